Source: an optimization exercise on an open RTL-to-GDS flow (aim: a short achievable clock period and few clock cycles per item). Production flows keep margins and buffers that such runs may drop. Function was checked by simulation only, so behaviour that the tests miss may differ from the original. The runs stand in the order in which they began. Some may have run side by side, so a run need not build on the results above it, and the first need not be the original design. Not every run is shown, and edits may drop behaviour that the tests do not exercise. Power and IR drop assume default switching activity.

$ cat constraint.sdc
create_clock -name core_clock -period 20.0 [get_ports {clk}]
set_input_delay 4.0000 -clock core_clock [delete_from_list [all_inputs] [get_ports {clk}]]
set_output_delay 4.0000 -clock core_clock [all_outputs]
set_load 0.01 [all_outputs]
$ cat run.sh
#!/bin/bash
# synth_recipe.tcl (not shown) runs the flow's synth.tcl, then flattens the netlist and writes it again
# the make line also repeats each setting of config.mk as NAME=value (left out here)
make -C /OpenROAD-flow-scripts/flow DESIGN_CONFIG=/design/flow/config.mk WORK_HOME=/design/flow/orfs CLKGATE_MAP_FILE= SYNTH_SCRIPT=/design/flow/synth_recipe.tcl finish
$ cat design.v
module sce_line_filter (
    input  wire        clk,
    input  wire        rst,         
    input  wire        start,
    input  wire [15:0] len,         
    input  wire [31:0] radius,      
    input  wire        fp_mode,     
    output wire        idle,
    input  wire        in_valid,
    input  wire [31:0] in_data,
    output wire        in_ready,
    output reg         out_valid,
    output reg  [31:0] out_data,
    input  wire        out_ready
);
    localparam integer NTAPS  = 17;
    localparam integer HALF   = 8;
    localparam integer KTOTAL = 754;
    localparam [NTAPS*8-1:0] KROM = {
        8'd9,  8'd16, 8'd24, 8'd35, 8'd47, 8'd59, 8'd70, 8'd77,
        8'd80,
        8'd77, 8'd70, 8'd59, 8'd47, 8'd35, 8'd24, 8'd16, 8'd9
    };
    reg        busy;
    reg [15:0] len_r;
    reg [31:0] radius_r;
    reg        fp_r;
    reg [16:0] steps;      
    reg        win_has;    
    reg [31:0] win [0:NTAPS-1];
    wire [16:0] total_steps = {1'b0, len_r} + HALF;
    wire        more_steps  = busy && (steps < total_steps);
    wire        padding     = steps >= {1'b0, len_r};
    wire out_free = !out_valid || out_ready;
    wire emit     = win_has && out_free;
    wire win_free = !win_has || emit;
    assign in_ready = more_steps && !padding && win_free;
    wire   step     = more_steps && win_free && (padding || in_valid);
    wire [31:0] new_word = padding ? 32'd0 : in_data;
    assign idle = !busy;
    wire [16:0] cpos = steps - (HALF + 1);
    wire fast = !fp_r
             && ({16'd0, radius_r} < {16'd0, cpos})
             && ({16'd0, cpos} + {17'd0, radius_r} < {32'd0, len_r});
    wire [31:0] conv_word;
    genvar c, k;
    generate
        for (c = 0; c < 4; c = c + 1) begin : g_chan
            wire [17:0] prod [0:NTAPS-1];
            wire [17:0] acc  [0:NTAPS];
            assign acc[0] = 18'd0;
            for (k = 0; k < NTAPS; k = k + 1) begin : g_tap
                assign prod[k] = win[k][31-8*c -: 8] * KROM[8*k +: 8];
                assign acc[k+1] = acc[k] + prod[k];
            end
            wire [17:0] quot = acc[NTAPS] / KTOTAL;
            assign conv_word[31-8*c -: 8] = quot[7:0];
        end
    endgenerate
    integer i;
    always @(posedge clk) begin
        if (rst) begin
            busy      <= 1'b0;
            win_has   <= 1'b0;
            out_valid <= 1'b0;
            steps     <= 17'd0;
        end else begin
            if (idle && start && len != 16'd0) begin
                busy     <= 1'b1;
                len_r    <= len;
                radius_r <= radius;
                fp_r     <= fp_mode;
                steps    <= 17'd0;
                win_has  <= 1'b0;
                for (i = 0; i < NTAPS; i = i + 1)
                    win[i] <= 32'd0;
            end else begin
                if (step) begin
                    for (i = 0; i < NTAPS - 1; i = i + 1)
                        win[i] <= win[i+1];
                    win[NTAPS-1] <= new_word;
                    steps        <= steps + 17'd1;
                end
                if (step && steps >= HALF)
                    win_has <= 1'b1;
                else if (emit)
                    win_has <= 1'b0;
                if (emit) begin
                    out_valid <= 1'b1;
                    out_data  <= fast ? win[HALF] : conv_word;
                end else if (out_ready) begin
                    out_valid <= 1'b0;
                end
                if (busy && !more_steps && !win_has && out_free)
                    busy <= 1'b0;
            end
        end
    end
endmodule
$ cat config.mk
export PLATFORM = sky130hd
export DESIGN_NAME = sce_line_filter
export DESIGN_NICKNAME = sce_line_filter
export VERILOG_FILES = /design/flow/design.v
export SDC_FILE = /design/flow/constraint.sdc
export NUM_CORES = 4
export LEC_CHECK = 0
export CAP_MARGIN = 20
export CORE_MARGIN = 2
export CORE_UTILIZATION = 40
export SLEW_MARGIN = 20
==> results of run 1 <==
[layout by cell type (no fill, tap or decap), types with 19 or more instances in the layout]
master and instances:
nor2b_1 39, clkbuf_16 86, nor3_1 94, o21a_1 29, inv_1 2068, or3_1 39, and3_1 36, nor4_1 31
fa_1 1429, nor2_1 450, o22ai_1 19, o21ai_0 161, dfxtp_1 20, a31oi_1 40, edfxtp_1 625, o21bai_1 67
a211o_1 24, buf_4 22, a21o_1 103, nand2_1 213, a21oi_1 283, or2_2 29, o31ai_1 24, ha_1 1292
nand2b_1 48, o211ai_1 60, a211oi_1 37, and2_1 440, xor2_1 118, xnor2_1 195, nand3_1 107, nand4_1 41
o21ai_1 23, mux2_2 27, clkdlybuf4s50_1 120, mux2i_1 39
[cell type report]
| type | count | area, sq um | area share |
|---|---|---|---|
| Sequential cell | 645 | 19200 | 0.189 |
| Inverter | 2068 | 7760 | 0.0766 |
| Clock buffer | 95 | 2190 | 0.0216 |
| Antenna cell | 9 | 22.5 | 0.000222 |
| Tap cell | 3132 | 3920 | 0.0387 |
| Multi-Input combinational cell | 6003 | 66200 | 0.653 |
| Timing Repair Buffer | 143 | 1390 | 0.0137 |
| Clock inverter | 64 | 767 | 0.00757 |
[registers in the layout, summed over array words and instances (netlist names)]
register and count:
fp_r 1, out_data 32, win 544, radius_r 32
busy 1, out_valid 1, win_has 1, steps 17
len_r 16
[per-layer routing]
| layer | global-route usage | share of wire | up-vias |
|---|---|---|---|
| met2 | 0.375 | 0.50 | 1262 |
| met1 | 0.290 | 0.44 | 31800 |
| met5 | 0 | 0 | - |
| li1 | - | - | 29200 |
| met4 | 0.0538 | 0.027 | 0 |
| met3 | 0.0218 | 0.038 | 257 |
[stage by stage]
step | hold slack (ps) | cells | setup WS [ps]
2_1_floorplan | 476 | 8876 | 4710
3_3_place_gp | 503 | 12000 | 2800
3_5_place_dp | 512 | 12000 | 2430
4_1_cts | 531 | 12200 | 2410
5_1_grt | 565 | 12200 | 1280
6_report | 521 | 12200 | 2380
[Yosys cell counts, types with 31 or more instances]
cell,count
xor2_1,118
a21o_1,103
a21oi_1,284
edfxtp_1,625
clkbuf_1,112
nor2_1,452
ha_1,1292
o21bai_1,67
nor2b_1,39
a31oi_1,40
nand3_1,108
or3_1,39
nor3_1,94
and2_1,440
and3_1,37
o21ai_0,161
a211oi_1,37
fa_1,1429
nor4_1,31
nand2_1,213
nand4_1,41
o211ai_1,60
xnor2_1,196
mux2i_1,39
inv_1,2068
nand2b_1,48
[worst paths after layout]
| check | from | to | slack, ps | depth (start not counted) |
|---|---|---|---|---|
| worst min register to register | out_valid | out_valid | 520 | 2 |
| worst max-delay path | win[10][30] | out_data[24] | 2380 | 55 |
| worst max register to register | win[10][30] | out_data[24] | 2380 | 55 |
| worst min-delay path | out_valid | out_valid | 520 | 2 |
[kinds of logic (layout without fill, tap and decap cells)]
group | Yosys count | after routing | synth area share
AOI/OAI and AO/OA | 1205 | 1205 | 0.0933
xor gates and xnor gates | 320 | 320 | 0.0304
adders and majority gates | 2735 | 2735 | 0.479
buffers and inverters | 2228 | 2370 | 0.0902
DFF | 645 | 645 | 0.205
muxes | 71 | 71 | 0.00808
other | 0 | 9 | 0
and+or+nand+nor | 1672 | 1672 | 0.0941
[worst max-delay path: cells and delay by family (launching register included)]
kind	cells	cell delay (ps)
mux	2	660
compound gates	25	6440
buf+inv	5	250
flops	1	480
simple gates	7	2920
xor+xnor	1	220
fa+ha+maj	15	6340
==> key figures, run 1 <==
Run status
  • Outcome: finished clean

Logic synthesis
  • Area contributors post-synth: fa_1 31%, edfxtp_1 20%, ha_1 17%
  • Synthesized flop and latch total: 645
  • Number of enable flip-flop cells after synthesis: 625
  • Primary FF master, synth: edfxtp_1
  • Top-area cell type share of the netlist area: 0.305
  • Asr flop ratio synth: 0
  • Area leader, netlist: fa_1
  • Syn Inst Count: 8876
  • Syn Area/Cell: 10.6 sq um
  • Synthesized net count: 11.7k
  • Synth cell types: 138
  • Register area share after synthesis: 0.205
  • YS warnings: 2
  • Post-synthesis cell area: 93700 sq um

Routing
  • Routed WL: 250 mm
  • Remaining routing DRC violations: 0
  • Wire length per cell: 20.6 um
  • Vias per cell: 5.14
  • Vias: 62.5k
  • Detailed Routing Iterations Pass 1: 6
  • Initial DRC count: 3773
  • Post-route ant nets: 0

Finish
  • Nets@finish: 11.8k
  • Fill count: 22.1k
  • Share of layout cells above drive strength 1: 0.0417
  • Post-Layout Inst Area: 101000 sq um
  • Area growth, synth to finish: 8.17%
  • Finished Core Util: 0.435

Timing
  • Final number of max-transition violations: 0
  • Slew headroom: 0.245
  • Max Clk Rate: 56.8 MHz
  • Period utilization: 0.881
  • Final min period: 17620 ps
  • Worst Tran Pin Value: 1120 ps
  • Endpoints failing hold: 0
  • Worst clock skew: 77.2 ps
  • Setup TNS Final: 0 ps
  • RSZ-0062 raised after global routing: no
  • Count of final setup violators: 0

Setup path
  • Kind of critical path: reg2reg
  • Slowest Stage Delay on Critical Path: 710 ps
  • Crit-path max FO: 16
  • Req. time, crit path: 20480 ps
  • Worst path arrival time: 18100 ps
  • Crit path top cell by count: fa_1
  • CP max-delay cell: a21oi_1
  • CP endpoint kind: flop
  • Critical path launch point type: flop

Floorplan
  • Die area: 238000 sq um
  • Core outline area: 233000 sq um
  • Rows: 177
  • Die height: 488 um
  • I/O pins: 121
  • Die X: 488 um
  • Initial Util: 0.403

Clock tree
  • H-Tree Depth: 3
  • Num CTS Buffers: 86
  • # Post-CTS Setup Buffers: 0
  • CTS tree: done
  • Cts repair resizes: 0
  • Clk slew on worst S/H paths: 60 ps
  • CTS Hold Bufs: 0
  • Root buffer cell: clkbuf_16
  • Clock Path Buffers: 3
  • Clock sinks: 645
  • Clock latency at the later pin of the worst-skew pair: 770 ps

Placement
  • Post-DP HPWL: 211 mm
  • Final GP Congestion: 0.920
  • Dpl cell area: 98400 sq um
  • Port Buffers: 120

Global route
  • Tot GR Track Use: 0.217
  • Vias in the first global route: 67.5k
  • Largest net degree at the start of global routing: 141
  • Initial antenna violation count: 11
  • First-pass GRT wire length: 397 mm
  • GR Overflow Total: 0

Hold path
  • Hold Crit Class: reg2reg

Job
  • Max Cap Viol: 0
Testbench counts, summed over its fixed seeds: cycles 11,662, items 10,254.
Power of run 1 is left out: the tool's default activity adds up to more than one toggle a clock period on the data nets, which glitch-free logic cannot reach.
==> run 2, diff against run 1 <==
==> design.v (replaced) <==
module sce_line_filter (
    input  wire        clk,
    input  wire        rst,         
    input  wire        start,
    input  wire [15:0] len,         
    input  wire [31:0] radius,      
    input  wire        fp_mode,     
    output wire        idle,
    input  wire        in_valid,
    input  wire [31:0] in_data,
    output wire        in_ready,
    output reg         out_valid,
    output reg  [31:0] out_data,
    input  wire        out_ready
);
    localparam integer NTAPS = 17;
    localparam integer HALF  = 8;
    localparam integer FAW   = 5;
    localparam integer CAP   = (1 << FAW) - 1;
    reg        idle_r;       
    reg        in_ready_r;
    reg [15:0] rem;          
    reg [5:0]  occ;          
    reg        tk;           
    reg        otk;          
    reg        lc;           
    reg        st;           
    reg        rst_q;
    assign idle     = idle_r;
    assign in_ready = in_ready_r;
    wire start_take = start & idle_r & ~rst;
    wire in_take    = in_valid & in_ready_r & ~rst;
    wire out_take   = out_valid & out_ready & ~rst;
    wire credit = ({1'b0, occ} + {6'd0, tk}) <= CAP - 2;
    always @(posedge clk) begin
        if (rst) begin
            idle_r     <= 1'b1;
            in_ready_r <= 1'b0;
            rem        <= 16'd0;
        end else if (start_take) begin
            rem        <= len;
            idle_r     <= (len == 16'd0);
            in_ready_r <= (len != 16'd0) & credit;
        end else if (in_take) begin
            rem        <= rem - 16'd1;
            idle_r     <= (rem == 16'd1);
            in_ready_r <= (rem != 16'd1) & credit;
        end else begin
            in_ready_r <= ~idle_r & credit;
        end
    end
    reg [31:0] d_in;
    reg [15:0] len_q;
    reg [31:0] rad_q;
    reg        fp_q;
    always @(posedge clk) begin
        d_in  <= in_data;
        len_q <= len;
        rad_q <= radius;
        fp_q  <= fp_mode;
        tk    <= in_take;
        st    <= start_take;
        lc    <= idle_r;
        otk   <= out_take;
        rst_q <= rst;
    end
    always @(posedge clk) begin
        if (rst | rst_q)
            occ <= 6'd0;
        else
            occ <= occ + {5'd0, tk} - {5'd0, otk};
    end
    reg [15:0] len_r;
    reg [31:0] rad_r;
    reg        fp_r;
    reg        thr_ok;       
    reg [15:0] lo_t;         
    reg [15:0] hi_t;
    reg [15:0] pcq;          
    wire [16:0] hi_w = {1'b0, len_r} - {1'b0, rad_r[15:0]};
    always @(posedge clk) begin
        if (st) begin
            len_r <= len_q;
            rad_r <= rad_q;
            fp_r  <= fp_q;
        end
        thr_ok <= ~fp_r & ~(|rad_r[31:16]) & ~hi_w[16];
        lo_t   <= rad_r[15:0];
        hi_t   <= hi_w[15:0];
        if (st)
            pcq <= 16'd0;
        else if (tk)
            pcq <= pcq + 16'd1;
    end
    wire fast_in = thr_ok & (pcq > lo_t) & (pcq < hi_t);
    reg [31:0] wd [0:NTAPS-1];
    reg [NTAPS-1:0] wv;
    reg [NTAPS-1:0] wf;
    reg        fresh;        
    wire adv = tk | lc;
    integer i;
    always @(posedge clk) begin
        if (adv) begin
            for (i = 0; i < NTAPS - 1; i = i + 1)
                wd[i] <= wd[i+1];
            wd[NTAPS-1] <= d_in;
            wf <= {fast_in, wf[NTAPS-1:1]};
        end
        if (rst_q)
            wv <= {NTAPS{1'b0}};
        else if (adv)
            wv <= {tk, wv[NTAPS-1:1]};
        fresh <= adv & ~rst_q;
    end
    wire [NTAPS-1:0] tap_ok;
    genvar k, c;
    generate
        for (k = 0; k < NTAPS; k = k + 1) begin : g_mask
            if (k < HALF)
                assign tap_ok[k] = &wv[HALF-1:k];
            else if (k == HALF)
                assign tap_ok[k] = 1'b1;
            else
                assign tap_ok[k] = &wv[k:HALF+1];
        end
    endgenerate
    reg        v1, f1;
    reg [31:0] x1;
    reg        v2, f2;
    reg [31:0] x2;
    reg        v3, f3;
    reg [31:0] x3;
    reg        v4, f4;
    reg [31:0] x4;
    reg        v5;
    reg [31:0] r5;
    wire [31:0] q4;
    generate
        for (c = 0; c < 4; c = c + 1) begin : g_ch
            wire [7:0] tap [0:NTAPS-1];
            for (k = 0; k < NTAPS; k = k + 1) begin : g_tap
                assign tap[k] = tap_ok[k] ? wd[k][31-8*c -: 8] : 8'd0;
            end
            reg [8:0]  p1 [0:HALF-1];
            reg [7:0]  m1;
            reg [17:0] ga2, gb2, gc2;
            reg [17:0] acc3;
            reg [32:0] ha4, hb4;
            integer j;
            always @(posedge clk) begin
                for (j = 0; j < HALF; j = j + 1)
                    p1[j] <= {1'b0, tap[j]} + {1'b0, tap[NTAPS-1-j]};
                m1 <= tap[HALF];
                ga2 <= ({9'd0, p1[0]} << 3) + {9'd0, p1[0]}
                     + ({9'd0, p1[1]} << 4)
                     + ({9'd0, p1[2]} << 4) + ({9'd0, p1[2]} << 3)
                     + ({9'd0, p1[3]} << 5) + ({9'd0, p1[3]} << 1) + {9'd0, p1[3]};
                gb2 <= ({9'd0, p1[4]} << 5) + ({9'd0, p1[4]} << 4) - {9'd0, p1[4]}
                     + ({9'd0, p1[5]} << 6) - ({9'd0, p1[5]} << 2) - {9'd0, p1[5]}
                     + ({9'd0, p1[6]} << 6) + ({9'd0, p1[6]} << 3) - ({9'd0, p1[6]} << 1);
                gc2 <= ({9'd0, p1[7]} << 6) + ({9'd0, p1[7]} << 4) - ({9'd0, p1[7]} << 1) - {9'd0, p1[7]}
                     + ({10'd0, m1} << 6) + ({10'd0, m1} << 4);
                acc3 <= ga2 + gb2 + gc2;
                ha4 <= ({15'd0, acc3} << 15) - ({15'd0, acc3} << 13) - ({15'd0, acc3} << 11);
                hb4 <= ({15'd0, acc3} << 8) + ({15'd0, acc3} << 4) + ({15'd0, acc3} << 2) + {15'd0, acc3};
            end
            wire [32:0] prod = ha4 - hb4;
            assign q4[31-8*c -: 8] = prod[31:24];
        end
    endgenerate
    always @(posedge clk) begin
        v1 <= fresh & wv[HALF] & ~rst_q;
        f1 <= wf[HALF];
        x1 <= wd[HALF];
        v2 <= v1 & ~rst_q;  f2 <= f1;  x2 <= x1;
        v3 <= v2 & ~rst_q;  f3 <= f2;  x3 <= x2;
        v4 <= v3 & ~rst_q;  f4 <= f3;  x4 <= x3;
        v5 <= v4 & ~rst_q;
        r5 <= f4 ? x4 : q4;
    end
    reg [31:0]    fmem [0:CAP];
    reg [FAW-1:0] wptr, rptr;
    wire        f_ne  = (rptr != wptr);
    wire        avail = (f_ne | v5) & ~rst_q;
    wire [31:0] cand  = f_ne ? fmem[rptr] : r5;
    wire        load  = avail & (~out_valid | out_ready);
    always @(posedge clk) begin
        if (v5 & ~rst_q)
            fmem[wptr] <= r5;
    end
    always @(posedge clk) begin
        if (rst) begin
            out_valid <= 1'b0;
            wptr      <= {FAW{1'b0}};
            rptr      <= {FAW{1'b0}};
        end else begin
            if (v5 & ~rst_q)
                wptr <= wptr + 1'b1;
            if (load) begin
                out_valid <= 1'b1;
                out_data  <= cand;
                rptr      <= rptr + 1'b1;
            end else if (out_ready) begin
                out_valid <= 1'b0;
            end
        end
    end
endmodule
==> key figures, run 2 <==
Run status
  • Outcome: finished clean

Hold path
  • Hold Crit Class: reg2reg

Global route
  • GR Overflow Total: 0 (unchanged)
  • Largest net degree at the start of global routing: 168 (+19%)
  • First-pass GRT wire length: 479 mm (+21%)
  • Initial antenna violation count: 12 (+1)
  • Tot GR Track Use: 0.171 (-0.0452)
  • Vias in the first global route: 84.0k (+24%)

Finish
  • Share of layout cells above drive strength 1: 0.0926 (+0.0509)
  • Largest register FFs: 1024 (+88%)
  • Fill count: 30.7k (+39%)
  • Area growth, synth to finish: 12.6%
  • Nets@finish: 12.9k (+9.8%)
  • Most flops, register: fmem
  • Most frequent cells in the layout: 1658 x edfxtp_1, 1439 x inv_1, 1228 x ha_1, 1098 x dfxtp_1, 710 x fa_1
  • Largest regs: fmem x1024, wd x544, g_ch.p1 x288
  • Finished Core Util: 0.452 (+0.0166)
  • Post-Layout Inst Area: 158000 sq um (+56%)
  • Leading cell type in the layout, fill and taps excluded: edfxtp_1
  • Non-filler instance count after layout: 15.8k (+30%)

Power and ir drop
  • Total power: 20.4 mW
  • Power per cell area: 130 nW/um^2
  • Leakage: 65.6 nW
  • Worst vdd ir: 0.000141 V

Logic synthesis
  • Area leader, netlist: edfxtp_1
  • Number of enable flip-flop cells after synthesis: 1658 (+170%)
  • Syn Inst Count: 10.6k (+19%)
  • Synth cell types: 93 (-33%)
  • Register area share after synthesis: 0.515 (+0.311)
  • Post-synth top cells: 1658 x edfxtp_1, 1439 x inv_1, 1228 x ha_1, 1117 x dfxtp_1, 710 x fa_1
  • Area contributors post-synth: edfxtp_1 36%, dfxtp_1 16%, ha_1 11%
  • Primary FF master, synth: edfxtp_1
  • Most frequent cell after synthesis: edfxtp_1
  • YS warnings: 6 (+4)
  • Synthesized flop and latch total: 2775 (+330%)
  • Top-area cell type share of the netlist area: 0.356 (+0.0503)
  • Post-synthesis cell area: 140000 sq um (+49%)
  • Syn Area/Cell: 13.3 sq um (+26%)
  • Asr flop ratio synth: 0 (unchanged)
  • Synthesized net count: 12.6k (+7.7%)

Placement
  • Port Buffers: 120 (unchanged)
  • Cell total after placement: 15.2k (+27%)
  • Pre-CTS WS: 13590 ps (+11150 ps)
  • Final GP Congestion: 0.848 (-7.8%)
  • Dpl cell area: 147000 sq um (+50%)
  • Post-DP HPWL: 214 mm (+1.4%)

Clock tree
  • CTS Hold Bufs: 0 (unchanged)
  • H-Tree Depth: 5 (+2)
  • # Post-CTS Setup Buffers: 0 (unchanged)
  • Clock Path Buffers: 4 (+1)
  • Num CTS Buffers: 308 (+260%)
  • Clk slew on worst S/H paths: 60 ps (about the same)
  • Clock latency at the later pin of the worst-skew pair: 910 ps (+140 ps)
  • Root buffer cell: clkbuf_16
  • Cts repair resizes: 0 (unchanged)
  • Clock sinks: 2775 (+330%)
  • CTS tree: done

Setup path
  • CP endpoint kind: primary output
  • Buf/Inv on CP: 1 (-4)
  • Critical path launch point type: flop
  • Slowest Stage Delay on Critical Path: 590 ps (-120 ps)
  • Req. time, crit path: 16000 ps (-4480 ps)
  • Crit path max-delay family: buffers and inverters
  • Cell Chain, Critical Path: clkdlybuf4s50_1
  • Worst path arrival time: 1930 ps (-16170 ps)
  • Kind of critical path: reg2out
  • Crit-path max FO: 6 (-10)
  • CP max-delay cell: clkdlybuf4s50_1

Timing
  • Max Clk Rate: 169 MHz (+200%)
  • Slew headroom: 0.216 (-0.0287)
  • Period utilization: 0.297 (-0.584)
  • Setup ws final: 14070 ps (+11690 ps)
  • Count of final setup violators: 0 (unchanged)
  • Final number of max-transition violations: 0 (unchanged)
  • Final hold slack: 317 ps (-204 ps)
  • Setup TNS Final: 0 ps (unchanged)
  • RSZ-0062 raised after global routing: no
  • Worst clock skew: 55.6 ps (-21.6 ps)
  • Endpoints failing hold: 0 (unchanged)
  • Worst Tran Pin Value: 1180 ps (+53.4 ps)
  • Final min period: 5930 ps (-11690 ps)

Floorplan
  • Die X: 596 um (+22%)
  • Die height: 596 um (+22%)
  • I/O pins: 121 (unchanged)
  • Die area: 355000 sq um (+49%)
  • Core outline area: 349000 sq um (+50%)
  • Rows: 217 (+23%)
  • Initial Util: 0.401 (-0.00123)

Routing
  • Vias per cell: 5.06 (-1.5%)
  • Initial DRC count: 5587 (+48%)
  • Routed WL: 305 mm (+22%)
  • Detailed Routing Iterations Pass 1: 6 (unchanged)
  • Wire length per cell: 19.4 um (-5.9%)
  • Post-route ant nets: 0 (unchanged)
  • Remaining routing DRC violations: 0 (unchanged)
  • Vias: 79.7k (+28%)

Job
  • Max Cap Viol: 0 (unchanged)
-- run 2: path summary, 6_finish.rpt --
check,cells after the start,slack [ps],end,start
setup / recovery,1,14070,idle,idle_r
hold / removal,0,320,x4[1],x3[1]
setup reg to reg,20,14500,g_ch[2].gb2[16],g_ch[2].p1[4][0]
hold reg to reg,0,320,x4[1],x3[1]
-- run 2: power breakdown --
part           switching, mW  internal [mW]  total, mW
registers              0.621           7.09       7.71
logic                   3.86           3.05       6.91
clock network           2.39           3.44       5.83
total                   6.87           13.6       20.4
-- run 2: cell families after synthesis --
kind of cell	count (synthesis)	synth area share
DFF	2775	0.515
adders and majority gates	1938	0.211
and+or+nand+nor	1642	0.0610
buffers and inverters	1640	0.0442
AOI/OAI and AO/OA	1498	0.0696
xor gates and xnor gates	715	0.0447
muxes	356	0.0540
-- run 2: final cells by class --
class,count,area (sq um),share of cell area
repair buffers,213,1920,0.0122
multi-input cells,6149,61900,0.393
inverters,1440,5410,0.0343
diodes,6,15.0,0.0000952
clock inverters,147,1880,0.0119
clock buffers,421,8610,0.0546
well taps,4599,5750,0.0365
flip-flops and latches,2775,72200,0.458
-- run 2: routing by layer --
| layer | global-route usage | vias up | wire, um |
|---|---|---|---|
| met1 | 0.241 | 40000 | 142000 |
| met4 | 0.0398 | 0 | 6070 |
| met3 | 0.0226 | 392 | 14600 |
| met5 | 0 | - | 0 |
| li1 | - | 37600 | - |
| met2 | 0.282 | 1686 | 143000 |
Testbench counts for the RTL of run 2, summed over its fixed seeds: cycles 10,510, items 10,254.
==> run 3, diff against run 2 <==
==> flow/run.sh (new file) <==
#!/bin/bash
# Own layout flow: the standard ORFS flow, with
#  - the port buffers made with buf_4 cells (instead of the default delay-buffer cell),
#  - the timing repair steps asked to leave a larger setup margin, so the resizer
#    keeps working on paths that already meet the 20 ns clock.
# The SDC, clock period, I/O delays and loads are the standard flow's, unchanged.
set -euo pipefail
here=$(pwd)
bash standard.sh \
  "BUFFER_PORTS_ARGS=-buffer_cell sky130_fd_sc_hd__buf_4" \
  "SETUP_SLACK_MARGIN=${SETUP_MARGIN_NS:-15}" \
  finish > "$here/standard_flow.log" 2>&1
==> standard.sh (new file) <==
#!/bin/bash
# synth_recipe.tcl (not shown) runs the flow's synth.tcl, then flattens the netlist and writes it again
# the make line also repeats each setting of config.mk as NAME=value (left out here)
make -C /OpenROAD-flow-scripts/flow DESIGN_CONFIG=/design/flow/config.mk WORK_HOME=/design/flow/orfs CLKGATE_MAP_FILE= SYNTH_SCRIPT=/design/flow/synth_recipe.tcl "${@:-finish}"
--- a/config.mk
+++ b/config.mk
@@ -7,2 +7,3 @@
 export LEC_CHECK = 0
+export ABC_CLOCK_PERIOD_IN_PS = 4000
 export CAP_MARGIN = 20
removed: run.sh
==> key figures, run 3 <==
Routing
  • Routed WL: 308 mm (+1.0%)
  • Initial DRC count: 5360 (-4.1%)
  • Vias per cell: 5.06 (about the same)
  • Post-route ant nets: 0 (unchanged)
  • Vias: 79.9k (+0.25%)
  • Wire length per cell: 19.5 um (+0.87%)
  • Remaining routing DRC violations: 0 (unchanged)
  • Detailed Routing Iterations Pass 1: 5 (-1)

Finish
  • Largest register FFs: 1024 (unchanged)
  • Leading cell type in the layout, fill and taps excluded: edfxtp_1
  • Share of layout cells above drive strength 1: 0.116 (+0.0229)
  • Largest regs: fmem x1024, wd x544, g_ch.p1 x288
  • Non-filler instance count after layout: 15.8k (+0.17%)
  • Fill count: 30.6k (-0.30%)
  • Multi-input gate area: 62600 sq um (+1.1%)
  • Finished Core Util: 0.455 (+0.00299)
  • Most frequent cells in the layout: 1658 x edfxtp_1, 1428 x inv_1, 1203 x ha_1, 1082 x dfxtp_1, 702 x fa_1
  • Area growth, synth to finish: 13.4%
  • Register Area: 72200 sq um (about the same)
  • Most flops, register: fmem
  • Nets@finish: 12.9k (+0.15%)

Hold path
  • Hold depth: 0 (unchanged)
  • WHS Endpoint: x3[12]
  • Hold Crit Class: reg2reg
  • Worst hold start: x2[12]

Floorplan
  • Die area: 355000 sq um (unchanged)
  • Initial Util: 0.401 (unchanged)
  • Core outline area: 349000 sq um (unchanged)
  • Die X: 596 um (unchanged)
  • Die height: 596 um (unchanged)
  • I/O pins: 121 (unchanged)
  • Rows: 217 (unchanged)

Placement
  • Cell total after placement: 15.2k (-0.020%)
  • Post-DP HPWL: 213 mm (-0.45%)
  • Pre-CTS WS: 13380 ps (-211 ps)
  • Port Buffers: 120 (unchanged)
  • Final GP Congestion: 0.849 (+0.15%)

Timing
  • Slew headroom: 0.242 (+0.0257)
  • Worst clock skew: 73.7 ps (+18.1 ps)
  • Setup TNS Final: 0 ps (unchanged)
  • RSZ-0062 raised after global routing: yes
  • Final number of max-transition violations: 0 (unchanged)
  • Period utilization: 0.284 (-0.0127)
  • Count of final setup violators: 0 (unchanged)
  • Endpoints failing hold: 0 (unchanged)
  • Max Clk Rate: 176 MHz (+4.5%)
  • Final min period: 5680 ps (-254 ps)
  • Setup ws final: 14320 ps (+254 ps)
  • Worst Tran Pin Value: 1140 ps (-40.1 ps)

Logic synthesis
  • Register area share after synthesis: 0.515 (unchanged)
  • Area leader, netlist: edfxtp_1
  • Primary FF master, synth: edfxtp_1
  • Synth cell types: 93 (unchanged)
  • Post-synthesis cell area: 140000 sq um (unchanged)
  • Asr flop ratio synth: 0 (unchanged)
  • Syn Area/Cell: 13.3 sq um (unchanged)
  • YS warnings: 6 (unchanged)
  • Synthesized net count: 12.6k (unchanged)
  • Area contributors post-synth: edfxtp_1 36%, dfxtp_1 16%, ha_1 11%
  • Syn Inst Count: 10.6k (unchanged)
  • Synthesized flop and latch total: 2775 (unchanged)
  • Top-area cell type share of the netlist area: 0.356 (unchanged)
  • Most frequent cell after synthesis: edfxtp_1
  • Number of enable flip-flop cells after synthesis: 1658 (unchanged)
  • Post-synth top cells: 1658 x edfxtp_1, 1439 x inv_1, 1228 x ha_1, 1117 x dfxtp_1, 710 x fa_1

Setup path
  • Worst path arrival time: 1680 ps (-250 ps)
  • Req. time, crit path: 16000 ps (about the same)
  • Kind of critical path: reg2out
  • FF-to-FF path depth: 20 (unchanged)
  • Crit path max-delay family: flip-flops
  • CP endpoint kind: primary output
  • Buf/Inv on CP: 1 (unchanged)
  • Critical path launch point type: flop
  • R2r setup slk: 15010 ps (+510 ps)
  • Reg2reg end: g_ch[2].gb2[16]
  • CP max-delay cell: edfxtp_1
  • Crit-path max FO: 1 (-5)
  • Reg2reg start: g_ch[2].p1[4][0]
  • Cell Chain, Critical Path: buf_6
  • Slowest Stage Delay on Critical Path: 550 ps (-40 ps)

Run status
  • Outcome: finished clean

Power and ir drop
  • Power per cell area: 129 nW/um^2 (-0.20%)
  • Total power: 20.5 mW (+0.46%)
  • Worst vdd ir: 0.000126 V (-11%)
  • Leakage: 66.1 nW (+0.77%)

Clock tree
  • Num CTS Buffers: 310 (+0.65%)
  • Clk slew on worst S/H paths: 60 ps (about the same)
  • H-Tree Depth: 5 (unchanged)
  • CTS Hold Bufs: 0 (unchanged)
  • Clock Path Buffers: 4 (unchanged)
  • CTS tree: done
  • Root buffer cell: clkbuf_16
  • Clock latency at the later pin of the worst-skew pair: 930 ps (+20 ps)
  • Clock sinks: 2775 (unchanged)

Global route
  • Initial antenna violation count: 7 (-5)
  • Largest net degree at the start of global routing: 159 (-5.4%)
  • Tot GR Track Use: 0.172 (+0.000732)
  • First-pass GRT wire length: 480 mm (about the same)
  • Vias in the first global route: 83.4k (-0.71%)
  • GR Overflow Total: 0 (unchanged)

Job
  • Max Cap Viol: 0 (unchanged)
## run 3: cell types whose count changed in the layout (fill, tap and decap cells not counted), moves of 8 or more
| cell | previous run | this run |
|---|---|---|
| dfxtp_1 | 1098 | 1082 |
| ha_4 | 0 | 22 |
| buf_6 | 0 | 37 |
| buf_4 | 91 | 182 |
| dfxtp_2 | 15 | 25 |
| ha_1 | 1228 | 1203 |
| a21oi_2 | 2 | 17 |
| a21oi_1 | 488 | 470 |
| inv_2 | 0 | 10 |
| clkinv_1 | 18 | 29 |
| fa_1 | 710 | 702 |
| fa_2 | 0 | 8 |
| clkdlybuf4s50_1 | 119 | 0 |
| inv_1 | 1439 | 1428 |
## run 3: repair_timing
item / in CTS / in global routing
pin swaps: 23 / 62
resized for setup: 102 / 83
setup buffers: 7 / 14
endpoints found under the setup margin: 82 / 82
## run 3: how the worst max path moves through the flow
| stage | endpoint | slack (ps) | cells after the start | from |
|---|---|---|---|---|
| global placement | out_data[29] | 13430 | 9 | rptr[0] |
| finish | out_data[10] | 14320 | 1 | out_data[10] |
| detailed placement | out_data[31] | 13380 | 9 | rptr[0] |
| global route | out_data[10] | 14260 | 1 | out_data[10] |
| CTS | out_data[10] | 14240 | 1 | out_data[10] |
| floorplan | out_data[0] | 14670 | 4 | out_ready |
## run 3: cell type report
type	instances	area share
diodes	4	0.0000630
clock buffers	423	0.0551
clock inverters	155	0.0123
inverters	1440	0.0341
multi-input cells	6149	0.395
flip-flops and latches	2775	0.455
well taps	4599	0.0362
repair buffers	231	0.0128
## run 3: logic make-up after synthesis
| family | after synthesis | share of synthesized area |
|---|---|---|
| flops | 2775 | 0.515 |
| simple gates | 1642 | 0.0610 |
| mux | 356 | 0.0540 |
| fa+ha+maj | 1938 | 0.211 |
| buf+inv | 1640 | 0.0442 |
| xor+xnor | 715 | 0.0447 |
| compound gates | 1498 | 0.0696 |
## run 3: per-layer routing
layer  vias up  track usage  routed length (um)
li1      37700            -                   -
met5         -            0                  13
met4         2       0.0361                5930
met3       382       0.0262               15600
met2      1638        0.285              144000
met1     40100        0.239              142000
## run 3: through the flow
stage               instance area [sq um]  hold slack [ps]
floorplan                          140000              310
global placement                   147000              310
detailed placement                 147000              312
CTS                                158000              318
global route                       159000              327
finish                             159000              321
## run 3: power breakdown
group / internal, mW / total, mW / switching [mW]
Sequential: 7.09 / 7.75 / 0.655
Clock: 3.54 / 5.92 / 2.38
Combinational: 3.04 / 6.87 / 3.83
==> run 4, diff against run 3 <==
--- a/design.v
+++ b/design.v
@@ -20,4 +20,6 @@
     reg        idle_r;       
-    reg        in_ready_r;
-    reg [15:0] rem;          
+    reg        in_ready_r;   
+    reg        idle_i;       
+    reg        rdy_i;        
+    reg [15:0] rem_d;        
     reg [5:0]  occ;          
@@ -28,8 +30,10 @@
     reg        rst_q;
+    reg [15:0] len_q;
     assign idle     = idle_r;
     assign in_ready = in_ready_r;
-    wire start_take = start & idle_r & ~rst;
-    wire in_take    = in_valid & in_ready_r & ~rst;
-    wire out_take   = out_valid & out_ready & ~rst;
+    wire start_take = start & idle_i & ~rst;
+    wire in_take    = in_valid & rdy_i & ~rst;
     wire credit = ({1'b0, occ} + {6'd0, tk}) <= CAP - 2;
+    wire last1 = st ? (len_q == 16'd1) : tk ? (rem_d == 16'd2) : (rem_d == 16'd1);
+    wire len_nz = |len;
     always @(posedge clk) begin
@@ -38,17 +42,21 @@
             in_ready_r <= 1'b0;
-            rem        <= 16'd0;
         end else if (start_take) begin
-            rem        <= len;
-            idle_r     <= (len == 16'd0);
-            in_ready_r <= (len != 16'd0) & credit;
+            idle_r     <= ~len_nz;
+            in_ready_r <= len_nz & credit;
         end else if (in_take) begin
-            rem        <= rem - 16'd1;
-            idle_r     <= (rem == 16'd1);
-            in_ready_r <= (rem != 16'd1) & credit;
+            idle_r     <= last1;
+            in_ready_r <= ~last1 & credit;
         end else begin
-            in_ready_r <= ~idle_r & credit;
-        end
+            in_ready_r <= ~idle_i & credit;
+        end
+        idle_i <= rst | (idle_i & ~(start & len_nz)) | (in_take & last1);
+        rdy_i  <= ~rst & credit & ((start_take & len_nz) | (in_take & ~last1) | (~in_take & ~idle_i));
+    end
+    always @(posedge clk) begin
+        if (st)
+            rem_d <= len_q;
+        else if (tk)
+            rem_d <= rem_d - 16'd1;
     end
     reg [31:0] d_in;
-    reg [15:0] len_q;
     reg [31:0] rad_q;
@@ -62,4 +70,3 @@
         st    <= start_take;
-        lc    <= idle_r;
-        otk   <= out_take;
+        lc    <= idle_i;
         rst_q <= rst;
@@ -185,3 +192,8 @@
     wire [31:0] cand  = f_ne ? fmem[rptr] : r5;
-    wire        load  = avail & (~out_valid | out_ready);
+    reg         ov_i;        
+    wire        load  = avail & (~ov_i | out_ready);
+    always @(posedge clk) begin
+        otk  <= ov_i & out_ready & ~rst;
+        ov_i <= ~rst & (load | (ov_i & ~out_ready));
+    end
     always @(posedge clk) begin
@@ -200,3 +212,2 @@
                 out_valid <= 1'b1;
-                out_data  <= cand;
                 rptr      <= rptr + 1'b1;
@@ -207,2 +218,8 @@
     end
+    always @(posedge clk) begin
+        if (rst_q)
+            out_data <= 32'd0;
+        else if (load)
+            out_data <= cand;
+    end
 endmodule
==> key figures, run 4 <==
Run status
  • Outcome: finished clean

Setup path
  • Reg2reg end: g_ch[3].gb2[17]
  • Worst path arrival time: 1440 ps (-240 ps)
  • Crit path max-delay family: flip-flops
  • Buf/Inv on CP: 1 (unchanged)
  • CP endpoint kind: primary output
  • Req. time, crit path: 16000 ps (about the same)
  • Reg2reg start: g_ch[3].p1[4][0]
  • Crit-path max FO: 2 (+1)
  • Kind of critical path: reg2out
  • FF-to-FF path depth: 26 (+30%)
  • Slowest Stage Delay on Critical Path: 360 ps (-190 ps)
  • Cell Chain, Critical Path: buf_6
  • Critical path launch point type: flop
  • CP max-delay cell: dfxtp_4
  • R2r setup slk: 14780 ps (-230 ps)

Logic synthesis
  • Synthesized net count: 12.9k (+2.4%)
  • Synthesized flop and latch total: 2778 (+0.11%)
  • Primary FF master, synth: edfxtp_1
  • Post-synth top cells: 1642 x edfxtp_1, 1448 x inv_1, 1231 x ha_1, 1136 x dfxtp_1, 710 x fa_1
  • Number of enable flip-flop cells after synthesis: 1642 (-0.97%)
  • Syn Area/Cell: 13.0 sq um (-2.1%)
  • Register area share after synthesis: 0.511 (-0.00385)
  • Most frequent cell after synthesis: edfxtp_1
  • Top-area cell type share of the netlist area: 0.350 (-0.00558)
  • Syn Inst Count: 10.9k (+2.8%)
  • Synth cell types: 89 (-4.3%)
  • Post-synthesis cell area: 141000 sq um (+0.61%)
  • YS warnings: 6 (unchanged)
  • Area leader, netlist: edfxtp_1
  • Asr flop ratio synth: 0 (unchanged)
  • Area contributors post-synth: edfxtp_1 35%, dfxtp_1 16%, ha_1 11%

Floorplan
  • Core outline area: 350000 sq um (+0.31%)
  • Die X: 597 um (+0.30%)
  • Die area: 357000 sq um (+0.61%)
  • Die height: 597 um (+0.30%)
  • Rows: 217 (unchanged)
  • Initial Util: 0.403 (+0.00121)
  • I/O pins: 121 (unchanged)

Placement
  • Cell total after placement: 15.4k (+1.8%)
  • Post-DP HPWL: 217 mm (+1.9%)
  • Final GP Congestion: 0.864 (+1.7%)
  • Port Buffers: 120 (unchanged)

Clock tree
  • Clock sinks: 2778 (+0.11%)
  • Root buffer cell: clkbuf_16
  • H-Tree Depth: 5 (unchanged)
  • CTS tree: done
  • Num CTS Buffers: 308 (-0.65%)
  • Clock latency at the later pin of the worst-skew pair: 940 ps (about the same)
  • Clock Path Buffers: 4 (unchanged)
  • Clk slew on worst S/H paths: 60 ps (about the same)

Routing
  • Post-route ant nets: 0 (unchanged)
  • Remaining routing DRC violations: 0 (unchanged)
  • Routed WL: 316 mm (+2.6%)
  • Detailed Routing Iterations Pass 1: 6 (+1)
  • Vias per cell: 5.12 (+1.2%)
  • Wire length per cell: 19.7 um (+0.70%)
  • Vias: 82.4k (+3.2%)
  • Initial DRC count: 5658 (+5.6%)

Timing
  • Endpoints failing hold: 0 (unchanged)
  • Final min period: 5440 ps (-232 ps)
  • Count of final setup violators: 0 (unchanged)
  • Final number of max-transition violations: 0 (unchanged)
  • Setup TNS Final: 0 ps (unchanged)
  • Worst clock skew: 91.2 ps (+17.5 ps)
  • Period utilization: 0.272 (-0.0116)
  • Final hold slack: 287 ps (-34.3 ps)
  • Slew headroom: 0.256 (+0.0147)
  • Worst Tran Pin Value: 1110 ps (-22.0 ps)
  • RSZ-0062 raised after global routing: yes
  • Max Clk Rate: 184 MHz (+4.3%)

Finish
  • Area growth, synth to finish: 13.4% (about the same)
  • Largest register FFs: 1024 (unchanged)
  • Share of layout cells above drive strength 1: 0.120 (+0.00425)
  • Nets@finish: 13.2k (+2.4%)
  • Finished Core Util: 0.457 (+0.00163)
  • Largest regs: fmem x1024, wd x544, g_ch.p1 x288
  • Most flops, register: fmem
  • Fill count: 30.7k (+0.36%)
  • Most frequent cells in the layout: 1642 x edfxtp_1, 1424 x inv_1, 1198 x ha_1, 1064 x dfxtp_1, 705 x fa_1
  • Leading cell type in the layout, fill and taps excluded: edfxtp_1
  • Non-filler instance count after layout: 16.1k (+1.9%)

Power and ir drop
  • Switching Fraction: 0.337 (+0.00230)
  • Leakage: 66.6 nW (+0.71%)
  • Power per cell area: 127 nW/um^2 (-1.6%)
  • Worst vdd ir: 0.000147 V (+16%)
  • Switch Pwr: 6.85 mW (-0.30%)
  • Reg power frac: 0.380 (+0.003)
  • Comb pwr share: 0.329 (-0.005)
  • Clock network power share: 0.291 (+0.003)
  • Power Internal: 13.5 mW (-1.3%)

Hold path
  • WHS Endpoint: x3[13]
  • Hold depth: 0 (unchanged)
  • Worst hold start: x2[13]
  • Hold Crit Class: reg2reg

Global route
  • Initial antenna violation count: 20 (+13)
  • Tot GR Track Use: 0.176 (+0.00365)
  • Vias in the first global route: 86.0k (+3.1%)
  • First-pass GRT wire length: 493 mm (+2.7%)
  • Largest net degree at the start of global routing: 102 (-36%)
  • GR Overflow Total: 0 (unchanged)

Job
  • Max Cap Viol: 0 (unchanged)
run 4: layer usage:
| layer | vias up | share of wire | track usage |
|---|---|---|---|
| met5 | - | 0 | 0 |
| met4 | 0 | 0.023 | 0.0425 |
| met3 | 481 | 0.051 | 0.0239 |
| met2 | 1990 | 0.47 | 0.291 |
| met1 | 41200 | 0.46 | 0.244 |
| li1 | 38700 | - | - |
run 4: cell families (layout without fill, tap and decap cells):
family	count (synthesis)	after routing	synth area share
other	0	8	0
adders and majority gates	1941	1941	0.210
AOI/OAI and AO/OA	1613	1613	0.0725
buffers and inverters	1669	2281	0.0448
xor gates and xnor gates	738	738	0.0459
and+or+nand+nor	1735	1735	0.0638
muxes	383	383	0.0513
DFF	2778	2778	0.511
run 4: power by group through the flow:
stage	Clock (mW)	Combinational (mW)	Sequential, mW
finish	5.93	6.69	7.73
global route	6.30	7.56	7.81
CTS	6.07	6.68	7.73
detailed placement	0	6.63	7.84
global placement	0	6.47	7.81
floorplan	0	5.17	7.54
run 4: worst max path at each step:
stage                                 from              end  slack, ps  cells past startpoint
after floorplan           g_ch[3].p1[4][0]  g_ch[3].gb2[17]      15000                     22
after global placement           out_ready     out_data[10]      14060                      9
after detailed placement         out_ready      out_data[2]      14030                      9
after CTS                      out_data[9]      out_data[9]      14480                      1
after global routing           out_data[9]      out_data[9]      14490                      1
final                         out_data[18]     out_data[18]      14560                      1
run 4: timing repair:
item	CTS	global route
pin swaps	39	61
hold buffers	0	0
gates resized for setup	136	97
endpoints found under the setup margin	48	54
setup buffers	40	18
gates cloned	0	0
hold endpoints to repair	0	0
run 4: final cells by class:
type	count	area, sq um	share of cell area
diodes	8	20.0	0.000125
clock buffers	405	8660	0.0542
clock inverters	164	2080	0.0130
inverters	1450	5450	0.0341
multi-input cells	6410	63500	0.397
flip-flops and latches	2778	72200	0.452
well taps	4599	5750	0.0360
repair buffers	262	2140	0.0134
run 4: metrics by stage:
step           cell area [sq um]  setup slack, ps  power [mW]
2_1_floorplan             141000            15000        12.7
3_3_place_gp              148000            14060        14.3
3_5_place_dp              148000            14030        14.5
4_1_cts                   159000            14480        20.5
5_1_grt                   160000            14490        21.7
6_report                  160000            14560        20.3
Testbench counts for the RTL of run 4, summed over its fixed seeds: cycles 10,510, items 10,254.
==> run 5, diff against run 4 <==
--- a/config.mk
+++ b/config.mk
@@ -10,3 +10,3 @@
 export CORE_MARGIN = 2
-export CORE_UTILIZATION = 40
+export CORE_UTILIZATION = 60
 export SLEW_MARGIN = 20
==> key figures, run 5 <==
Run status
  • Outcome: finished clean

Logic synthesis
  • YS warnings: 6 (unchanged)
  • Synthesized net count: 12.9k (unchanged)
  • Most frequent cell after synthesis: edfxtp_1
  • Register area share after synthesis: 0.511 (unchanged)
  • Top-area cell type share of the netlist area: 0.350 (unchanged)
  • Synthesized flop and latch total: 2778 (unchanged)
  • Post-synth top cells: 1642 x edfxtp_1, 1448 x inv_1, 1231 x ha_1, 1136 x dfxtp_1, 710 x fa_1
  • Area contributors post-synth: edfxtp_1 35%, dfxtp_1 16%, ha_1 11%
  • Post-synthesis cell area: 141000 sq um (unchanged)
  • Number of enable flip-flop cells after synthesis: 1642 (unchanged)
  • Asr flop ratio synth: 0 (unchanged)
  • Area leader, netlist: edfxtp_1
  • Primary FF master, synth: edfxtp_1
  • Synth cell types: 89 (unchanged)
  • Syn Inst Count: 10.9k (unchanged)
  • Syn Area/Cell: 13.0 sq um (unchanged)

Setup path
  • CP endpoint kind: primary output
  • Setup crit start: out_data[31]
  • Crit-path max FO: 2 (unchanged)
  • Req. time, crit path: 16000 ps (about the same)
  • CP max-delay cell: dfxtp_2
  • Reg2reg start: g_ch[3].p1[4][0]
  • Kind of critical path: reg2out
  • Buf/Inv on CP: 1 (unchanged)
  • Crit path max-delay family: flip-flops
  • Critical path launch point type: flop
  • Worst path arrival time: 1440 ps (about the same)
  • Cell Chain, Critical Path: buf_6
  • Slowest Stage Delay on Critical Path: 360 ps (about the same)

Finish
  • Largest regs: fmem x1024, wd x544, g_ch.p1 x288
  • Nets@finish: 13.2k (-0.14%)
  • Post-Layout Inst Area: 157000 sq um (-1.6%)
  • Leading cell type in the layout, fill and taps excluded: edfxtp_1
  • Area growth, synth to finish: 11.6%
  • Fill count: 16.9k (-45%)
  • Finished Core Util: 0.675 (+0.218)
  • Largest register FFs: 1024 (unchanged)
  • Most flops, register: fmem
  • Register Area: 72200 sq um (about the same)
  • Multi-input gate area: 63500 sq um (about the same)
  • Most frequent cells in the layout: 1642 x edfxtp_1, 1426 x inv_1, 1205 x ha_1, 1067 x dfxtp_1, 703 x fa_1
  • Share of layout cells above drive strength 1: 0.115 (-0.00437)

Timing
  • Slew headroom: 0.182 (-0.0743)
  • Count of final setup violators: 0 (unchanged)
  • Final hold slack: 315 ps (+28.1 ps)
  • Final number of max-transition violations: 0 (unchanged)
  • Max Clk Rate: 184 MHz (about the same)
  • Setup ws final: 14560 ps (+4.40 ps)
  • Worst Tran Pin Value: 1210 ps (+100 ps)
  • Setup TNS Final: 0 ps (unchanged)
  • Period utilization: 0.272 (about the same)
  • Worst clock skew: 64.2 ps (-27.0 ps)
  • Endpoints failing hold: 0 (unchanged)
  • Final min period: 5440 ps (-4.40 ps)
  • RSZ-0062 raised after global routing: yes

Global route
  • Initial antenna violation count: 13 (-35%)
  • Vias in the first global route: 85.3k (-0.77%)
  • Largest net degree at the start of global routing: 137 (+34%)
  • First-pass GRT wire length: 486 mm (-1.4%)
  • GR Overflow Total: 0 (unchanged)
  • Tot GR Track Use: 0.265 (+0.0888)

Job
  • Max Cap Viol: 0 (unchanged)

Routing
  • Routed WL: 311 mm (-1.5%)
  • Vias: 82.2k (-0.18%)
  • Initial DRC count: 5379 (-4.9%)
  • Wire length per cell: 21.4 um (+8.7%)
  • Vias per cell: 5.64 (+10%)
  • Post-route ant nets: 0 (unchanged)
  • Remaining routing DRC violations: 0 (unchanged)
  • Detailed Routing Iterations Pass 1: 6 (unchanged)

Floorplan
  • Core outline area: 233000 sq um (-33%)
  • Die area: 239000 sq um (-33%)
  • I/O pins: 121 (unchanged)
  • Die height: 489 um (-18%)
  • Die X: 489 um (-18%)
  • Rows: 177 (-18%)
  • Initial Util: 0.605 (+0.202)

Clock tree
  • Clock Path Buffers: 4 (unchanged)
  • Clock latency at the later pin of the worst-skew pair: 950 ps (about the same)
  • Clock sinks: 2778 (unchanged)
  • H-Tree Depth: 5 (unchanged)
  • CTS tree: done
  • Num CTS Buffers: 307 (-0.32%)
  • CTS Hold Bufs: 0 (unchanged)
  • Clk slew on worst S/H paths: 60 ps (about the same)
  • Root buffer cell: clkbuf_16

Placement
  • Final GP Congestion: 0.858 (-0.71%)
  • Post-DP HPWL: 216 mm (-0.21%)
  • Dpl cell area: 146000 sq um (-1.3%)
  • Pre-CTS WS: 14050 ps (+18.3 ps)
  • Port Buffers: 120 (unchanged)

Hold path
  • Hold Crit Class: reg2reg
  • Worst hold start: x3[16]

Power and ir drop
  • Power per cell area: 128 nW/um^2 (+0.35%)
  • Worst vdd ir: 0.000143 V (-2.6%)
  • Leakage: 66.3 nW (-0.46%)
## run 5: logic make-up (layout without fill, tap and decap cells)
| logic type | after synthesis | count (layout) | share of synthesized area |
|---|---|---|---|
| buffers and inverters | 1669 | 2239 | 0.0448 |
| muxes | 383 | 383 | 0.0513 |
| other | 0 | 7 | 0 |
| AOI/OAI and AO/OA | 1613 | 1613 | 0.0725 |
| adders and majority gates | 1941 | 1941 | 0.210 |
| xor gates and xnor gates | 738 | 738 | 0.0459 |
| DFF | 2778 | 2778 | 0.511 |
| and+or+nand+nor | 1735 | 1735 | 0.0638 |
## run 5: worst register-to-register path, stage by stage, from the launching register on
cell and delay (ps):
dfxtp_4 360, inv_4 40, fa_1 510, inv_2 50
ha_4 220, a31o_2 210, a21o_1 190, a21oi_2 190
o21ai_2 80, a21o_1 200, a21oi_2 170, o31ai_2 90
xnor2_1 170, fa_1 440, ha_1 280, inv_1 40
ha_1 290, ha_2 200, or2_2 310, or4_4 540
a31o_1 230, a21oi_2 120, xor2_1 140
## run 5: report_power, final
group	switching [mW]	total (mW)	leakage [nW]	internal, mW
clock	2.25	5.70	5.00	3.45
combinational	3.73	6.65	36.4	2.92
sequential	0.693	7.74	24.8	7.04
total	6.67	20.1	66.3	13.4
## run 5: cell type report
class / count / share of cell area
flip-flops and latches: 2778 / 0.459
clock buffers: 400 / 0.0540
repair buffers: 244 / 0.0130
multi-input cells: 6410 / 0.403
diodes: 7 / 0.000111
clock inverters: 145 / 0.0108
inverters: 1450 / 0.0347
well taps: 3132 / 0.0249
## run 5: final timing paths
check | end | cells past startpoint | slack, ps
worst max-delay path | out_data[31] | 1 | 14560
worst min-delay path | x4[16] | 0 | 320
worst max register to register | g_ch[3].gb2[17] | 22 | 14840
worst min register to register | x4[16] | 0 | 320
## run 5: timing repair
action | in CTS | in global routing
endpoints found under the setup margin | 47 | 230
pin swaps | 24 | 60
resized for setup | 121 | 111
setup buffers | 23 | 18
## run 5: per-stage QoR
step | instances | power (mW)
global route | 14600 | 21.4
global placement | 14000 | 14.3
finish | 14600 | 20.1
CTS | 14500 | 20.2
detailed placement | 14000 | 14.4
floorplan | 10900 | 12.7
## run 5: routing by layer
metal,routed length (um),global-route usage,up-vias
met5,0,0,-
li1,-,-,38600
met1,134000,0.358,41200
met2,154000,0.452,1919
met3,14400,0.0285,505
met4,8990,0.0796,0
==> run 6, diff against run 5 <==
--- a/design.v
+++ b/design.v
@@ -152,3 +152,3 @@
             reg [7:0]  m1;
-            reg [17:0] ga2, gb2, gc2;
+            reg [17:0] ga2, gb2, gc2, gd2;
             reg [17:0] acc3;
@@ -162,10 +162,10 @@
                      + ({9'd0, p1[1]} << 4)
-                     + ({9'd0, p1[2]} << 4) + ({9'd0, p1[2]} << 3)
-                     + ({9'd0, p1[3]} << 5) + ({9'd0, p1[3]} << 1) + {9'd0, p1[3]};
-                gb2 <= ({9'd0, p1[4]} << 5) + ({9'd0, p1[4]} << 4) - {9'd0, p1[4]}
-                     + ({9'd0, p1[5]} << 6) - ({9'd0, p1[5]} << 2) - {9'd0, p1[5]}
+                     + ({9'd0, p1[2]} << 4) + ({9'd0, p1[2]} << 3);
+                gb2 <= ({9'd0, p1[3]} << 5) + ({9'd0, p1[3]} << 1) + {9'd0, p1[3]}
+                     + ({9'd0, p1[4]} << 5) + ({9'd0, p1[4]} << 4) - {9'd0, p1[4]};
+                gc2 <= ({9'd0, p1[5]} << 6) - ({9'd0, p1[5]} << 2) - {9'd0, p1[5]}
                      + ({9'd0, p1[6]} << 6) + ({9'd0, p1[6]} << 3) - ({9'd0, p1[6]} << 1);
-                gc2 <= ({9'd0, p1[7]} << 6) + ({9'd0, p1[7]} << 4) - ({9'd0, p1[7]} << 1) - {9'd0, p1[7]}
+                gd2 <= ({9'd0, p1[7]} << 6) + ({9'd0, p1[7]} << 4) - ({9'd0, p1[7]} << 1) - {9'd0, p1[7]}
                      + ({10'd0, m1} << 6) + ({10'd0, m1} << 4);
-                acc3 <= ga2 + gb2 + gc2;
+                acc3 <= ga2 + gb2 + gc2 + gd2;
                 ha4 <= ({15'd0, acc3} << 15) - ({15'd0, acc3} << 13) - ({15'd0, acc3} << 11);
@@ -218,7 +218,10 @@
     end
-    always @(posedge clk) begin
+    reg [31:0] od_i;
+    always @(posedge clk) begin
+        if (load)
+            od_i <= cand;
         if (rst_q)
             out_data <= 32'd0;
-        else if (load)
-            out_data <= cand;
+        else
+            out_data <= load ? cand : od_i;
     end
==> key figures, run 6 <==
Logic synthesis
  • Primary FF master, synth: edfxtp_1
  • Number of enable flip-flop cells after synthesis: 1642 (unchanged)
  • Post-synth top cells: 1642 x edfxtp_1, 1355 x inv_1, 1245 x ha_1, 1241 x dfxtp_1, 686 x fa_1
  • Post-synthesis cell area: 143000 sq um (+1.3%)
  • Syn Inst Count: 10.9k (+0.018%)
  • Fraction of the mapped netlist area in simple logic gates: 0.0650 (+0.00112)
  • Register area share after synthesis: 0.519 (+0.00804)
  • Synth cell types: 85 (-4.5%)
  • Synthesized net count: 12.9k (-0.062%)
  • Most frequent cell after synthesis: edfxtp_1
  • Xor and xnor fraction of the mapped netlist area: 0.0467 (+0.000811)
  • Synthesized flop and latch total: 2883 (+3.8%)
  • YS warnings: 6 (unchanged)
  • Largest family of logic cells by synthesized area: adder cells
  • Area contributors post-synth: edfxtp_1 35%, dfxtp_1 17%, ha_1 11%
  • Area leader, netlist: edfxtp_1
  • Compound-Gate Fraction of Synth Area: 0.0691 (-0.00340)
  • Adder-Cell Fraction of Synth Area: 0.205 (-0.00489)
  • Multiplexer share of the synthesized area: 0.0529 (+0.00162)
  • Top-area cell type share of the netlist area: 0.345 (-0.00458)
  • Syn Area/Cell: 13.1 sq um (+1.3%)
  • Asr flop ratio synth: 0 (unchanged)

Setup path
  • CP max-delay cell: dfxtp_4
  • Worst path arrival time: 1410 ps (-30 ps)
  • Reg2reg start: g_ch[2].p1[7][5]
  • Reg2reg end: g_ch[2].gd2[17]
  • FF-to-FF path depth: 22 (unchanged)
  • Buf/Inv on CP: 1 (unchanged)
  • Cell Chain, Critical Path: buf_6
  • Kind of critical path: reg2out
  • Crit path max-delay family: flip-flops
  • Critical path launch point type: flop
  • Req. time, crit path: 16000 ps (about the same)
  • Crit-path max FO: 1 (-1)
  • CP endpoint kind: primary output
  • R2r setup slk: 15290 ps (+450 ps)
  • Slowest Stage Delay on Critical Path: 360 ps (about the same)

Power and ir drop
  • Leakage: 67.0 nW (+1.1%)
  • Worst vdd ir: 0.000144 V (+0.97%)
  • Comb pwr share: 0.331 (about the same)
  • Switch Pwr: 6.72 mW (+0.67%)
  • Power Internal: 13.7 mW (+2.0%)
  • Clock network power share: 0.284 (about the same)
  • Reg power frac: 0.385 (about the same)
  • Switching Fraction: 0.329 (-0.00292)
  • Power per cell area: 129 nW/um^2 (+0.83%)

Routing
  • Post-route ant nets: 0 (unchanged)
  • Vias: 81.9k (-0.37%)
  • Remaining routing DRC violations: 0 (unchanged)
  • Met2 Routed Length: 146 mm (-5.3%)
  • Detailed Routing Iterations Pass 1: 6 (unchanged)
  • DRT met1 WL: 140 mm (+4.5%)
  • Wire length per cell: 21.0 um (-1.6%)
  • Initial DRC count: 5882 (+9.4%)
  • Highest metal used: met4
  • DR WL met3: 14.7 mm (+1.6%)
  • Vias per cell: 5.61 (-0.67%)
  • Routed WL: 307 mm (-1.3%)

Placement
  • Post-DP HPWL: 211 mm (-2.3%)
  • Final GP Congestion: 0.872 (+1.6%)
  • Dpl cell area: 148000 sq um (+1.3%)
  • Port Buffers: 120 (unchanged)
  • Cell total after placement: 14.0k (+0.46%)

Clock tree
  • Clock sinks: 2883 (+3.8%)
  • H-Tree Depth: 5 (unchanged)
  • CTS tree: done
  • CTS Hold Bufs: 0 (unchanged)
  • Num CTS Buffers: 319 (+3.9%)
  • Root buffer cell: clkbuf_16
  • Clk slew on worst S/H paths: 60 ps (about the same)
  • Clock Path Buffers: 4 (unchanged)
  • Clock latency at the later pin of the worst-skew pair: 960 ps (about the same)

Finish
  • Finished Core Util: 0.668 (-0.00708)
  • Most flops, register: fmem
  • Largest regs: fmem x1024, wd x544, g_ch.p1 x288
  • Fill count: 17.1k (+1.1%)
  • Post-Layout Inst Area: 158000 sq um (+0.73%)
  • Most frequent cells in the layout: 1642 x edfxtp_1, 1350 x inv_1, 1245 x ha_1, 1188 x dfxtp_1, 686 x fa_1
  • Non-filler instance count after layout: 14.6k (+0.30%)
  • Area growth, synth to finish: 11.0%
  • Nets@finish: 13.2k (-0.083%)
  • Leading cell type in the layout, fill and taps excluded: edfxtp_1
  • Largest register FFs: 1024 (unchanged)
  • Share of layout cells above drive strength 1: 0.103 (-0.0123)

Floorplan
  • Core outline area: 237000 sq um (+1.8%)
  • Rows: 179 (+1.1%)
  • Die X: 492 um (+0.65%)
  • Die height: 492 um (+0.65%)
  • Initial Util: 0.602 (-0.00284)
  • Die area: 242000 sq um (+1.3%)
  • I/O pins: 121 (unchanged)

Global route
  • Tot GR Track Use: 0.256 (-0.00825)
  • Vias in the first global route: 84.8k (-0.55%)
  • First-pass GRT wire length: 482 mm (-0.74%)
  • Largest net degree at the start of global routing: 135 (-1.5%)
  • GR Overflow Total: 0 (unchanged)
  • Initial antenna violation count: 12 (-1)

Timing
  • Count of final setup violators: 0 (unchanged)
  • Final min period: 5410 ps (-25.4 ps)
  • Max Clk Rate: 185 MHz (+0.47%)
  • Slew headroom: 0.257 (+0.0747)
  • Worst Tran Pin Value: 1110 ps (-99.2 ps)
  • Final number of max-transition violations: 0 (unchanged)
  • Period utilization: 0.271 (-0.00127)
  • Setup TNS Final: 0 ps (unchanged)
  • Endpoints failing hold: 0 (unchanged)
  • RSZ-0062 raised after global routing: yes
  • Worst clock skew: 101 ps (+37.1 ps)

Hold path
  • Worst hold start: x3[15]
  • WHS Endpoint: x4[15]
  • Hold depth: 0 (unchanged)
  • Hold Crit Class: reg2reg

Job
  • Max Cap Viol: 0 (unchanged)

Run status
  • Outcome: finished clean
## run 6: metrics by stage
stage / hold slack [ps] / power, mW / setup slack [ps]
final: 274 / 20.4 / 14590
after global routing: 276 / 21.7 / 14510
after CTS: 271 / 20.5 / 14510
after detailed placement: 312 / 14.6 / 14180
after global placement: 310 / 14.5 / 14130
after floorplan: 310 / 12.9 / 15000
## run 6: cell families (layout without fill, tap and decap cells)
kind of cell | Yosys count | in the layout
compound gates | 1572 | 1572
xor+xnor | 761 | 761
fa+ha+maj | 1931 | 1931
buf+inv | 1561 | 2140
flops | 2883 | 2883
mux | 355 | 355
other cells | 0 | 5
simple gates | 1796 | 1796
## run 6: power groups by stage
stage / sequential (mW) / combinational [mW] / clock, mW
finish: 7.85 / 6.76 / 5.80
global route: 7.93 / 7.65 / 6.15
CTS: 7.85 / 6.76 / 5.92
detailed placement: 7.95 / 6.69 / 0
global placement: 7.94 / 6.58 / 0
floorplan: 7.80 / 5.13 / 0
## run 6: worst max path at each step
stage / from / endpoint / cells past startpoint
final: out_data[24] / out_data[24] / 1
after global routing: out_data[24] / out_data[24] / 1
after CTS: out_data[24] / out_data[24] / 1
after detailed placement: len[10] / in_ready_r / 7
after global placement: len[10] / in_ready_r / 7
after floorplan: out_ready / flop / 6
## run 6: routing by layer
layer / global-route usage / up-vias
met1: 0.370 / 40800
met5: 0 / -
met4: 0.0625 / 0
met3: 0.0284 / 475
li1: - / 38700
met2: 0.418 / 1955
## run 6: cell type report
class	count	area, sq um	share of cell area
Tap cell	3167	3960	0.0250
Timing Repair Buffer	215	1760	0.0111
Clock buffer	409	8810	0.0556
Inverter	1356	5100	0.0322
Antenna cell	5	12.5	0.0000790
Clock inverter	160	1580	0.0100
Multi-Input combinational cell	6415	63000	0.398
Sequential cell	2883	74200	0.469
## run 6: repair_timing
action / 4_1_cts / 5_1_grt
setup buffers: 0 / 1
pin swaps: 0 / 3
gates cloned: 0 / 0
setup endpoints to repair: 51 / 54
gates resized for setup: 72 / 35
endpoints found under the hold margin: 0 / 0
Testbench counts for the RTL of run 6, summed over its fixed seeds: cycles 10,510, items 10,254.
==> run 7, diff against run 6 <==
--- a/config.mk
+++ b/config.mk
@@ -10,3 +10,3 @@
 export CORE_MARGIN = 2
-export CORE_UTILIZATION = 60
+export CORE_UTILIZATION = 72
 export SLEW_MARGIN = 20
==> key figures, run 7 <==
Timing
  • Period utilization: 0.272 (+0.00177)
  • Slew headroom: 0.149 (-0.107)
  • RSZ-0062 raised after global routing: yes
  • Max Clk Rate: 183 MHz (-0.65%)
  • Final number of max-transition violations: 0 (unchanged)
  • Endpoints failing hold: 0 (unchanged)
  • Count of final setup violators: 0 (unchanged)
  • Final hold slack: 305 ps (+31.0 ps)
  • Final min period: 5450 ps (+35.3 ps)
  • Worst clock skew: 68.2 ps (-33.1 ps)
  • Worst Tran Pin Value: 1260 ps (+148 ps)
  • Setup ws final: 14550 ps (-35.3 ps)
  • Setup TNS Final: 0 ps (unchanged)

Routing
  • Vias per cell: 6.15 (+9.6%)
  • Remaining routing DRC violations: 0 (unchanged)
  • Routed WL: 337 mm (+9.7%)
  • Detailed Routing Iterations Pass 1: 8 (+2)
  • Vias: 86.4k (+5.4%)
  • Initial DRC count: 8682 (+48%)
  • Wire length per cell: 24.0 um (+14%)
  • Post-route ant nets: 0 (unchanged)

Setup path
  • CP endpoint kind: primary output
  • Buf/Inv on CP: 1 (unchanged)
  • Critical path launch point type: flop
  • Crit-path max FO: 1 (unchanged)
  • Worst path arrival time: 1450 ps (+40 ps)
  • Kind of critical path: reg2out
  • Req. time, crit path: 16000 ps (about the same)
  • Cell Chain, Critical Path: buf_6
  • Crit path max-delay family: flip-flops
  • Slowest Stage Delay on Critical Path: 370 ps (about the same)
  • CP max-delay cell: dfxtp_4

Power and ir drop
  • Power per cell area: 129 nW/um^2 (+0.36%)
  • Leakage: 66.6 nW (-0.54%)
  • Reg power frac: 0.388 (+0.003)
  • Comb pwr share: 0.338 (+0.007)
  • Power Internal: 13.5 mW (-1.5%)
  • Worst vdd ir: 0.000199 V (+38%)
  • Switch Pwr: 6.82 mW (+1.5%)
  • Switching Fraction: 0.336 (+0.00667)
  • Clock network power share: 0.274 (-0.010)

Logic synthesis
  • Syn Area/Cell: 13.1 sq um (unchanged)
  • Area leader, netlist: edfxtp_1
  • Synthesized flop and latch total: 2883 (unchanged)
  • Post-synthesis cell area: 143000 sq um (unchanged)
  • Synthesized net count: 12.9k (unchanged)
  • Most frequent cell after synthesis: edfxtp_1
  • Number of enable flip-flop cells after synthesis: 1642 (unchanged)
  • Top-area cell type share of the netlist area: 0.345 (unchanged)
  • Post-synth top cells: 1642 x edfxtp_1, 1355 x inv_1, 1245 x ha_1, 1241 x dfxtp_1, 686 x fa_1
  • YS warnings: 6 (unchanged)
  • Register area share after synthesis: 0.519 (unchanged)
  • Synth cell types: 85 (unchanged)
  • Area contributors post-synth: edfxtp_1 35%, dfxtp_1 17%, ha_1 11%
  • Primary FF master, synth: edfxtp_1
  • Asr flop ratio synth: 0 (unchanged)
  • Syn Inst Count: 10.9k (unchanged)

Global route
  • GR Overflow Total: 0 (unchanged)
  • Initial antenna violation count: 15 (+3)
  • Largest net degree at the start of global routing: 137 (+1.5%)
  • Vias in the first global route: 89.8k (+5.8%)
  • Tot GR Track Use: 0.336 (+0.0800)
  • First-pass GRT wire length: 519 mm (+7.7%)

Finish
  • Largest regs: fmem x1024, wd x544, g_ch.p1 x288
  • Most flops, register: fmem
  • Leading cell type in the layout, fill and taps excluded: edfxtp_1
  • Largest register FFs: 1024 (unchanged)
  • Share of layout cells above drive strength 1: 0.100 (-0.00295)
  • Nets@finish: 13.2k (-0.14%)
  • Area growth, synth to finish: 10.1%
  • Most frequent cells in the layout: 1642 x edfxtp_1, 1352 x inv_1, 1245 x ha_1, 1179 x dfxtp_1, 686 x fa_1
  • Finished Core Util: 0.797 (+0.129)

Placement
  • Post-DP HPWL: 216 mm (+2.4%)
  • Port Buffers: 120 (unchanged)
  • Final GP Congestion: 0.892 (+2.4%)
  • Pre-CTS WS: 14170 ps (-10.0 ps)

Run status
  • Outcome: finished clean

Floorplan
  • Core outline area: 197000 sq um (-17%)
  • Die area: 202000 sq um (-17%)
  • Die X: 449 um (-8.6%)
  • Initial Util: 0.724 (+0.122)
  • I/O pins: 121 (unchanged)
  • Die height: 449 um (-8.6%)
  • Rows: 163 (-8.9%)

Clock tree
  • Root buffer cell: clkbuf_16
  • Clk slew on worst S/H paths: 70 ps (about the same)
  • CTS tree: done
  • Num CTS Buffers: 303 (-5.0%)
  • Clock sinks: 2883 (unchanged)
  • Clock latency at the later pin of the worst-skew pair: 960 ps (about the same)
  • H-Tree Depth: 5 (unchanged)
  • Clock Path Buffers: 4 (unchanged)

Job
  • Max Cap Viol: 0 (unchanged)

Hold path
  • Hold Crit Class: reg2reg
[run 7: power groups by stage]
stage | logic, mW | clock network [mW] | registers, mW
3_5_place_dp | 6.72 | 0 | 7.96
6_report | 6.86 | 5.57 | 7.87
5_1_grt | 7.71 | 5.82 | 7.94
4_1_cts | 6.82 | 5.60 | 7.86
3_3_place_gp | 6.52 | 0 | 7.93
2_1_floorplan | 5.13 | 0 | 7.80
[run 7: metal layers]
layer | routed length [um] | vias to the layer above | GRT usage
met1 | 133000 | 42800 | 0.452
met2 | 162000 | 4036 | 0.557
met4 | 15200 | 2 | 0.134
met5 | 8 | - | 0
li1 | - | 38600 | -
met3 | 26800 | 930 | 0.0494
[run 7: worst paths after layout]
| kind | from | end | slack (ps) | depth (start not counted) |
|---|---|---|---|---|
| setup / recovery | out_data[0] | out_data[0] | 14550 | 1 |
| hold / removal | x3[11] | x4[11] | 310 | 0 |
| setup reg to reg | flop | out_data[29] | 15170 | 9 |
| hold reg to reg | x3[11] | x4[11] | 310 | 0 |
[run 7: cells by family (layout without fill, tap and decap cells)]
group / after synthesis / count (layout) / share of synthesized area
muxes: 355 / 355 / 0.0529
DFF: 2883 / 2883 / 0.519
and+or+nand+nor: 1796 / 1796 / 0.0650
adders and majority gates: 1931 / 1931 / 0.205
xor gates and xnor gates: 761 / 761 / 0.0467
buffers and inverters: 1561 / 2107 / 0.0415
other: 0 / 7 / 0
AOI/OAI and AO/OA: 1572 / 1572 / 0.0691
[run 7: cell type report]
type / instances / area (sq um)
sequential: 2883 / 74200
inverter: 1356 / 5100
clock inverter: 115 / 1110
timing repair buffer: 212 / 1750
fill: 11200 / 40100
antenna: 7 / 17.5
tap: 2640 / 3300
clock buffer: 424 / 8600
multi-input combinational: 6415 / 63000
[run 7: metrics by stage]
stage / instance area, sq um / total power, mW / cells
after detailed placement: 147000 / 14.7 / 13500
final: 157000 / 20.3 / 14100
after floorplan: 143000 / 12.9 / 10900
after global routing: 157000 / 21.5 / 14000
after CTS: 157000 / 20.3 / 14000
after global placement: 147000 / 14.5 / 13500
[run 7: repair_timing]
item                       4_1_cts  5_1_grt
resized for setup               67       25
setup endpoints to repair       35       46
pin swaps                        0        3
hold buffers                     0        0
setup buffers                    1        2
==> run 8, diff against run 7 <==
--- a/design.v
+++ b/design.v
@@ -105,3 +105,2 @@
     reg [NTAPS-1:0] wf;
-    reg        fresh;        
     wire adv = tk | lc;
@@ -119,6 +118,15 @@
             wv <= {tk, wv[NTAPS-1:1]};
-        fresh <= adv & ~rst_q;
-    end
+    end
+    wire [31:0]      sd [0:NTAPS-1];
+    wire [NTAPS-1:0] sv = {tk, wv[NTAPS-1:1]};
+    genvar k, c;
+    generate
+        for (k = 0; k < NTAPS; k = k + 1) begin : g_sh
+            if (k == NTAPS - 1)
+                assign sd[k] = d_in;
+            else
+                assign sd[k] = wd[k+1];
+        end
+    endgenerate
     wire [NTAPS-1:0] tap_ok;
-    genvar k, c;
     generate
@@ -126,3 +134,3 @@
             if (k < HALF)
-                assign tap_ok[k] = &wv[HALF-1:k];
+                assign tap_ok[k] = &sv[HALF-1:k];
             else if (k == HALF)
@@ -130,3 +138,3 @@
             else
-                assign tap_ok[k] = &wv[k:HALF+1];
+                assign tap_ok[k] = &sv[k:HALF+1];
         end
@@ -141,4 +149,2 @@
     reg [31:0] x4;
-    reg        v5;
-    reg [31:0] r5;
     wire [31:0] q4;
@@ -148,3 +154,3 @@
             for (k = 0; k < NTAPS; k = k + 1) begin : g_tap
-                assign tap[k] = tap_ok[k] ? wd[k][31-8*c -: 8] : 8'd0;
+                assign tap[k] = tap_ok[k] ? sd[k][31-8*c -: 8] : 8'd0;
             end
@@ -178,5 +184,5 @@
     always @(posedge clk) begin
-        v1 <= fresh & wv[HALF] & ~rst_q;
-        f1 <= wf[HALF];
-        x1 <= wd[HALF];
+        v1 <= adv & sv[HALF] & ~rst_q;
+        f1 <= wf[HALF+1];
+        x1 <= sd[HALF];
         v2 <= v1 & ~rst_q;  f2 <= f1;  x2 <= x1;
@@ -184,5 +190,5 @@
         v4 <= v3 & ~rst_q;  f4 <= f3;  x4 <= x3;
-        v5 <= v4 & ~rst_q;
-        r5 <= f4 ? x4 : q4;
-    end
+    end
+    wire        v5 = v4;
+    wire [31:0] r5 = f4 ? x4 : q4;
     reg [31:0]    fmem [0:CAP];
--- a/config.mk
+++ b/config.mk
@@ -10,3 +10,3 @@
 export CORE_MARGIN = 2
-export CORE_UTILIZATION = 72
+export CORE_UTILIZATION = 60
 export SLEW_MARGIN = 20
==> key figures, run 8 <==
Routing
  • Routed WL: 323 mm (-4.0%)
  • Wire length per cell: 22.2 um (-7.4%)
  • Detailed Routing Iterations Pass 1: 5 (-3)
  • Vias per cell: 5.71 (-7.1%)
  • Post-route ant nets: 0 (unchanged)
  • Initial DRC count: 6165 (-29%)
  • Remaining routing DRC violations: 0 (unchanged)
  • Vias: 83.2k (-3.7%)

Logic synthesis
  • Post-synth top cells: 1609 x edfxtp_1, 1328 x inv_1, 1245 x ha_1, 1206 x dfxtp_1, 686 x fa_1
  • Syn Inst Count: 10.8k (-0.25%)
  • YS warnings: 6 (unchanged)
  • Multiplexer share of the synthesized area: 0.0534 (+0.000493)
  • Number of enable flip-flop cells after synthesis: 1609 (-2.0%)
  • Most frequent cell after synthesis: edfxtp_1
  • Synthesized net count: 12.8k (-0.21%)
  • Synthesized flop and latch total: 2815 (-2.4%)
  • Area leader, netlist: edfxtp_1
  • Primary FF master, synth: edfxtp_1
  • Largest family of logic cells by synthesized area: adder cells
  • Synth cell types: 93 (+9.4%)
  • Asr flop ratio synth: 0 (unchanged)
  • Xor and xnor fraction of the mapped netlist area: 0.0467 (about the same)
  • Area contributors post-synth: edfxtp_1 34%, dfxtp_1 17%, ha_1 11%
  • Syn Area/Cell: 13.1 sq um (-0.51%)
  • Fraction of the mapped netlist area in simple logic gates: 0.0671 (+0.00212)
  • Post-synthesis cell area: 142000 sq um (-0.76%)
  • Adder-Cell Fraction of Synth Area: 0.207 (+0.00157)
  • Compound-Gate Fraction of Synth Area: 0.0726 (+0.00343)
  • Top-area cell type share of the netlist area: 0.341 (-0.00435)
  • Register area share after synthesis: 0.511 (-0.00797)

Power and ir drop
  • Worst vdd ir: 0.000135 V (-32%)
  • Power per cell area: 131 nW/um^2 (+1.6%)
  • Leakage: 66.4 nW (-0.32%)

Run status
  • Outcome: finished clean

Timing
  • Period utilization: 0.272 (about the same)
  • Worst clock skew: 130 ps (+61.4 ps)
  • Final number of max-transition violations: 0 (unchanged)
  • Slew headroom: 0.246 (+0.0965)
  • Max Clk Rate: 184 MHz (about the same)
  • Setup TNS Final: 0 ps (unchanged)
  • Count of final setup violators: 0 (unchanged)
  • Setup ws final: 14550 ps (+3.80 ps)
  • Worst Tran Pin Value: 1120 ps (-146 ps)
  • Endpoints failing hold: 0 (unchanged)
  • Final min period: 5450 ps (-3.80 ps)
  • Final hold slack: 233 ps (-72.2 ps)
  • RSZ-0062 raised after global routing: yes

Setup path
  • Slowest Stage Delay on Critical Path: 360 ps (about the same)
  • CP endpoint kind: primary output
  • Crit-path max FO: 1 (unchanged)
  • Worst path arrival time: 1450 ps (about the same)
  • Buf/Inv on CP: 1 (unchanged)
  • CP max-delay cell: dfxtp_2
  • Kind of critical path: reg2out
  • Critical path launch point type: flop
  • Crit path max-delay family: flip-flops
  • Cell Chain, Critical Path: buf_6
  • Req. time, crit path: 16000 ps (about the same)

Global route
  • GR Overflow Total: 0 (unchanged)
  • Initial antenna violation count: 15 (unchanged)
  • First-pass GRT wire length: 495 mm (-4.6%)
  • Vias in the first global route: 84.8k (-5.5%)
  • Largest net degree at the start of global routing: 181 (+32%)
  • Tot GR Track Use: 0.269 (-0.0675)

Placement
  • Dpl cell area: 147000 sq um (-0.25%)
  • Pre-CTS WS: 14110 ps (-56.9 ps)
  • Port Buffers: 120 (unchanged)
  • Cell total after placement: 14.0k (+3.6%)
  • Post-DP HPWL: 226 mm (+4.3%)
  • Final GP Congestion: 0.888 (-0.54%)

Clock tree
  • Clock Path Buffers: 4 (unchanged)
  • Clk slew on worst S/H paths: 60 ps (about the same)
  • CTS Hold Bufs: 0 (unchanged)
  • H-Tree Depth: 5 (unchanged)
  • Root buffer cell: clkbuf_16
  • Clock sinks: 2815 (-2.4%)
  • Clock latency at the later pin of the worst-skew pair: 980 ps (+20 ps)
  • CTS tree: done
  • Num CTS Buffers: 312 (+3.0%)

Finish
  • Share of layout cells above drive strength 1: 0.105 (+0.00466)
  • Area growth, synth to finish: 11.0%
  • Largest regs: fmem x1024, wd x512, g_ch.p1 x288
  • Fill count: 17.1k (+52%)
  • Most frequent cells in the layout: 1609 x edfxtp_1, 1327 x inv_1, 1245 x ha_1, 1158 x dfxtp_1, 686 x fa_1
  • Most flops, register: fmem
  • Post-Layout Inst Area: 157000 sq um (about the same)
  • Multi-input gate area: 63700 sq um (+1.1%)
  • Nets@finish: 13.2k (-0.053%)
  • Register Area: 72600 sq um (-2.3%)
  • Leading cell type in the layout, fill and taps excluded: edfxtp_1
  • Non-filler instance count after layout: 14.6k (+3.6%)
  • Largest register FFs: 1024 (unchanged)

Floorplan
  • Rows: 178 (+9.2%)
  • Die X: 490 um (+9.0%)
  • Core outline area: 235000 sq um (+19%)
  • Initial Util: 0.603 (-0.121)
  • I/O pins: 121 (unchanged)
  • Die height: 490 um (+9.0%)
  • Die area: 240000 sq um (+19%)

Job
  • Max Cap Viol: 0 (unchanged)

Hold path
  • Hold Crit Class: reg2reg
[run 8: metal layers]
metal / up-vias / part of all wire / global-route usage
met1: 41700 / 0.46 / 0.401
met4: 2 / 0.022 / 0.0656
met3: 442 / 0.063 / 0.0377
met5: - / 0.000040 / 0
li1: 38700 / - / -
met2: 2254 / 0.45 / 0.418
[run 8: kinds of logic (layout without fill, tap and decap cells)]
group,Yosys count,count (layout)
simple gates,1842,1842
compound gates,1601,1601
xor+xnor,755,755
other cells,0,6
fa+ha+maj,1931,1931
mux,356,356
flops,2815,2815
buf+inv,1532,2104
[run 8: repair_timing]
action,in CTS,in global routing
resized for setup,83,13
endpoints found under the hold margin,0,0
setup buffers,0,6
setup endpoints to repair,49,52
cloned,0,0
pin swaps,0,1
[run 8: metrics by stage]
| stage | utilization | power [mW] |
|---|---|---|
| global placement | 0.624 | 14.8 |
| detailed placement | 0.625 | 15.0 |
| global route | 0.669 | 21.9 |
| finish | 0.669 | 20.6 |
| CTS | 0.669 | 20.7 |
| floorplan | - | 13.1 |
[run 8: worst register-to-register path, delay by kind of cell (launching register included)]
family	cells	cell delay (ps)
xor+xnor	2	370
compound gates	10	1920
flops	1	520
buf+inv	2	140
fa+ha+maj	5	1570
simple gates	1	180
[run 8: path summary, 6_finish.rpt]
| check | from | cells after the start | endpoint | slack (ps) |
|---|---|---|---|---|
| min | x3[13] | 0 | x4[13] | 230 |
| max | out_data[13] | 1 | out_data[13] | 14550 |
| min reg2reg | x3[13] | 0 | x4[13] | 230 |
| max reg2reg | g_ch[3].p1[7][0] | 20 | g_ch[3].gd2[17] | 15260 |
[run 8: where the power goes]
group          switching (mW)  leakage, nW  internal (mW)
clock network            2.30         5.02           3.38
logic                    4.12         36.4           3.10
registers               0.474         25.0           7.27
total                    6.89         66.4           13.7
[run 8: final cells by class]
type	instances	area share
Antenna cell	6	0.0000955
Clock buffer	418	0.0562
Clock inverter	136	0.00858
Inverter	1329	0.0318
Multi-Input combinational cell	6485	0.405
Sequential cell	2815	0.462
Tap cell	3150	0.0251
Timing Repair Buffer	221	0.0118
Testbench counts for the RTL of run 8, summed over its fixed seeds: cycles 10,494, items 10,254.
==> run 9, diff against run 8 <==
--- a/flow/run.sh
+++ b/flow/run.sh
@@ -4,3 +4,5 @@
 #  - the timing repair steps asked to leave a larger setup margin, so the resizer
-#    keeps working on paths that already meet the 20 ns clock.
+#    keeps working on paths that already meet the 20 ns clock,
+#  - before detailed placement, each flip-flop that drives an output port's buffer
+#    moved next to that buffer (flow/pull_out_flops.tcl).
 # The SDC, clock period, I/O delays and loads are the standard flow's, unchanged.
@@ -11,2 +13,3 @@
   "SETUP_SLACK_MARGIN=${SETUP_MARGIN_NS:-15}" \
+  "PRE_DETAIL_PLACE_TCL=$here/flow/pull_out_flops.tcl" \
   finish > "$here/standard_flow.log" 2>&1
==> flow/pull_out_flops.tcl (new file) <==
# Before detailed placement: put each flip-flop that drives an output port's
# buffer right next to that buffer, so the register-to-port wire is short.
# Detailed placement then legalises the moved cells as usual.
set block [ord::get_db_block]
set moved 0
foreach bterm [$block getBTerms] {
  if {[$bterm getIoType] ne "OUTPUT"} { continue }
  set net [$bterm getNet]
  if {$net eq "NULL"} { continue }
  set buf ""
  foreach it [$net getITerms] { if {[$it isOutputSignal]} { set buf [$it getInst] } }
  if {$buf eq ""} { continue }
  set n2 ""
  foreach it [$buf getITerms] { if {[$it isInputSignal]} { set n2 [$it getNet] } }
  if {$n2 eq "" || $n2 eq "NULL"} { continue }
  set ff ""
  foreach it [$n2 getITerms] { if {[$it isOutputSignal]} { set ff [$it getInst] } }
  if {$ff eq ""} { continue }
  if {![string match "*df*" [[$ff getMaster] getName]]} { continue }
  # only flip-flops that drive nothing but this buffer
  if {[llength [$n2 getITerms]] != 2} { continue }
  set loc [$buf getLocation]
  $ff setLocation [lindex $loc 0] [lindex $loc 1]
  incr moved
}
puts "pull_out_flops: moved $moved flip-flops next to their output buffers"
==> key figures, run 9 <==
Setup path
  • Req. time, crit path: 16000 ps (about the same)
  • Crit-path max FO: 1 (unchanged)
  • Slowest Stage Delay on Critical Path: 320 ps (-40 ps)
  • Reg2reg start: g_ch[2].p1[7][2]
  • Worst path arrival time: 1410 ps (-40 ps)
  • Setup crit start: out_data[11]
  • Cell Chain, Critical Path: buf_6
  • R2r setup slk: 15270 ps (about the same)
  • Reg2reg end: g_ch[2].gd2[17]
  • Critical path launch point type: flop
  • Buf/Inv on CP: 1 (unchanged)
  • CP max-delay cell: dfxtp_2
  • Crit path max-delay family: flip-flops
  • FF-to-FF path depth: 20 (unchanged)
  • CP endpoint kind: primary output
  • Kind of critical path: reg2out

Clock tree
  • Root buffer cell: clkbuf_16
  • Clock sinks: 2815 (unchanged)
  • H-Tree Depth: 5 (unchanged)
  • Num CTS Buffers: 313 (+0.32%)
  • Clock latency at the later pin of the worst-skew pair: 980 ps (about the same)
  • CTS tree: done
  • Clk slew on worst S/H paths: 60 ps (about the same)
  • Clock Path Buffers: 4 (unchanged)

Routing
  • Vias per cell: 5.73 (+0.35%)
  • Vias: 83.5k (+0.35%)
  • Initial DRC count: 6349 (+3.0%)
  • Remaining routing DRC violations: 0 (unchanged)
  • Detailed Routing Iterations Pass 1: 8 (+3)
  • Wire length per cell: 22.2 um (about the same)
  • Post-route ant nets: 0 (unchanged)
  • Routed WL: 323 mm (about the same)

Logic synthesis
  • Synth cell types: 93 (unchanged)
  • Synthesized net count: 12.8k (unchanged)
  • Syn Inst Count: 10.8k (unchanged)
  • Synthesized flop and latch total: 2815 (unchanged)
  • Syn Area/Cell: 13.1 sq um (unchanged)
  • YS warnings: 6 (unchanged)
  • Post-synthesis cell area: 142000 sq um (unchanged)
  • Top-area cell type share of the netlist area: 0.341 (unchanged)
  • Area contributors post-synth: edfxtp_1 34%, dfxtp_1 17%, ha_1 11%
  • Area leader, netlist: edfxtp_1
  • Register area share after synthesis: 0.511 (unchanged)
  • Asr flop ratio synth: 0 (unchanged)
  • Post-synth top cells: 1609 x edfxtp_1, 1328 x inv_1, 1245 x ha_1, 1206 x dfxtp_1, 686 x fa_1
  • Primary FF master, synth: edfxtp_1
  • Number of enable flip-flop cells after synthesis: 1609 (unchanged)
  • Most frequent cell after synthesis: edfxtp_1

Run status
  • Outcome: finished clean

Placement
  • Final GP Congestion: 0.888 (unchanged)
  • Port Buffers: 120 (unchanged)
  • Post-DP HPWL: 225 mm (about the same)
  • Cell total after placement: 14.0k (unchanged)

Hold path
  • Hold Crit Class: reg2reg
  • WHS Endpoint: x4[13]
  • Worst hold start: x3[13]
  • Hold depth: 0 (unchanged)

Timing
  • Setup TNS Final: 0 ps (unchanged)
  • Period utilization: 0.270 (-0.00186)
  • Count of final setup violators: 0 (unchanged)
  • Slew headroom: 0.268 (+0.0224)
  • Final number of max-transition violations: 0 (unchanged)
  • Max Clk Rate: 185 MHz (+0.69%)
  • Worst clock skew: 125 ps (-4.21 ps)
  • RSZ-0062 raised after global routing: yes
  • Worst Tran Pin Value: 1100 ps (-19.4 ps)
  • Endpoints failing hold: 0 (unchanged)
  • Final min period: 5410 ps (-37.1 ps)

Finish
  • Fill count: 17.0k (-0.46%)
  • Area growth, synth to finish: 11.0% (about the same)
  • Most flops, register: fmem
  • Largest register FFs: 1024 (unchanged)
  • Leading cell type in the layout, fill and taps excluded: edfxtp_1
  • Largest regs: fmem x1024, wd x512, g_ch.p1 x288
  • Nets@finish: 13.2k (unchanged)
  • Share of layout cells above drive strength 1: 0.105 (+0.000577)
  • Most frequent cells in the layout: 1609 x edfxtp_1, 1328 x inv_1, 1245 x ha_1, 1158 x dfxtp_1, 686 x fa_1
  • Non-filler instance count after layout: 14.6k (unchanged)

Global route
  • Largest net degree at the start of global routing: 181 (unchanged)
  • Vias in the first global route: 84.6k (-0.26%)
  • Initial antenna violation count: 17 (+2)
  • First-pass GRT wire length: 494 mm (-0.20%)
  • Tot GR Track Use: 0.268 (-0.000399)
  • GR Overflow Total: 0 (unchanged)

Floorplan
  • Rows: 178 (unchanged)
  • Die height: 490 um (unchanged)
  • Die area: 240000 sq um (unchanged)
  • Core outline area: 235000 sq um (unchanged)
  • Die X: 490 um (unchanged)
  • Initial Util: 0.603 (unchanged)
  • I/O pins: 121 (unchanged)

Job
  • Max Cap Viol: 0 (unchanged)

Power and ir drop
  • Worst vdd ir: 0.000120 V (-11%)
  • Power per cell area: 131 nW/um^2 (about the same)
  • Total power: 20.6 mW (about the same)
  • Leakage: 66.4 nW (about the same)
run 9: cell counts after synthesis:
No cell type changed its count.
run 9: cell families (layout without fill, tap and decap cells):
| kind of cell | after synthesis | count (layout) | synth area share |
|---|---|---|---|
| adders and majority gates | 1931 | 1931 | 0.207 |
| AOI/OAI and AO/OA | 1601 | 1601 | 0.0726 |
| DFF | 2815 | 2815 | 0.511 |
| other | 0 | 2 | 0 |
| xor gates and xnor gates | 755 | 755 | 0.0467 |
| and+or+nand+nor | 1842 | 1842 | 0.0671 |
| muxes | 356 | 356 | 0.0534 |
| buffers and inverters | 1532 | 2108 | 0.0419 |
run 9: how the worst max path moves through the flow:
stage               slack, ps  cells past startpoint           end
floorplan               15000                      7          flop
global placement        14190                      6   out_data[0]
detailed placement      13730                      6  out_data[23]
CTS                     14520                      1  out_data[11]
global route            14530                      1  out_data[13]
finish                  14590                      1  out_data[11]
run 9: timing repair:
action                     CTS  global route
setup buffers                4             1
gates resized for setup     69            19
pin swaps                    1             2
hold buffers                 0             0
setup endpoints to repair   53            62
run 9: metrics by stage:
step,worst slack [ps],instance area [sq um],hold slack (ps),utilization
4_1_cts,14520,157000,245,0.669
5_1_grt,14530,157000,263,0.669
3_3_place_gp,14190,147000,310,0.624
3_5_place_dp,13730,147000,312,0.625
6_report,14590,157000,246,0.669
2_1_floorplan,15000,142000,310,-
run 9: area by class of cell:
cell class	instances	area (sq um)	share of cell area
Clock buffer	406	8720	0.0555
Clock inverter	153	1500	0.00955
Timing Repair Buffer	220	1850	0.0118
Antenna cell	2	5.00	0.0000318
Sequential cell	2815	72500	0.461
Multi-Input combinational cell	6485	63700	0.405
Inverter	1329	5000	0.0318
Tap cell	3150	3940	0.0251
run 9: where the power goes:
group          switching [mW]  total (mW)  internal, mW
Clock                    2.31        5.69          3.38
Combinational            4.12        7.22          3.10
Sequential              0.462        7.73          7.27
run 9: metal layers:
layer	routed length [um]	track usage	vias to the layer above
li1	-	-	38800
met3	20600	0.0365	505
met2	147000	0.419	2289
met1	148000	0.401	41900
met5	20	0	-
met4	7270	0.0634	2

-- static timing again, ports no longer ideal --
In the flow no input, the clock included, has a driving cell. The finished layouts below were timed again as built, in two steps.
Step 1, drivers: a clkbuf_16 drives clk and a buf_2 each remaining input, both assumed.
Step 2 adds t to the input delays and takes it off the output delays; t is the mean of the earliest and latest rising clock arrival at the registers after step 1. Input paths then give back, and output paths get back, about the clock's delay inside the block.
a / b / c = no drivers / after step 1 / after step 2; a / b = the first two.
| run | t (ns) | slack for setup (ns) | latest minus earliest clock arrival (ns) | worst data-port slew with drivers (ns) | pins driven straight from the clock port |
|---|---|---|---|---|---|
| run 1 | 0.814 | 2.380 / 2.380 / 2.380 | 0.080 / 0.079 | 0.12 | 1 |
| run 2 | 0.978 | 14.069 / 13.974 / 13.534 | 0.059 / 0.059 | 0.09 | 1 |
| run 3 | 1.007 | 14.324 / 14.217 / 14.160 | 0.088 / 0.088 | 0.09 | 1 |
| run 4 | 0.997 | 14.556 / 14.458 / 14.157 | 0.107 / 0.107 | 0.11 | 1 |
| run 5 | 1.008 | 14.560 / 14.466 / 14.192 | 0.077 / 0.077 | 0.06 | 1 |
| run 6 | 1.000 | 14.585 / 14.493 / 14.332 | 0.109 / 0.109 | 0.05 | 1 |
| run 7 | 1.009 | 14.550 / 14.463 / 14.116 | 0.082 / 0.082 | 0.06 | 1 |
| run 8 | 1.017 | 14.554 / 14.454 / 14.236 | 0.129 / 0.130 | 0.11 | 1 |
| run 9 | 1.019 | 14.591 / 14.490 / 14.072 | 0.126 / 0.126 | 0.11 | 1 |
After both steps every run listed still meets setup and hold. For run 2, which loses most, drivers alone change the setup slack by -0.095 ns; drivers and shift together by -0.535 ns.
